What follows belongs to an exercise in optimizing a design on an open flow for a short achievable clock period and few clock cycles; a production flow would make more cautious choices.
In this exercise RTL edits were held to simulation tests only and were not proved equivalent to the original.
Runs are listed by start time; runs that overlapped did not see each other's results, and the first one shown may already differ from the original design.
Not every run is shown, and edits may drop behaviour that the tests do not exercise.
Power figures rest on the tool's default switching activity, not on a simulated workload.

==> design/flow/design.v <==
module cpusim_core (
    input  wire        clk,
    input  wire        rst,         
    output wire        mem_re,
    output wire [9:0]  mem_raddr,
    input  wire [31:0] mem_rdata,
    output wire        mem_we,
    output wire [9:0]  mem_waddr,
    output wire [31:0] mem_wdata,
    output wire        out_valid,
    output wire [1:0]  out_reg,
    output wire [31:0] out_data,
    output wire        halted,
    output wire [2:0]  fault,
    input  wire [2:0]  dbg_sel,
    output reg  [31:0] dbg_data
);
    localparam [2:0] F_NONE = 3'd0, F_OOB = 3'd1, F_REG = 3'd2, F_DIV0 = 3'd3, F_OPC = 3'd4;
    localparam [7:0] OP_ADD = 8'h00, OP_SUB = 8'h01, OP_MUL = 8'h02, OP_DIV = 8'h03,
                     OP_AND = 8'h04, OP_OR  = 8'h05, OP_XOR = 8'h06, OP_NOT = 8'h07,
                     OP_SHL = 8'h08, OP_SHR = 8'h09,
                     OP_LOAD = 8'h10, OP_STORE = 8'h11, OP_JUMP = 8'h12, OP_JZ = 8'h13,
                     OP_JNZ = 8'h14, OP_CALL = 8'h15, OP_RET = 8'h16, OP_PUSH = 8'h17,
                     OP_POP = 8'h18, OP_HALT = 8'h19, OP_OUT = 8'h1A;
    localparam [2:0] DV_SETUP = 3'd0, DV_SHIFT = 3'd1, DV_ITER = 3'd2, DV_WB = 3'd3;
    reg        halted_r;
    reg [2:0]  fault_r;
    reg [31:0] x [0:3];
    reg [9:0]  sp;              
    reg        flag_z, flag_n, flag_o;
    reg [31:0] fa;
    reg        d_valid;
    reg [31:0] d_pc;
    reg        d_oob;           
    reg        e_valid;
    reg [31:0] e_pc;            
    reg [1:0]  e_rd;
    reg [31:0] e_s1, e_s2;      
    reg [31:0] e_wd;            
    reg [9:0]  e_wa;            
    reg [2:0]  e_fpre;          
    reg        e_ok;            
    reg        e_add, e_sub, e_mul, e_div, e_and, e_or, e_xor, e_not, e_shl, e_shr,
               e_load, e_store, e_jump, e_jz, e_jnz, e_call, e_ret, e_push, e_pop,
               e_halt, e_out;
    reg        e_miss;          
    reg        e_ph;            
    reg        e_dquick;        
    reg        e_dqv;           
    reg [31:0] m_a, m_b;
    reg [31:0] dv_a, dv_b;
    reg [2:0]  dv_st;
    reg [4:0]  dv_dz;           
    reg [3:0]  dv_n;            
    reg [31:0] dv_rem, dv_q;
    reg [32:0] dv_ab;           
    reg [34:0] dv_m3, dv_m5, dv_m7;
    reg [63:0] bt_v;            
    reg [63:0] bt_r;            
    reg [7:0]  bt_t [0:63];     
    reg [8:0]  ras [0:3];       
    reg [1:0]  ras_p;           
    reg [3:0]  c_v;
    reg [5:0]  c_tag [0:3];
    reg [31:0] c_dat [0:3];
    wire e_act = e_valid & ~halted_r;
    wire [31:0] add_r = e_s1 + e_s2;
    wire [31:0] sub_r = e_s1 - e_s2;
    wire add_o = (~e_s1[31] & ~e_s2[31] & add_r[31]) | (e_s1[31] & e_s2[31] & ~add_r[31]);
    wire sub_o = (~e_s1[31] & e_s2[31] & sub_r[31]) | (e_s1[31] & ~e_s2[31] & ~sub_r[31]);
    wire add_z = ((e_s1 ^ e_s2) == {(e_s1[30:0] | e_s2[30:0]), 1'b0});
    wire sub_z = (e_s1 == e_s2);
    wire m_go = 1'b1;
    reg  [31:0] m_r0, m_r1, m_r2, m_r3;
    wire [31:0] mpp0 = m_b[0] ? (m_a << 0) : 32'd0;
    wire [31:0] mpp1 = m_b[1] ? (m_a << 1) : 32'd0;
    wire [31:0] mpp2 = m_b[2] ? (m_a << 2) : 32'd0;
    wire [31:0] mpp3 = m_b[3] ? (m_a << 3) : 32'd0;
    wire [31:0] mpp4 = m_b[4] ? (m_a << 4) : 32'd0;
    wire [31:0] mpp5 = m_b[5] ? (m_a << 5) : 32'd0;
    wire [31:0] mpp6 = m_b[6] ? (m_a << 6) : 32'd0;
    wire [31:0] mpp7 = m_b[7] ? (m_a << 7) : 32'd0;
    wire [31:0] mpp8 = m_b[8] ? (m_a << 8) : 32'd0;
    wire [31:0] mpp9 = m_b[9] ? (m_a << 9) : 32'd0;
    wire [31:0] mpp10 = m_b[10] ? (m_a << 10) : 32'd0;
    wire [31:0] mpp11 = m_b[11] ? (m_a << 11) : 32'd0;
    wire [31:0] mpp12 = m_b[12] ? (m_a << 12) : 32'd0;
    wire [31:0] mpp13 = m_b[13] ? (m_a << 13) : 32'd0;
    wire [31:0] mpp14 = m_b[14] ? (m_a << 14) : 32'd0;
    wire [31:0] mpp15 = m_b[15] ? (m_a << 15) : 32'd0;
    wire [31:0] mpp16 = m_b[16] ? (m_a << 16) : 32'd0;
    wire [31:0] mpp17 = m_b[17] ? (m_a << 17) : 32'd0;
    wire [31:0] mpp18 = m_b[18] ? (m_a << 18) : 32'd0;
    wire [31:0] mpp19 = m_b[19] ? (m_a << 19) : 32'd0;
    wire [31:0] mpp20 = m_b[20] ? (m_a << 20) : 32'd0;
    wire [31:0] mpp21 = m_b[21] ? (m_a << 21) : 32'd0;
    wire [31:0] mpp22 = m_b[22] ? (m_a << 22) : 32'd0;
    wire [31:0] mpp23 = m_b[23] ? (m_a << 23) : 32'd0;
    wire [31:0] mpp24 = m_b[24] ? (m_a << 24) : 32'd0;
    wire [31:0] mpp25 = m_b[25] ? (m_a << 25) : 32'd0;
    wire [31:0] mpp26 = m_b[26] ? (m_a << 26) : 32'd0;
    wire [31:0] mpp27 = m_b[27] ? (m_a << 27) : 32'd0;
    wire [31:0] mpp28 = m_b[28] ? (m_a << 28) : 32'd0;
    wire [31:0] mpp29 = m_b[29] ? (m_a << 29) : 32'd0;
    wire [31:0] mpp30 = m_b[30] ? (m_a << 30) : 32'd0;
    wire [31:0] mpp31 = m_b[31] ? (m_a << 31) : 32'd0;
    wire [31:0] ml0_s0 = mpp0 ^ mpp1 ^ mpp2;
    wire [31:0] ml0_c1 = {((mpp0[30:0] & mpp1[30:0]) | (mpp0[30:0] & mpp2[30:0]) | (mpp1[30:0] & mpp2[30:0])), 1'b0};
    wire [31:0] ml0_s2 = mpp3 ^ mpp4 ^ mpp5;
    wire [31:0] ml0_c3 = {((mpp3[30:0] & mpp4[30:0]) | (mpp3[30:0] & mpp5[30:0]) | (mpp4[30:0] & mpp5[30:0])), 1'b0};
    wire [31:0] ml0_s4 = mpp6 ^ mpp7 ^ mpp8;
    wire [31:0] ml0_c5 = {((mpp6[30:0] & mpp7[30:0]) | (mpp6[30:0] & mpp8[30:0]) | (mpp7[30:0] & mpp8[30:0])), 1'b0};
    wire [31:0] ml0_s6 = mpp9 ^ mpp10 ^ mpp11;
    wire [31:0] ml0_c7 = {((mpp9[30:0] & mpp10[30:0]) | (mpp9[30:0] & mpp11[30:0]) | (mpp10[30:0] & mpp11[30:0])), 1'b0};
    wire [31:0] ml0_s8 = mpp12 ^ mpp13 ^ mpp14;
    wire [31:0] ml0_c9 = {((mpp12[30:0] & mpp13[30:0]) | (mpp12[30:0] & mpp14[30:0]) | (mpp13[30:0] & mpp14[30:0])), 1'b0};
    wire [31:0] ml0_s10 = mpp15 ^ mpp16 ^ mpp17;
    wire [31:0] ml0_c11 = {((mpp15[30:0] & mpp16[30:0]) | (mpp15[30:0] & mpp17[30:0]) | (mpp16[30:0] & mpp17[30:0])), 1'b0};
    wire [31:0] ml0_s12 = mpp18 ^ mpp19 ^ mpp20;
    wire [31:0] ml0_c13 = {((mpp18[30:0] & mpp19[30:0]) | (mpp18[30:0] & mpp20[30:0]) | (mpp19[30:0] & mpp20[30:0])), 1'b0};
    wire [31:0] ml0_s14 = mpp21 ^ mpp22 ^ mpp23;
    wire [31:0] ml0_c15 = {((mpp21[30:0] & mpp22[30:0]) | (mpp21[30:0] & mpp23[30:0]) | (mpp22[30:0] & mpp23[30:0])), 1'b0};
    wire [31:0] ml0_s16 = mpp24 ^ mpp25 ^ mpp26;
    wire [31:0] ml0_c17 = {((mpp24[30:0] & mpp25[30:0]) | (mpp24[30:0] & mpp26[30:0]) | (mpp25[30:0] & mpp26[30:0])), 1'b0};
    wire [31:0] ml0_s18 = mpp27 ^ mpp28 ^ mpp29;
    wire [31:0] ml0_c19 = {((mpp27[30:0] & mpp28[30:0]) | (mpp27[30:0] & mpp29[30:0]) | (mpp28[30:0] & mpp29[30:0])), 1'b0};
    wire [31:0] ml1_s0 = ml0_s0 ^ ml0_c1 ^ ml0_s2;
    wire [31:0] ml1_c1 = {((ml0_s0[30:0] & ml0_c1[30:0]) | (ml0_s0[30:0] & ml0_s2[30:0]) | (ml0_c1[30:0] & ml0_s2[30:0])), 1'b0};
    wire [31:0] ml1_s2 = ml0_c3 ^ ml0_s4 ^ ml0_c5;
    wire [31:0] ml1_c3 = {((ml0_c3[30:0] & ml0_s4[30:0]) | (ml0_c3[30:0] & ml0_c5[30:0]) | (ml0_s4[30:0] & ml0_c5[30:0])), 1'b0};
    wire [31:0] ml1_s4 = ml0_s6 ^ ml0_c7 ^ ml0_s8;
    wire [31:0] ml1_c5 = {((ml0_s6[30:0] & ml0_c7[30:0]) | (ml0_s6[30:0] & ml0_s8[30:0]) | (ml0_c7[30:0] & ml0_s8[30:0])), 1'b0};
    wire [31:0] ml1_s6 = ml0_c9 ^ ml0_s10 ^ ml0_c11;
    wire [31:0] ml1_c7 = {((ml0_c9[30:0] & ml0_s10[30:0]) | (ml0_c9[30:0] & ml0_c11[30:0]) | (ml0_s10[30:0] & ml0_c11[30:0])), 1'b0};
    wire [31:0] ml1_s8 = ml0_s12 ^ ml0_c13 ^ ml0_s14;
    wire [31:0] ml1_c9 = {((ml0_s12[30:0] & ml0_c13[30:0]) | (ml0_s12[30:0] & ml0_s14[30:0]) | (ml0_c13[30:0] & ml0_s14[30:0])), 1'b0};
    wire [31:0] ml1_s10 = ml0_c15 ^ ml0_s16 ^ ml0_c17;
    wire [31:0] ml1_c11 = {((ml0_c15[30:0] & ml0_s16[30:0]) | (ml0_c15[30:0] & ml0_c17[30:0]) | (ml0_s16[30:0] & ml0_c17[30:0])), 1'b0};
    wire [31:0] ml1_s12 = ml0_s18 ^ ml0_c19 ^ mpp30;
    wire [31:0] ml1_c13 = {((ml0_s18[30:0] & ml0_c19[30:0]) | (ml0_s18[30:0] & mpp30[30:0]) | (ml0_c19[30:0] & mpp30[30:0])), 1'b0};
    wire [31:0] ml2_s0 = ml1_s0 ^ ml1_c1 ^ ml1_s2;
    wire [31:0] ml2_c1 = {((ml1_s0[30:0] & ml1_c1[30:0]) | (ml1_s0[30:0] & ml1_s2[30:0]) | (ml1_c1[30:0] & ml1_s2[30:0])), 1'b0};
    wire [31:0] ml2_s2 = ml1_c3 ^ ml1_s4 ^ ml1_c5;
    wire [31:0] ml2_c3 = {((ml1_c3[30:0] & ml1_s4[30:0]) | (ml1_c3[30:0] & ml1_c5[30:0]) | (ml1_s4[30:0] & ml1_c5[30:0])), 1'b0};
    wire [31:0] ml2_s4 = ml1_s6 ^ ml1_c7 ^ ml1_s8;
    wire [31:0] ml2_c5 = {((ml1_s6[30:0] & ml1_c7[30:0]) | (ml1_s6[30:0] & ml1_s8[30:0]) | (ml1_c7[30:0] & ml1_s8[30:0])), 1'b0};
    wire [31:0] ml2_s6 = ml1_c9 ^ ml1_s10 ^ ml1_c11;
    wire [31:0] ml2_c7 = {((ml1_c9[30:0] & ml1_s10[30:0]) | (ml1_c9[30:0] & ml1_c11[30:0]) | (ml1_s10[30:0] & ml1_c11[30:0])), 1'b0};
    wire [31:0] ml2_s8 = ml1_s12 ^ ml1_c13 ^ mpp31;
    wire [31:0] ml2_c9 = {((ml1_s12[30:0] & ml1_c13[30:0]) | (ml1_s12[30:0] & mpp31[30:0]) | (ml1_c13[30:0] & mpp31[30:0])), 1'b0};
    wire [31:0] ml3_s0 = ml2_s0 ^ ml2_c1 ^ ml2_s2;
    wire [31:0] ml3_c1 = {((ml2_s0[30:0] & ml2_c1[30:0]) | (ml2_s0[30:0] & ml2_s2[30:0]) | (ml2_c1[30:0] & ml2_s2[30:0])), 1'b0};
    wire [31:0] ml3_s2 = ml2_c3 ^ ml2_s4 ^ ml2_c5;
    wire [31:0] ml3_c3 = {((ml2_c3[30:0] & ml2_s4[30:0]) | (ml2_c3[30:0] & ml2_c5[30:0]) | (ml2_s4[30:0] & ml2_c5[30:0])), 1'b0};
    wire [31:0] ml3_s4 = ml2_s6 ^ ml2_c7 ^ ml2_s8;
    wire [31:0] ml3_c5 = {((ml2_s6[30:0] & ml2_c7[30:0]) | (ml2_s6[30:0] & ml2_s8[30:0]) | (ml2_c7[30:0] & ml2_s8[30:0])), 1'b0};
    wire [31:0] ml4_s0 = ml3_s0 ^ ml3_c1 ^ ml3_s2;
    wire [31:0] ml4_c1 = {((ml3_s0[30:0] & ml3_c1[30:0]) | (ml3_s0[30:0] & ml3_s2[30:0]) | (ml3_c1[30:0] & ml3_s2[30:0])), 1'b0};
    wire [31:0] ml4_s2 = ml3_c3 ^ ml3_s4 ^ ml3_c5;
    wire [31:0] ml4_c3 = {((ml3_c3[30:0] & ml3_s4[30:0]) | (ml3_c3[30:0] & ml3_c5[30:0]) | (ml3_s4[30:0] & ml3_c5[30:0])), 1'b0};
    wire [31:0] ml5_s0 = ml4_s0 ^ ml4_c1 ^ ml4_s2;
    wire [31:0] ml5_c1 = {((ml4_s0[30:0] & ml4_c1[30:0]) | (ml4_s0[30:0] & ml4_s2[30:0]) | (ml4_c1[30:0] & ml4_s2[30:0])), 1'b0};
    wire [31:0] m_n0 = ml5_s0;
    wire [31:0] m_n1 = ml5_c1;
    wire [31:0] m_n2 = ml4_c3;
    wire [31:0] m_n3 = ml2_c9;
    wire [31:0] ml6_s0 = m_r0 ^ m_r1 ^ m_r2;
    wire [31:0] ml6_c1 = {((m_r0[30:0] & m_r1[30:0]) | (m_r0[30:0] & m_r2[30:0]) | (m_r1[30:0] & m_r2[30:0])), 1'b0};
    wire [31:0] ml7_s0 = ml6_s0 ^ ml6_c1 ^ m_r3;
    wire [31:0] ml7_c1 = {((ml6_s0[30:0] & ml6_c1[30:0]) | (ml6_s0[30:0] & m_r3[30:0]) | (ml6_c1[30:0] & m_r3[30:0])), 1'b0};
    wire [31:0] m_fa = ml7_s0;
    wire [31:0] m_fb = ml7_c1;
    always @(posedge clk) if (m_go) begin
        m_r0 <= m_n0;
        m_r1 <= m_n1;
        m_r2 <= m_n2;
        m_r3 <= m_n3;
    end
    wire [31:0] mul_r = m_fa + m_fb;
    function [4:0] msb32(input [31:0] v);      
        integer i;
        reg [31:0] above;
        begin
            above[31] = 1'b0;
            for (i = 30; i >= 0; i = i - 1)
                above[i] = above[i + 1] | v[i + 1];
            msb32 = 5'd0;
            for (i = 0; i < 32; i = i + 1)
                if (v[i] & ~above[i])
                    msb32 = msb32 | i[4:0];
        end
    endfunction
    wire        dv_lt1 = (dv_a < dv_b);
    wire        dv_lt2 = ({1'b0, dv_a} < {dv_b, 1'b0});
    reg  [3:0]  dv_s;
    always @(*) begin
        case (dv_dz)
            5'd0, 5'd1, 5'd2:    dv_s = 4'd0;
            5'd3, 5'd4, 5'd5:    dv_s = 4'd1;
            5'd6, 5'd7, 5'd8:    dv_s = 4'd2;
            5'd9, 5'd10, 5'd11:  dv_s = 4'd3;
            5'd12, 5'd13, 5'd14: dv_s = 4'd4;
            5'd15, 5'd16, 5'd17: dv_s = 4'd5;
            5'd18, 5'd19, 5'd20: dv_s = 4'd6;
            5'd21, 5'd22, 5'd23: dv_s = 4'd7;
            5'd24, 5'd25, 5'd26: dv_s = 4'd8;
            5'd27, 5'd28, 5'd29: dv_s = 4'd9;
            default:             dv_s = 4'd10;
        endcase
    end
    reg  [31:0] dv_rem0;
    reg  [32:0] dv_ab0;
    always @(*) begin
        case (dv_s)
            4'd0:    begin dv_rem0 = dv_a >> 3;  dv_ab0 = {dv_a[2:0],  30'd0}; end
            4'd1:    begin dv_rem0 = dv_a >> 6;  dv_ab0 = {dv_a[5:0],  27'd0}; end
            4'd2:    begin dv_rem0 = dv_a >> 9;  dv_ab0 = {dv_a[8:0],  24'd0}; end
            4'd3:    begin dv_rem0 = dv_a >> 12; dv_ab0 = {dv_a[11:0], 21'd0}; end
            4'd4:    begin dv_rem0 = dv_a >> 15; dv_ab0 = {dv_a[14:0], 18'd0}; end
            4'd5:    begin dv_rem0 = dv_a >> 18; dv_ab0 = {dv_a[17:0], 15'd0}; end
            4'd6:    begin dv_rem0 = dv_a >> 21; dv_ab0 = {dv_a[20:0], 12'd0}; end
            4'd7:    begin dv_rem0 = dv_a >> 24; dv_ab0 = {dv_a[23:0], 9'd0};  end
            4'd8:    begin dv_rem0 = dv_a >> 27; dv_ab0 = {dv_a[26:0], 6'd0};  end
            4'd9:    begin dv_rem0 = dv_a >> 30; dv_ab0 = {dv_a[29:0], 3'd0};  end
            default: begin dv_rem0 = 32'd0;      dv_ab0 = {1'b0, dv_a};        end
        endcase
    end
    wire [34:0] dv_x  = {dv_rem, dv_ab[32:30]};
    wire [34:0] dv_b1 = {3'd0, dv_b};
    wire [34:0] dv_b2 = {2'd0, dv_b, 1'b0};
    wire [34:0] dv_b4 = {1'd0, dv_b, 2'b0};
    wire [35:0] dv_d1 = {1'b0, dv_x} - {1'b0, dv_b1};
    wire [35:0] dv_d2 = {1'b0, dv_x} - {1'b0, dv_b2};
    wire [35:0] dv_d3 = {1'b0, dv_x} - {1'b0, dv_m3};
    wire [35:0] dv_d4 = {1'b0, dv_x} - {1'b0, dv_b4};
    wire [35:0] dv_d5 = {1'b0, dv_x} - {1'b0, dv_m5};
    wire [35:0] dv_d6 = {1'b0, dv_x} - {1'b0, dv_m3[33:0], 1'b0};
    wire [35:0] dv_d7 = {1'b0, dv_x} - {1'b0, dv_m7};
    reg  [2:0]  dv_q3;
    reg  [31:0] dv_rn;
    always @(*) begin
        if (!dv_d7[35])      begin dv_q3 = 3'd7; dv_rn = dv_d7[31:0]; end
        else if (!dv_d6[35]) begin dv_q3 = 3'd6; dv_rn = dv_d6[31:0]; end
        else if (!dv_d5[35]) begin dv_q3 = 3'd5; dv_rn = dv_d5[31:0]; end
        else if (!dv_d4[35]) begin dv_q3 = 3'd4; dv_rn = dv_d4[31:0]; end
        else if (!dv_d3[35]) begin dv_q3 = 3'd3; dv_rn = dv_d3[31:0]; end
        else if (!dv_d2[35]) begin dv_q3 = 3'd2; dv_rn = dv_d2[31:0]; end
        else if (!dv_d1[35]) begin dv_q3 = 3'd1; dv_rn = dv_d1[31:0]; end
        else                 begin dv_q3 = 3'd0; dv_rn = dv_x[31:0];  end
    end
    wire div0   = e_div & (dv_b == 32'd0);
    wire st_oob = e_store & ((|e_s1[31:10]) | (&e_s1[9:2] & |e_s1[1:0]));
    wire [2:0] e_fcode = ~e_ok  ? e_fpre :
                         div0   ? F_DIV0 :
                         st_oob ? F_OOB  : F_NONE;
    wire e_halt_now = e_act & (~e_ok | div0 | st_oob | e_halt);
    wire e_stall = e_act & ((e_mul & ~e_ph) |
                            (e_div & (dv_st != DV_WB) & ~((dv_st == DV_SETUP) & e_dquick)) |
                            (e_miss & ~e_ph));
    wire e_done  = e_act & ~e_stall;
    wire e_free  = ~e_act | e_done;
    wire e_wrins = e_add | e_sub | e_mul | e_div | e_and | e_or | e_xor | e_not |
                   e_shl | e_shr | e_load | e_pop;
    wire e_wrb   = e_done & e_wrins;                  
    wire e_early = e_load | (e_pop & ~e_miss);        
    reg [31:0] e_res;
    always @(*) begin
        e_res = 32'd0;
        if (e_add)  e_res = e_res | add_r;
        if (e_sub)  e_res = e_res | sub_r;
        if (e_and)  e_res = e_res | (e_s1 & e_s2);
        if (e_or)   e_res = e_res | (e_s1 | e_s2);
        if (e_xor)  e_res = e_res | (e_s1 ^ e_s2);
        if (e_not)  e_res = e_res | ~e_s1;
        if (e_shl)  e_res = e_res | (e_s1 << e_s2[4:0]);
        if (e_shr)  e_res = e_res | (e_s1 >> e_s2[4:0]);
        if (e_early) e_res = e_res | e_s1;
        if (e_pop & e_miss) e_res = e_res | mem_rdata;
        if (e_mul)  e_res = e_res | mul_r;
        if (e_div)  e_res = e_res | (e_dquick ? {31'd0, e_dqv} : dv_q);
    end
    wire [31:0] e_pc4   = e_pc + 32'd4;
    wire [31:0] p_next  = d_valid ? d_pc : fa;
    wire e_taken = e_jump | e_call | (e_ret & ~e_miss) | (e_jz & flag_z) | (e_jnz & ~flag_z);
    wire e_self  = (e_s1 == e_pc);                    
    wire [31:0] e_next = (e_taken & ~e_self) ? e_s1 : e_pc4;
    wire e_wrong = (e_taken & ~e_self) ? (e_s1 != p_next) : (e_pc4 != p_next);
    wire st_code = e_store & (e_s1[9:0] < 10'h103);   
    wire e_redir = e_done & ((e_miss & e_ph) | st_code | e_wrong);
    wire [31:0] e_tgt = (e_miss & e_ret) ? ((mem_rdata == e_pc) ? e_pc4 : mem_rdata) : e_next;
    wire e_pushlike = e_act & (e_push | e_call);
    wire e_poplike  = e_act & (e_pop | e_ret);
    wire [31:0] ins = mem_rdata;
    wire [7:0] opc = ins[31:24];
    wire [7:0] op0 = ins[23:16];
    wire [7:0] op1 = ins[15:8];
    wire [7:0] op2 = ins[7:0];
    wire i_add = opc == OP_ADD,  i_sub = opc == OP_SUB,  i_mul = opc == OP_MUL;
    wire i_div = opc == OP_DIV,  i_and = opc == OP_AND,  i_or  = opc == OP_OR;
    wire i_xor = opc == OP_XOR,  i_not = opc == OP_NOT,  i_shl = opc == OP_SHL;
    wire i_shr = opc == OP_SHR,  i_load = opc == OP_LOAD, i_store = opc == OP_STORE;
    wire i_jump = opc == OP_JUMP, i_jz = opc == OP_JZ,   i_jnz = opc == OP_JNZ;
    wire i_call = opc == OP_CALL, i_ret = opc == OP_RET, i_push = opc == OP_PUSH;
    wire i_pop = opc == OP_POP,  i_halt = opc == OP_HALT, i_out = opc == OP_OUT;
    wire i_alu3  = (opc <= OP_SHR) && (opc != OP_NOT);
    wire i_valid = (opc <= OP_SHR) || ((opc >= OP_LOAD) && (opc <= OP_OUT));
    wire bad0 = |op0[7:2];
    wire bad1 = |op1[7:2];
    wire bad2 = |op2[7:2];
    wire use0 = i_alu3 | i_not | i_load | i_store | i_call | i_push | i_pop | i_out;
    wire use1 = i_alu3 | i_not | i_store;
    wire use2 = i_alu3;
    wire badreg = (use0 & bad0) | (use1 & bad1) | (use2 & bad2);
    wire hit0 = e_wrb && e_rd == op0[1:0];
    wire hit1 = e_wrb && e_rd == op1[1:0];
    wire hit2 = e_wrb && e_rd == op2[1:0];
    wire [31:0] r0v = hit0 ? e_res : x[op0[1:0]];
    wire [31:0] r1v = hit1 ? e_res : x[op1[1:0]];
    wire [31:0] r2v = hit2 ? e_res : x[op2[1:0]];
    wire [31:0] r1e = hit1 ? e_s1 : x[op1[1:0]];
    wire [31:0] r2e = hit2 ? e_s1 : x[op2[1:0]];
    wire late12 = (hit1 | hit2) & ~e_early;
    wire dq_lt1 = (r1e < r2e);
    wire dq_lt2 = ({1'b0, r1e} < {r2e, 1'b0});
    wire d_dquick = ~late12 & dq_lt2;
    wire [9:0] sp_spec = e_pushlike ? sp - 10'd4 : e_poplike ? sp + 10'd4 : sp;
    wire [7:0] tw  = sp_spec[9:2];
    wire [1:0] tix = tw[1:0];
    wire [9:0] sa  = e_s1[9:0];
    wire [7:0] sa1 = sa[9:2] + 8'd1;
    wire st_ovl = e_act & e_store & ((sa[9:2] == tw) | ((sa[1:0] != 2'd0) & (sa1 == tw)));
    wire top_hit = e_pushlike | (c_v[tix] & (c_tag[tix] == tw[7:2]) & ~st_ovl);
    wire [31:0] top = e_pushlike ? e_wd : c_dat[tix];
    wire sp_full  = (sp_spec == 10'h200);
    wire sp_empty = (sp_spec == 10'h300);
    reg [2:0] d_fault;
    always @(*) begin
        d_fault = F_NONE;
        if (d_oob)                                    d_fault = F_OOB;
        else if (!i_valid)                            d_fault = F_OPC;
        else if (badreg)                              d_fault = F_REG;
        else if ((i_call | i_push) & sp_full)         d_fault = F_OOB;
        else if ((i_ret | i_pop) & sp_empty)          d_fault = F_OOB;
    end
    wire [5:0]  fix  = fa[7:2];
    wire        f_in = ~|fa[31:8];
    wire [31:0] f_pred = (f_in & bt_v[fix]) ?
                         (bt_r[fix] ? {23'd0, ras[ras_p]} : {24'd0, bt_t[fix]}) :
                         fa + 32'd4;
    wire st_read = e_act & e_miss & ~e_ph;                    
    assign mem_re    = 1'b1;
    assign mem_raddr = st_read ? sp : (e_stall ? d_pc[9:0] : fa[9:0]);
    assign mem_we    = e_act & (e_store | e_push | e_call) & e_ok & ~st_oob;
    assign mem_waddr = e_wa;
    assign mem_wdata = e_wd;
    assign out_valid = e_act & e_out & e_ok;
    assign out_reg   = e_rd;
    assign out_data  = e_wd;
    assign halted = halted_r | e_halt_now;
    assign fault  = halted_r ? fault_r : e_fcode;
    always @(*) begin
        case (dbg_sel)
            3'd0: dbg_data = x[0];
            3'd1: dbg_data = x[1];
            3'd2: dbg_data = x[2];
            3'd3: dbg_data = x[3];
            3'd4: dbg_data = e_pc;
            3'd5: dbg_data = {22'd0, sp};
            3'd6: dbg_data = {29'd0, flag_o, flag_n, flag_z};
            default: dbg_data = 32'h0000_0300;    
        endcase
    end
    wire e_commit = e_done & e_ok;
    integer i;
    always @(posedge clk) begin
        if (rst) begin
            halted_r <= 1'b0;
            fault_r  <= F_NONE;
            x[0] <= 32'd0;
            x[1] <= 32'd0;
            x[2] <= 32'd0;
            x[3] <= 32'd0;
            sp <= 10'h300;
            flag_z <= 1'b0;
            flag_n <= 1'b0;
            flag_o <= 1'b0;
            fa <= 32'd0;
            d_valid <= 1'b0;
            e_valid <= 1'b0;
            e_ph <= 1'b0;
            dv_st <= DV_SETUP;
            c_v <= 4'd0;
            bt_v <= 64'd0;
            ras_p <= 2'd0;
            for (i = 0; i < 4; i = i + 1)
                ras[i] <= 9'd0;
        end else if (!halted_r) begin
            if (e_halt_now) begin
                halted_r <= 1'b1;
                fault_r  <= e_fcode;
            end
            if (e_commit) begin
                if (e_wrins)
                    x[e_rd] <= e_res;
                if (e_add | e_sub) begin
                    flag_z <= e_add ? add_z : sub_z;
                    flag_n <= e_res[31];
                    flag_o <= e_add ? add_o : sub_o;
                end
                if (e_push | e_call) begin
                    sp <= sp - 10'd4;
                    c_v[e_wa[3:2]]   <= 1'b1;
                    c_tag[e_wa[3:2]] <= e_wa[9:4];
                    c_dat[e_wa[3:2]] <= e_wd;
                end
                if (e_pop | e_ret)
                    sp <= sp + 10'd4;
                bt_v[e_pc[7:2]] <= e_ret | (e_taken & ~e_self & ~|e_s1[31:8]);
                bt_r[e_pc[7:2]] <= e_ret;
                bt_t[e_pc[7:2]] <= e_s1[7:0];
                if (e_call) begin
                    ras[ras_p + 2'd1] <= e_pc4[8:0];
                    ras_p <= ras_p + 2'd1;
                end else if (e_ret)
                    ras_p <= ras_p - 2'd1;
            end
            if (e_act & e_store)
                for (i = 0; i < 4; i = i + 1)
                    if ((c_tag[i] == sa[9:4] && i[1:0] == sa[3:2]) ||
                        (sa[1:0] != 2'd0 && c_tag[i] == sa1[7:2] && i[1:0] == sa1[1:0]))
                        c_v[i] <= 1'b0;
            if (e_act)
                e_ph <= (e_mul | e_miss) & ~e_ph;
            if (e_act & e_div) begin
                case (dv_st)
                    DV_SETUP: if (!e_dquick) begin
                        if (dv_lt2) begin
                            dv_q  <= {31'd0, ~dv_lt1};
                            dv_st <= DV_WB;
                        end else begin
                            dv_st <= DV_SHIFT;
                            dv_dz <= msb32(dv_a) - msb32(dv_b);
                        end
                        dv_m3 <= {3'd0, dv_b} + {2'd0, dv_b, 1'b0};
                        dv_m5 <= {3'd0, dv_b} + {1'd0, dv_b, 2'b0};
                        dv_m7 <= {dv_b, 3'b0} - {3'd0, dv_b};
                    end
                    DV_SHIFT: begin
                        dv_st  <= DV_ITER;
                        dv_n   <= dv_s;
                        dv_rem <= dv_rem0;
                        dv_ab  <= dv_ab0;
                        dv_q   <= 32'd0;
                    end
                    DV_ITER: begin
                        dv_rem <= dv_rn;
                        dv_ab  <= {dv_ab[29:0], 3'b000};
                        dv_q   <= {dv_q[28:0], dv_q3};
                        dv_n   <= dv_n - 4'd1;
                        if (dv_n == 4'd0)
                            dv_st <= DV_WB;
                    end
                    default: dv_st <= DV_SETUP;
                endcase
            end
            if (e_redir)
                e_valid <= 1'b0;
            else if (e_free) begin
                e_valid  <= d_valid;
                if (!e_halt_now)
                    e_pc <= d_pc;
                e_rd     <= op0[1:0];
                e_fpre   <= d_fault;
                e_ok     <= (d_fault == F_NONE);
                e_add <= i_add & ~d_oob;  e_sub <= i_sub & ~d_oob;
                e_mul <= i_mul & ~d_oob;  e_div <= i_div & ~d_oob;
                e_and <= i_and & ~d_oob;  e_or  <= i_or  & ~d_oob;
                e_xor <= i_xor & ~d_oob;  e_not <= i_not & ~d_oob;
                e_shl <= i_shl & ~d_oob;  e_shr <= i_shr & ~d_oob;
                e_load <= i_load & ~d_oob; e_store <= i_store & ~d_oob;
                e_jump <= i_jump & ~d_oob; e_jz <= i_jz & ~d_oob;
                e_jnz <= i_jnz & ~d_oob;
                e_call <= i_call & ~d_oob; e_ret <= i_ret & ~d_oob;
                e_push <= i_push & ~d_oob; e_pop <= i_pop & ~d_oob;
                e_halt <= i_halt & ~d_oob; e_out <= i_out & ~d_oob;
                e_miss <= (i_pop | i_ret) & ~top_hit & ~d_oob;
                e_s1 <= (i_load | i_jump | i_jz | i_jnz) ? {24'd0, (i_load ? op1 : op0)} :
                        (i_pop | i_ret) ? top : i_call ? r0v : r1v;
                e_s2 <= r2v;
                e_wd <= i_call ? d_pc : r0v;
                e_wa <= i_store ? r1v[9:0] : sp_spec - 10'd4;
                e_dquick <= d_dquick;
                e_dqv    <= ~dq_lt1;
                if (i_mul) begin
                    m_a <= r1v;
                    m_b <= r2v;
                end
                if (i_div) begin
                    dv_a <= r1v;
                    dv_b <= r2v;
                end
            end
            if (st_read) begin
                d_valid <= 1'b0;
            end else if (e_redir) begin
                fa      <= e_tgt;
                d_valid <= 1'b0;
            end else if (!e_stall) begin
                d_pc    <= fa;
                d_oob   <= |fa[31:8];
                d_valid <= 1'b1;
                fa      <= f_pred;
            end
        end
    end
endmodule
==> design/flow/run.sh <==
#!/bin/bash
# synth_recipe.tcl (not shown) runs the flow's synth.tcl, then flattens the netlist and writes it again
# the make line also repeats each setting of config.mk as NAME=value (left out here)
make -C /OpenROAD-flow-scripts/flow DESIGN_CONFIG=/design/flow/config.mk WORK_HOME=/design/flow/orfs CLKGATE_MAP_FILE= SYNTH_SCRIPT=/design/flow/synth_recipe.tcl finish
==> design/flow/config.mk <==
export PLATFORM = sky130hd
export DESIGN_NAME = cpusim_core
export DESIGN_NICKNAME = cpusim_core
export VERILOG_FILES = /design/flow/design.v
export SDC_FILE = /design/flow/constraint.sdc
export NUM_CORES = 4
export LEC_CHECK = 0
export ABC_CLOCK_PERIOD_IN_PS = 4000
export CAP_MARGIN = 20
export CORE_MARGIN = 2
export CORE_UTILIZATION = 40
export SETUP_SLACK_MARGIN = 5
export SLEW_MARGIN = 20
==> design/flow/constraint.sdc <==
create_clock -name core_clock -period 10.0 [get_ports {clk}]
set_input_delay 2.0000 -clock core_clock [delete_from_list [all_inputs] [get_ports {clk}]]
set_output_delay 2.0000 -clock core_clock [all_outputs]
set_load 0.01 [all_outputs]
==> notes.md, run 1 <==
vias in the first global route=96100; leading area contributor after synthesis=edfxtp_1; Synth Register Bits=1630; Nets=12700; CTS sink count=1630; crit-path max cell delay=0.51 ns; Post-synth EDFFs=1428; critical path arrival=3.24 ns; CP Capture Type=primary output; TritonCTS clock tree=built; CTS buffer count=190; largest cells by area after synthesis=edfxtp_1, mux4_2, ha_1; Worst R2R Setup Slack=4.88 ns; Final Hold Violating Endpoints=0; Die ar.=304000 um2; critical-path maximum fanout=6; initial DRC count=12900; drt first pass iters=9; die width=552 um; worst-case clock buffer depth=4; Setup Skew=0.134 ns; row count=201; outcome=no timing/DRC/antenna violations; CTS Hold Bufs=0; Yosys warnings=1; Setup violations, final=0; crit path kind=in -> out; Die Y=552 um; Worst-Margin Slew=1.23 ns; Syn Inst Count=11300; RePlAce Congestion=1.06; Area Growth Syn to Fin=15.0%; cells along the critical path=buf_16 > buf_16 > buf_4 > mux4_2 > inv_2 > o22ai_2 > buf_2; Peak VDD IR=0.000164 V; Residual DRC=0; synthesized area=120000 um2; worst r2r dst=e_s1[2]; sequential area share after synthesis=0.391; GR Util All Layers=0.329; Synth top cells by count=edfxtp_1, nand2_1, nor2_1, inv_1, ha_1; port bufs=160; Slew Limit Fails=0; Worst Hold Class=reg -> reg; clock insertion delay at the later pin of the skew report=0.91 ns; top cell type's share of synthesized area=0.358; share of cells above drive strength 1=0.163; number of cells on the worst reg-to-reg path=13; largest net degree at the start of global routing=133; Async S/R FF share, synth=0; Setup TNS Final=0 ns; Cell Pwr Density=169 nW/um2; syn_area_per_cell=10.6 um2; ys flop type=edfxtp_1; global-route wire length before repair=718 mm; crit path from=dbg_sel[0]; WL/cell=32.7 um; clk slew on worst S/H paths=0.06 ns; startpoint types=input pin; most common cell in the synthesized netlist=edfxtp_1; gr ovfl total=0; core footprint=299000 um2; final antenna-violating net count=0; initial antenna violation count=35; WP data required=8.00 ns; RSZ-0062 raised after global routing=yes; number of max-cap violations=0; num ports=162; fin crit share=0.524; count of cell types in the netlist=114; initial core utilization=0.401; WL final=514 mm; fmax=191 MHz; R2R Path Start=e_s2[0]; Net Count, Synth=12500; Max-slew headroom=0.173; crit path to=dbg_data[5]; CP max stage cell=mux4_2; Post-DP HPWL=369 mm; cell mode on critical path=buf_16; H-tree Lvls=4; minimum clock period=5.24 ns; vias per cell=6.37; Layout Utilization=0.461; vias=100000; Pleak=52.2 nW; CTS root buffer=clkbuf_16
-- report_power, final --
part | switching, mW | leakage [nW] | internal, mW
logic | 5.13 | 34.3 | 2.73
clock network | 3.02 | 2.98 | 4.05
registers | 0.486 | 14.9 | 7.86
-- cell families (layout without fill, tap and decap cells) --
family / Yosys count / in the layout / synth area share
simple gates: 3202 / 3205 / 0.129
fa+ha+maj: 1132 / 1132 / 0.145
buf+inv: 1458 / 1840 / 0.0475
mux: 632 / 632 / 0.0972
flops: 1630 / 1630 / 0.391
other cells: 1 / 30 / 0.0000313
compound gates: 2634 / 2634 / 0.143
xor+xnor: 647 / 647 / 0.0475
-- cell type report --
| type | instances | area, um2 |
|---|---|---|
| Timing Repair Buffer | 753 | 7260 |
| Fill cell | 27200 | 161000 |
| Multi-Input combinational cell | 8251 | 69500 |
| Clock buffer | 224 | 4960 |
| Inverter | 744 | 2970 |
| Antenna cell | 29 | 72.6 |
| Clock inverter | 119 | 1190 |
| Tap cell | 3958 | 4950 |
| Sequential cell | 1630 | 46900 |
-- metrics by stage --
stage / cells / power, mW / area [um2] / hold slack, ns / setup WS [ns]
global placement: 15100 / 15.6 / 126000 / 0.453 / 3.33
global route: 15700 / 23.8 / 138000 / 0.499 / 4.72
finish: 15700 / 23.3 / 138000 / 0.470 / 4.76
CTS: 15600 / 22.9 / 136000 / 0.473 / 4.73
detailed placement: 15100 / 15.5 / 126000 / 0.463 / 3.40
floorplan: 11300 / 12.4 / 120000 / 0.406 / 3.09
-- sequential cells by signal, indices dropped and copies added, names as in the netlist, 33 cells and up, named ones only --
signal and flops:
dv_m5 34, bt_r 64, ras 36, c_dat 128
dv_ab 33, x 128, dv_m7 35, bt_v 64
bt_t 512
-- cells in the final DEF (no fill, tap or decap), types with 72 or more instances in the layout --
cell	count
a211oi_1	95
a21o_1	153
a21oi_1	595
a22oi_1	158
a31oi_1	79
and2_1	447
and3_1	77
buf_4	480
clkbuf_16	197
clkdlybuf4s50_1	85
dfxtp_1	194
edfxtp_1	1428
fa_1	424
ha_1	683
inv_1	676
mux2i_1	153
mux4_2	420
nand2_1	839
nand2b_1	108
nand3_1	183
nand4_1	105
nor2_1	777
nor2b_1	80
nor3_1	179
o21a_1	93
o21ai_0	581
o21ai_1	72
xnor2_1	444
xor2_1	198
-- worst min-delay path by stage --
stage               endpoint      from  slack [ns]  depth (start not counted)
floorplan           d_pc[11]    fa[11]        0.41                          0
global placement    bt_v[35]  bt_v[35]        0.45                          2
detailed placement  bt_v[46]  bt_v[46]        0.46                          2
CTS                 bt_v[46]  bt_v[46]        0.47                          2
global route        bt_v[15]  bt_v[15]        0.50                          2
finish              bt_v[46]  bt_v[46]        0.47                          2
-- per-layer routing --
layer | part of all wire | global-route usage
met5 | 0.00026 | 0
met4 | 0.070 | 0.191
met3 | 0.10 | 0.0709
met2 | 0.44 | 0.500
met1 | 0.39 | 0.433
-- critical path: cells and delay by family --
family / cells / cell delay, ns
buf+inv: 5 / 0.62
compound gates: 1 / 0.09
mux: 1 / 0.51
-- repair_timing --
| item | in CTS | in global routing |
|---|---|---|
| setup endpoints to repair | 1111 | 961 |
| pin swaps | 51 | 48 |
| setup buffers | 175 | 87 |
| gates cloned | 16 | 7 |
| resized for setup | 663 | 208 |
| endpoints found under the hold margin | 0 | 0 |
Testbench counts, summed over its fixed seeds: cycles 67,491.
==> run 2: changes to the inputs <==
--- a/design/flow/design.v
+++ b/design/flow/design.v
@@ -50,2 +50,5 @@
     reg [31:0] m_a, m_b;
+    reg        e_mq;            
+    reg [1:0]  m_sm;            
+    reg [31:0] m_big;           
     reg [31:0] dv_a, dv_b;
@@ -179,2 +182,4 @@
     wire [31:0] mul_r = m_fa + m_fb;
+    wire [31:0] mul_q = m_sm[1] ? ((m_sm[0] ? m_big : 32'd0) + {m_big[30:0], 1'b0}) :
+                                  (m_sm[0] ? m_big : 32'd0);
     function [4:0] msb32(input [31:0] v);      
@@ -256,3 +261,3 @@
     wire e_halt_now = e_act & (~e_ok | div0 | st_oob | e_halt);
-    wire e_stall = e_act & ((e_mul & ~e_ph) |
+    wire e_stall = e_act & ((e_mul & ~e_mq & ~e_ph) |
                             (e_div & (dv_st != DV_WB) & ~((dv_st == DV_SETUP) & e_dquick)) |
@@ -278,3 +283,3 @@
         if (e_pop & e_miss) e_res = e_res | mem_rdata;
-        if (e_mul)  e_res = e_res | mul_r;
+        if (e_mul)  e_res = e_res | (e_mq ? mul_q : mul_r);
         if (e_div)  e_res = e_res | (e_dquick ? {31'd0, e_dqv} : dv_q);
@@ -321,3 +326,5 @@
     wire [31:0] r2e = hit2 ? e_s1 : x[op2[1:0]];
-    wire late12 = (hit1 | hit2) & ~e_early;
+    wire late1 = hit1 & ~e_early;
+    wire late2 = hit2 & ~e_early;
+    wire late12 = late1 | late2;
     wire dq_lt1 = (r1e < r2e);
@@ -325,2 +332,4 @@
     wire d_dquick = ~late12 & dq_lt2;
+    wire mq2 = ~late2 & ~|r2e[31:2];
+    wire mq1 = ~late1 & ~|r1e[31:2];
     wire [9:0] sp_spec = e_pushlike ? sp - 10'd4 : e_poplike ? sp + 10'd4 : sp;
@@ -344,2 +353,9 @@
     end
+    wire [31:0] r0e = hit0 ? e_s1 : x[op0[1:0]];
+    wire late0 = hit0 & ~e_early;
+    wire fa_seq = (fa == d_pc + 32'd4);
+    wire d_j_imm = i_jump | ((i_jz | i_jnz) & (op0 < d_pc[7:0]));
+    wire d_j_call = i_call & ~late0;
+    wire d_sredir = d_valid & ~d_oob & fa_seq & (d_j_imm | d_j_call);
+    wire [31:0] d_stgt = i_call ? r0e : {24'd0, op0};
     wire [5:0]  fix  = fa[7:2];
@@ -358,17 +374,16 @@
     assign out_data  = e_wd;
-    assign halted = halted_r | e_halt_now;
-    assign fault  = halted_r ? fault_r : e_fcode;
-    always @(*) begin
-        case (dbg_sel)
-            3'd0: dbg_data = x[0];
-            3'd1: dbg_data = x[1];
-            3'd2: dbg_data = x[2];
-            3'd3: dbg_data = x[3];
-            3'd4: dbg_data = e_pc;
-            3'd5: dbg_data = {22'd0, sp};
-            3'd6: dbg_data = {29'd0, flag_o, flag_n, flag_z};
-            default: dbg_data = 32'h0000_0300;    
-        endcase
-    end
+    assign halted = halted_r | (e_act & (~e_ok | e_halt));
+    assign fault  = halted_r ? fault_r : (e_ok ? F_NONE : e_fpre);
+    always @(*)
+        dbg_data = ({32{dbg_sel == 3'd0}} & x[0]) |
+                   ({32{dbg_sel == 3'd1}} & x[1]) |
+                   ({32{dbg_sel == 3'd2}} & x[2]) |
+                   ({32{dbg_sel == 3'd3}} & x[3]) |
+                   ({32{dbg_sel == 3'd4}} & e_pc) |
+                   ({32{dbg_sel == 3'd5}} & {22'd0, sp}) |
+                   ({32{dbg_sel == 3'd6}} & {29'd0, flag_o, flag_n, flag_z}) |
+                   ({32{dbg_sel == 3'd7}} & 32'h0000_0300);
     wire e_commit = e_done & e_ok;
+    wire e_take = e_free & ~e_redir;                  
+    wire f_go   = ~st_read & ~e_redir & ~e_stall;     
     integer i;
@@ -411,5 +426,3 @@
                     sp <= sp - 10'd4;
-                    c_v[e_wa[3:2]]   <= 1'b1;
-                    c_tag[e_wa[3:2]] <= e_wa[9:4];
-                    c_dat[e_wa[3:2]] <= e_wd;
+                    c_v[e_wa[3:2]] <= 1'b1;
                 end
@@ -418,4 +431,2 @@
                 bt_v[e_pc[7:2]] <= e_ret | (e_taken & ~e_self & ~|e_s1[31:8]);
-                bt_r[e_pc[7:2]] <= e_ret;
-                bt_t[e_pc[7:2]] <= e_s1[7:0];
                 if (e_call) begin
@@ -432,33 +443,9 @@
             if (e_act)
-                e_ph <= (e_mul | e_miss) & ~e_ph;
+                e_ph <= ((e_mul & ~e_mq) | e_miss) & ~e_ph;
             if (e_act & e_div) begin
                 case (dv_st)
-                    DV_SETUP: if (!e_dquick) begin
-                        if (dv_lt2) begin
-                            dv_q  <= {31'd0, ~dv_lt1};
-                            dv_st <= DV_WB;
-                        end else begin
-                            dv_st <= DV_SHIFT;
-                            dv_dz <= msb32(dv_a) - msb32(dv_b);
-                        end
-                        dv_m3 <= {3'd0, dv_b} + {2'd0, dv_b, 1'b0};
-                        dv_m5 <= {3'd0, dv_b} + {1'd0, dv_b, 2'b0};
-                        dv_m7 <= {dv_b, 3'b0} - {3'd0, dv_b};
-                    end
-                    DV_SHIFT: begin
-                        dv_st  <= DV_ITER;
-                        dv_n   <= dv_s;
-                        dv_rem <= dv_rem0;
-                        dv_ab  <= dv_ab0;
-                        dv_q   <= 32'd0;
-                    end
-                    DV_ITER: begin
-                        dv_rem <= dv_rn;
-                        dv_ab  <= {dv_ab[29:0], 3'b000};
-                        dv_q   <= {dv_q[28:0], dv_q3};
-                        dv_n   <= dv_n - 4'd1;
-                        if (dv_n == 4'd0)
-                            dv_st <= DV_WB;
-                    end
-                    default: dv_st <= DV_SETUP;
+                    DV_SETUP: if (!e_dquick) dv_st <= dv_lt2 ? DV_WB : DV_SHIFT;
+                    DV_SHIFT: dv_st <= DV_ITER;
+                    DV_ITER:  if (dv_n == 4'd0) dv_st <= DV_WB;
+                    default:  dv_st <= DV_SETUP;
                 endcase
@@ -467,37 +454,4 @@
                 e_valid <= 1'b0;
-            else if (e_free) begin
-                e_valid  <= d_valid;
-                if (!e_halt_now)
-                    e_pc <= d_pc;
-                e_rd     <= op0[1:0];
-                e_fpre   <= d_fault;
-                e_ok     <= (d_fault == F_NONE);
-                e_add <= i_add & ~d_oob;  e_sub <= i_sub & ~d_oob;
-                e_mul <= i_mul & ~d_oob;  e_div <= i_div & ~d_oob;
-                e_and <= i_and & ~d_oob;  e_or  <= i_or  & ~d_oob;
-                e_xor <= i_xor & ~d_oob;  e_not <= i_not & ~d_oob;
-                e_shl <= i_shl & ~d_oob;  e_shr <= i_shr & ~d_oob;
-                e_load <= i_load & ~d_oob; e_store <= i_store & ~d_oob;
-                e_jump <= i_jump & ~d_oob; e_jz <= i_jz & ~d_oob;
-                e_jnz <= i_jnz & ~d_oob;
-                e_call <= i_call & ~d_oob; e_ret <= i_ret & ~d_oob;
-                e_push <= i_push & ~d_oob; e_pop <= i_pop & ~d_oob;
-                e_halt <= i_halt & ~d_oob; e_out <= i_out & ~d_oob;
-                e_miss <= (i_pop | i_ret) & ~top_hit & ~d_oob;
-                e_s1 <= (i_load | i_jump | i_jz | i_jnz) ? {24'd0, (i_load ? op1 : op0)} :
-                        (i_pop | i_ret) ? top : i_call ? r0v : r1v;
-                e_s2 <= r2v;
-                e_wd <= i_call ? d_pc : r0v;
-                e_wa <= i_store ? r1v[9:0] : sp_spec - 10'd4;
-                e_dquick <= d_dquick;
-                e_dqv    <= ~dq_lt1;
-                if (i_mul) begin
-                    m_a <= r1v;
-                    m_b <= r2v;
-                end
-                if (i_div) begin
-                    dv_a <= r1v;
-                    dv_b <= r2v;
-                end
-            end
+            else if (e_free)
+                e_valid <= d_valid;
             if (st_read) begin
@@ -508,7 +462,80 @@
             end else if (!e_stall) begin
-                d_pc    <= fa;
-                d_oob   <= |fa[31:8];
-                d_valid <= 1'b1;
-                fa      <= f_pred;
+                d_valid <= ~d_sredir;
+                fa      <= d_sredir ? d_stgt : f_pred;
+            end
+        end
+    end
+    always @(posedge clk) begin
+        if (e_commit & (e_push | e_call)) begin
+            c_tag[e_wa[3:2]] <= e_wa[9:4];
+            c_dat[e_wa[3:2]] <= e_wd;
+        end
+        if (e_commit) begin
+            bt_r[e_pc[7:2]] <= e_ret;
+            bt_t[e_pc[7:2]] <= e_s1[7:0];
+        end
+        if (e_act & e_div) begin
+            case (dv_st)
+                DV_SETUP: begin
+                    dv_q  <= {31'd0, ~dv_lt1};
+                    dv_dz <= msb32(dv_a) - msb32(dv_b);
+                    dv_m3 <= {3'd0, dv_b} + {2'd0, dv_b, 1'b0};
+                    dv_m5 <= {3'd0, dv_b} + {1'd0, dv_b, 2'b0};
+                    dv_m7 <= {dv_b, 3'b0} - {3'd0, dv_b};
+                end
+                DV_SHIFT: begin
+                    dv_n   <= dv_s;
+                    dv_rem <= dv_rem0;
+                    dv_ab  <= dv_ab0;
+                    dv_q   <= 32'd0;
+                end
+                DV_ITER: begin
+                    dv_rem <= dv_rn;
+                    dv_ab  <= {dv_ab[29:0], 3'b000};
+                    dv_q   <= {dv_q[28:0], dv_q3};
+                    dv_n   <= dv_n - 4'd1;
+                end
+                default: ;
+            endcase
+        end
+        if (e_take & ~e_halt_now & ~halted_r)
+            e_pc <= d_pc;                             
+        if (e_take) begin
+            e_rd     <= op0[1:0];
+            e_fpre   <= d_fault;
+            e_ok     <= (d_fault == F_NONE);
+            e_add <= i_add & ~d_oob;  e_sub <= i_sub & ~d_oob;
+            e_mul <= i_mul & ~d_oob;  e_div <= i_div & ~d_oob;
+            e_and <= i_and & ~d_oob;  e_or  <= i_or  & ~d_oob;
+            e_xor <= i_xor & ~d_oob;  e_not <= i_not & ~d_oob;
+            e_shl <= i_shl & ~d_oob;  e_shr <= i_shr & ~d_oob;
+            e_load <= i_load & ~d_oob; e_store <= i_store & ~d_oob;
+            e_jump <= i_jump & ~d_oob; e_jz <= i_jz & ~d_oob;
+            e_jnz <= i_jnz & ~d_oob;
+            e_call <= i_call & ~d_oob; e_ret <= i_ret & ~d_oob;
+            e_push <= i_push & ~d_oob; e_pop <= i_pop & ~d_oob;
+            e_halt <= i_halt & ~d_oob; e_out <= i_out & ~d_oob;
+            e_miss <= (i_pop | i_ret) & ~top_hit & ~d_oob;
+            e_s1 <= (i_load | i_jump | i_jz | i_jnz) ? {24'd0, (i_load ? op1 : op0)} :
+                    (i_pop | i_ret) ? top : i_call ? r0v : r1v;
+            e_s2 <= r2v;
+            e_wd <= i_call ? d_pc : r0v;
+            e_wa <= i_store ? r1v[9:0] : sp_spec - 10'd4;
+            e_dquick <= d_dquick;
+            e_dqv    <= ~dq_lt1;
+            e_mq <= mq1 | mq2;
+            if (i_mul) begin
+                m_a <= r1v;
+                m_b <= r2v;
+                m_sm  <= mq2 ? r2e[1:0] : r1e[1:0];
+                m_big <= mq2 ? r1v : r2v;
             end
+            if (i_div) begin
+                dv_a <= r1v;
+                dv_b <= r2v;
+            end
+        end
+        if (f_go) begin
+            d_pc  <= fa;
+            d_oob <= |fa[31:8];
         end
==> run 2 against run 1 <==
  * Largest cell class unchanged
  * Register-to-register slack barely moved
  * Non-clock buffer count is 63 higher
  * Clock skew up 0.028 ns
  * Still clean
  * Largest power group is now combinational cells
  * Highest routed layer unchanged
==> notes.md, run 2 <==
outcome=no timing/DRC/antenna violations (unchanged); Residual DRC=0 (unchanged); TritonCTS clock tree=built (unchanged); Final Cell Area=145000 um2 (was 138000 um2); H-tree Lvls=4 (unchanged); number of max-cap violations=0 (unchanged); ys flop type=edfxtp_1 (unchanged); clk slew on worst S/H paths=0.06 ns (about the same); syn_area_per_cell=10.4 um2 (was 10.6 um2); minimum clock period=5.32 ns (was 5.24 ns); Final Hold Violating Endpoints=0 (unchanged); clock insertion delay at the later pin of the skew report=1.01 ns (was 0.91 ns); overall power=33.9 mW (was 23.3 mW); largest cells by area after synthesis=edfxtp_1, ha_1, mux4_2 (was edfxtp_1, mux4_2, ha_1); drt first pass iters=9 (unchanged); RePlAce Congestion=1.10 (was 1.06); port bufs=160 (unchanged); fin crit share=0.532 (was 0.524); Die ar.=319000 um2 (was 304000 um2); GR Util All Layers=0.358 (was 0.329); Layout Utilization=0.465 (was 0.461); R2R Path Start=m_r0[15] (was e_s2[0]); gr ovfl total=0 (unchanged); Area Growth Syn to Fin=15.6% (was 15.0%); crit path kind=in -> out (unchanged); initial antenna violation count=62 (was 35); Setup violations, final=0 (unchanged); Setup TNS Final=0 ns (unchanged); RSZ-0062 raised after global routing=yes (unchanged); CTS sink count=1665 (was 1630); CTS Hold Bufs=0 (unchanged); Async S/R FF share, synth=0 (unchanged); CTS buffer count=196 (was 190); WP data required=8.00 ns (about the same); Max-slew headroom=0.0766 (was 0.173); global-route wire length before repair=811 mm (was 718 mm); WL/cell=35.1 um (was 32.7 um); critical-path maximum fanout=22 (was 6); Post-DP HPWL=426 mm (was 369 mm); Worst R2R Setup Slack=4.88 ns (about the same); crit path to=dbg_data[30] (was dbg_data[5]); fmax=188 MHz (was 191 MHz); Synth Register Bits=1665 (was 1630); row count=205 (was 201); Slew Limit Fails=0 (unchanged); critical path arrival=3.32 ns (was 3.24 ns); worst-case clock buffer depth=4 (unchanged); Pleak=55.3 nW (was 52.2 nW); share of cells above drive strength 1=0.159 (was 0.163); Syn Inst Count=12100 (was 11300); most common cell in the synthesized netlist=edfxtp_1 (unchanged); vias in the first global route=104000 (was 96100); top cell type's share of synthesized area=0.349 (was 0.358); Peak VDD IR=0.000156 V (was 0.000164 V); most frequent cells in the layout=edfxtp_1, nor2_1, nand2_1, inv_1, ha_1 (was edfxtp_1, nand2_1, nor2_1, ha_1, inv_1); core footprint=312000 um2 (was 299000 um2); Worst-Margin Slew=1.38 ns (was 1.23 ns); vias per cell=6.58 (was 6.37); startpoint types=input pin (unchanged); Placed Area=133000 um2 (was 126000 um2); synthesized area=126000 um2 (was 120000 um2); worst setup margin=4.68 ns (was 4.76 ns); max reg flops=512 (unchanged); Yosys warnings=1 (unchanged); vias=110000 (was 100000); Synth top cells by count=edfxtp_1, nor2_1, nand2_1, inv_1 (was edfxtp_1, nand2_1, nor2_1, inv_1, ha_1); leading area contributor after synthesis=edfxtp_1 (unchanged); die width=565 um (was 552 um); initial core utilization=0.403 (was 0.401); Net Count, Synth=13300 (was 12500); DP Worst Slack=2.87 ns (was 3.40 ns); final antenna-violating net count=0 (unchanged); Setup Skew=0.162 ns (was 0.134 ns); Post-synth EDFFs=1463 (was 1428); Worst Hold Class=reg -> reg (unchanged); number of cells on the worst reg-to-reg path=15 (was 13); initial DRC count=16800 (was 12900); CTS root buffer=clkbuf_16 (unchanged); Nets=13600 (was 12700); largest net degree at the start of global routing=85 (was 133); count of cell types in the netlist=105 (was 114); crit path from=dbg_sel[0] (unchanged); sequential area share after synthesis=0.381 (was 0.391); WL final=588 mm (was 514 mm); CP Capture Type=primary output (unchanged); num ports=162 (unchanged); Die Y=565 um (was 552 um); worst r2r dst=e_wd[31] (was e_s1[2]); leading cell type in the layout, fill and taps excluded=edfxtp_1 (unchanged); Cell Pwr Density=233 nW/um2 (was 169 nW/um2)
[run 2: changes by cell type after synthesis, sizes merged, moves of 29 or more]
cell	change
a21oi	+123
a21o	+74
xor2	+74
o22ai	+52
clkbuf	+51
nor2	+51
o21ai	+49
and2	+41
ha	+38
edfxtp	+35
nand4	+29
[run 2: per-layer routing]
layer  wire, um  vias to the layer above  share of wire  global-route usage
met2     246000                     7988           0.42               0.516
met1     223000                    55100           0.38               0.462
li1           -                    45200              -                   -
met5        459                        -        0.00078             0.00506
met4      45100                       37          0.077               0.231
met3      73000                     1821           0.12               0.115
[run 2: what timing repair did]
item                       in CTS  in global routing
setup endpoints to repair     898                456
pin swaps                      74                 65
gates cloned                   15                 10
setup buffers                 186                 84
gates resized for setup       604                256
[run 2: area by class of cell]
type | instances | area, um2
clock buffers | 231 | 5170
clock inverters | 128 | 1520
flip-flops and latches | 1665 | 48000
inverters | 758 | 2920
well taps | 4140 | 5180
diodes | 49 | 123
fillers | 28800 | 167000
repair buffers | 816 | 8090
multi-input cells | 8946 | 74400
[run 2: cells by family (layout without fill, tap and decap cells)]
group | Yosys count | after routing | share of synthesized area
buffers and inverters | 1530 | 1933 | 0.0474
AOI/OAI and AO/OA | 2966 | 2966 | 0.151
and+or+nand+nor | 3402 | 3408 | 0.132
adders and majority gates | 1171 | 1171 | 0.142
DFF | 1665 | 1665 | 0.381
other | 1 | 50 | 0.0000298
xor gates and xnor gates | 735 | 735 | 0.0512
muxes | 665 | 665 | 0.0947
[run 2: power by group]
| part | leakage (nW) | switching [mW] | internal (mW) |
|---|---|---|---|
| Combinational | 36.6 | 11.3 | 5.53 |
| Sequential | 15.5 | 0.941 | 8.52 |
| Clock | 3.24 | 3.25 | 4.39 |
| Total | 55.3 | 15.5 | 18.4 |
[run 2: how the worst min path moves through the flow]
stage	startpoint	to	cells past startpoint
5_1_grt	bt_v[21]	bt_v[21]	2
2_1_floorplan	fa[20]	d_pc[20]	0
3_5_place_dp	sp[9]	sp[9]	2
6_report	bt_v[21]	bt_v[21]	2
4_1_cts	sp[9]	sp[9]	2
3_3_place_gp	sp[9]	sp[9]	2
[run 2: per-stage QoR]
| step | hold WS [ns] | instances |
|---|---|---|
| 6_report | 0.473 | 16700 |
| 5_1_grt | 0.492 | 16700 |
| 4_1_cts | 0.474 | 16600 |
| 3_5_place_dp | 0.458 | 16000 |
| 3_3_place_gp | 0.453 | 16000 |
| 2_1_floorplan | 0.403 | 12100 |
[run 2: worst max-delay path, stage by stage]
cell        delay, ns
buf_16           0.14
clkinvlp_4       0.16
buf_12           0.20
nor2_1           0.12
a21oi_1          0.08
o22ai_4          0.40
buf_6            0.17
Testbench counts for the RTL of run 2, summed over its fixed seeds: cycles 66,723.
==> run 3: changes to the inputs <==
--- a/design/flow/design.v
+++ b/design/flow/design.v
@@ -24,3 +24,3 @@
                      OP_POP = 8'h18, OP_HALT = 8'h19, OP_OUT = 8'h1A;
-    localparam [2:0] DV_SETUP = 3'd0, DV_SHIFT = 3'd1, DV_ITER = 3'd2, DV_WB = 3'd3;
+    localparam [1:0] DV_SETUP = 2'd0, DV_ITER = 2'd1, DV_WB = 2'd2;
     reg        halted_r;
@@ -54,4 +54,3 @@
     reg [31:0] dv_a, dv_b;
-    reg [2:0]  dv_st;
-    reg [4:0]  dv_dz;           
+    reg [1:0]  dv_st;
     reg [3:0]  dv_n;            
@@ -199,2 +198,3 @@
     wire        dv_lt2 = ({1'b0, dv_a} < {dv_b, 1'b0});
+    wire [4:0]  dv_dz = msb32(dv_a) - msb32(dv_b);
     reg  [3:0]  dv_s;
@@ -356,6 +356,7 @@
     wire fa_seq = (fa == d_pc + 32'd4);
-    wire d_j_imm = i_jump | ((i_jz | i_jnz) & (op0 < d_pc[7:0]));
+    wire [7:0] pc4_8 = d_pc[7:0] + 8'd4;
+    wire d_j_imm = (i_jump | ((i_jz | i_jnz) & (op0 < d_pc[7:0]))) & (op0 != pc4_8);
     wire d_j_call = i_call & ~late0;
-    wire d_sredir = d_valid & ~d_oob & fa_seq & (d_j_imm | d_j_call);
-    wire [31:0] d_stgt = i_call ? r0e : {24'd0, op0};
+    wire d_sredir = d_valid & ~d_oob & fa_seq & (d_j_imm | d_j_call | i_ret);
+    wire [31:0] d_stgt = i_call ? r0e : i_ret ? {23'd0, ras[ras_p]} : {24'd0, op0};
     wire [5:0]  fix  = fa[7:2];
@@ -446,4 +447,3 @@
                 case (dv_st)
-                    DV_SETUP: if (!e_dquick) dv_st <= dv_lt2 ? DV_WB : DV_SHIFT;
-                    DV_SHIFT: dv_st <= DV_ITER;
+                    DV_SETUP: if (!e_dquick) dv_st <= dv_lt2 ? DV_WB : DV_ITER;
                     DV_ITER:  if (dv_n == 4'd0) dv_st <= DV_WB;
@@ -479,9 +479,3 @@
                 DV_SETUP: begin
-                    dv_q  <= {31'd0, ~dv_lt1};
-                    dv_dz <= msb32(dv_a) - msb32(dv_b);
-                    dv_m3 <= {3'd0, dv_b} + {2'd0, dv_b, 1'b0};
-                    dv_m5 <= {3'd0, dv_b} + {1'd0, dv_b, 2'b0};
-                    dv_m7 <= {dv_b, 3'b0} - {3'd0, dv_b};
-                end
-                DV_SHIFT: begin
+                    dv_q   <= {31'd0, dv_lt2 & ~dv_lt1};    
                     dv_n   <= dv_s;
@@ -489,3 +483,5 @@
                     dv_ab  <= dv_ab0;
-                    dv_q   <= 32'd0;
+                    dv_m3  <= {3'd0, dv_b} + {2'd0, dv_b, 1'b0};
+                    dv_m5  <= {3'd0, dv_b} + {1'd0, dv_b, 2'b0};
+                    dv_m7  <= {dv_b, 3'b0} - {3'd0, dv_b};
                 end
==> run 3 against run 2 <==
  * Synthesized cell count decreased by 0.15%
  * Sequential share of layout area decreased by 0.50 points
  * Sequential cell count decreased by 9
  * Non-clock buffer count increased by 95
  * Final cell count increased by 0.38%
==> notes.md, run 3 <==
Async S/R FF share, synth=0 (unchanged); synthesized area=125000 um2 (was 126000 um2); most frequent cells in the layout=edfxtp_1, nand2_1, nor2_1, inv_1, ha_1 (was edfxtp_1, nor2_1, nand2_1, inv_1, ha_1); RSZ-0062 raised after global routing=yes (unchanged); Net Count, Synth=13300 (about the same); cell mode on critical path=buf_12; Worst Hold Class=reg -> reg (unchanged); ys flop type=edfxtp_1 (unchanged); CTS buffer count=196 (unchanged); global-route wire length before repair=824 mm (was 811 mm); die width=564 um (was 565 um); number of cells on the worst reg-to-reg path=21 (was 15); cells along the critical path=buf_12 > buf_12 > nor2b_4 > buf_6 > buf_16 > buf_12 > a22oi_2 > o22ai_2 > buf_2 (was buf_16 > clkinvlp_4 > buf_12 > nor2_1 > a21oi_1 > o22ai_4 > buf_6); Post-synth EDFFs=1458 (was 1463); crit path to=dbg_data[31] (was dbg_data[30]); max reg flops=512 (unchanged); Max-slew headroom=0.119 (was 0.0766); Synth Register Bits=1656 (was 1665); Setup Skew=0.113 ns (was 0.162 ns); Final Cell Area=147000 um2 (was 145000 um2); initial core utilization=0.402 (was 0.403); CTS sink count=1656 (was 1665); outcome=no timing/DRC/antenna violations (unchanged); Area Growth Syn to Fin=17.0% (was 15.6%); RePlAce Congestion=1.05 (was 1.10); crit path from=dbg_sel[1] (was dbg_sel[0]); R2R Path Start=dv_a[27] (was m_r0[15]); GR Util All Layers=0.365 (was 0.358); gr ovfl total=0 (unchanged); Peak VDD IR=0.000242 V (was 0.000156 V); initial DRC count=15500 (was 16800); Setup violations, final=0 (unchanged); WL final=599 mm (was 588 mm); critical-path maximum fanout=5 (was 22); Die ar.=318000 um2 (was 319000 um2); largest cells by area after synthesis=edfxtp_1, ha_1, fa_1 (was edfxtp_1, ha_1, mux4_2); Layout Utilization=0.471 (was 0.465); Residual DRC=0 (unchanged); vias in the first global route=105000 (was 104000); Nets=13600 (about the same); fmax=186 MHz (was 188 MHz); Syn Inst Count=12100 (about the same); DP Worst Slack=3.17 ns (was 2.87 ns); count of cell types in the netlist=97 (was 105); Slew Limit Fails=0 (unchanged); Yosys warnings=1 (unchanged); CP max stage cell=o22ai_2 (was o22ai_4); critical path arrival=3.37 ns (was 3.32 ns); leading area contributor after synthesis=edfxtp_1 (unchanged); fin cells=16800 (was 16700); Worst R2R Setup Slack=4.67 ns (was 4.88 ns); CTS Hold Bufs=0 (unchanged); Cell Pwr Density=258 nW/um2 (was 233 nW/um2); clk slew on worst S/H paths=0.06 ns (about the same); Setup TNS Final=0 ns (unchanged); Worst-Margin Slew=1.32 ns (was 1.38 ns); CTS root buffer=clkbuf_16 (unchanged); sequential area share after synthesis=0.381 (about the same); worst-case clock buffer depth=4 (unchanged); crit path kind=in -> out (unchanged); top cell type's share of synthesized area=0.349 (about the same); number of max-cap violations=0 (unchanged); Synth top cells by count=edfxtp_1, nand2_1, nor2_1, inv_1, ha_1 (was edfxtp_1, nor2_1, nand2_1, inv_1); WP data required=8.00 ns (about the same); crit-path max cell delay=0.26 ns (was 0.40 ns); final antenna-violating net count=0 (unchanged); row count=205 (unchanged); startpoint types=input pin (unchanged); drt first pass iters=10 (was 9); worst r2r dst=dv_rem[6] (was e_wd[31]); core footprint=312000 um2 (about the same); vias=110000 (about the same); Placed Area=133000 um2 (about the same); overall power=37.9 mW (was 33.9 mW); leading cell type in the layout, fill and taps excluded=edfxtp_1 (unchanged); largest net degree at the start of global routing=105 (was 85); WHS=0.473 ns (about the same); minimum clock period=5.37 ns (was 5.32 ns); placed cell count=16000 (about the same); share of cells above drive strength 1=0.169 (was 0.159); initial antenna violation count=75 (was 62); worst setup margin=4.63 ns (was 4.68 ns); Post-DP HPWL=427 mm (was 426 mm); syn_area_per_cell=10.4 um2 (about the same); H-tree Lvls=4 (unchanged); CP Capture Type=primary output (unchanged); WL/cell=35.7 um (was 35.1 um); Die Y=564 um (was 565 um); Final Hold Violating Endpoints=0 (unchanged); fillcell total=28700 (was 28800); clock insertion delay at the later pin of the skew report=0.95 ns (was 1.01 ns); TritonCTS clock tree=built (unchanged); vias per cell=6.54 (was 6.58); most common cell in the synthesized netlist=edfxtp_1 (unchanged); Pleak=56.0 nW (was 55.3 nW); fin crit share=0.537 (was 0.532); num ports=162 (unchanged); port bufs=160 (unchanged)
## run 3: worst min path at each step
stage	depth (start not counted)	start	endpoint
floorplan	0	fa[10]	d_pc[10]
global placement	2	bt_v[42]	bt_v[42]
detailed placement	2	bt_v[21]	bt_v[21]
CTS	2	bt_v[18]	bt_v[18]
global route	2	bt_v[29]	bt_v[29]
finish	2	bt_v[55]	bt_v[55]
## run 3: cell families after synthesis
group | share of synthesized area
AND/OR/NAND/NOR | 0.129
AO/OA/AOI/OAI | 0.157
flip-flops | 0.381
buffers and inverters | 0.0484
adder cells (fa/ha/maj) | 0.142
XOR/XNOR | 0.0525
multiplexers | 0.0911
other | 0.0000299
## run 3: per-layer routing
layer | share of wire | GRT usage | wire length, um | vias up
met4 | 0.092 | 0.273 | 55400 | 34
met5 | 0.00073 | 0.00670 | 439 | -
met1 | 0.37 | 0.442 | 219000 | 55000
li1 | - | - | - | 45400
met2 | 0.43 | 0.551 | 259000 | 7433
met3 | 0.11 | 0.106 | 65100 | 2116
## run 3: layout make-up
class,instances,area (um2),area share
Clock buffer,232,5140,0.0350
Multi-Input combinational cell,8907,74800,0.509
Timing Repair Buffer,911,9300,0.0633
Tap cell,4140,5180,0.0353
Antenna cell,59,148,0.00101
Sequential cell,1656,47800,0.325
Clock inverter,128,1560,0.0106
Inverter,764,2970,0.0202
## run 3: power by group
part	internal [mW]	total (mW)	switching (mW)	leakage (nW)
Clock	4.35	7.62	3.27	3.21
Combinational	6.57	20.3	13.7	37.4
Sequential	8.77	9.94	1.17	15.4
Total	19.7	37.9	18.2	56.0
## run 3: what timing repair did
action / in CTS / in global routing
resized for setup: 733 / 301
setup endpoints to repair: 775 / 653
setup buffers: 199 / 132
gates cloned: 30 / 13
pin swaps: 164 / 171
## run 3: worst max-delay path, delay by kind of cell
| kind | cells | cell delay, ns |
|---|---|---|
| simple gates | 1 | 0.19 |
| compound gates | 2 | 0.33 |
| buf+inv | 6 | 0.84 |
Testbench counts for the RTL of run 3, summed over its fixed seeds: cycles 66,220.
==> run 4: changes to the inputs <==
--- a/design/flow/design.v
+++ b/design/flow/design.v
@@ -28,2 +28,3 @@
     reg [31:0] x [0:3];
+    reg [3:0]  x_sm;            
     reg [9:0]  sp;              
@@ -332,4 +333,5 @@
     wire d_dquick = ~late12 & dq_lt2;
-    wire mq2 = ~late2 & ~|r2e[31:2];
-    wire mq1 = ~late1 & ~|r1e[31:2];
+    wire e_s1_sm = ~|e_s1[31:2];
+    wire mq2 = hit2 ? (e_early & e_s1_sm) : x_sm[op2[1:0]];
+    wire mq1 = hit1 ? (e_early & e_s1_sm) : x_sm[op1[1:0]];
     wire [9:0] sp_spec = e_pushlike ? sp - 10'd4 : e_poplike ? sp + 10'd4 : sp;
@@ -398,2 +400,3 @@
             x[3] <= 32'd0;
+            x_sm <= 4'hf;
             sp <= 10'h300;
@@ -418,4 +421,6 @@
             if (e_commit) begin
-                if (e_wrins)
-                    x[e_rd] <= e_res;
+                if (e_wrins) begin
+                    x[e_rd]    <= e_res;
+                    x_sm[e_rd] <= ~|e_res[31:2];
+                end
                 if (e_add | e_sub) begin
--- a/design/flow/config.mk
+++ b/design/flow/config.mk
@@ -10,3 +10,3 @@
 export CORE_MARGIN = 2
-export CORE_UTILIZATION = 40
+export CORE_UTILIZATION = 50
 export SETUP_SLACK_MARGIN = 5
==> run 4 against run 3 <==
  * Register-to-register slack lost 0.05 ns
  * Highest routed layer unchanged
  * First-iteration DRC count rose by 5.2%
  * Wire length decreased by 3.5%
  * Still clean
  * Largest power group unchanged
  * Fmax about the same
==> notes.md, run 4 <==
TritonCTS clock tree=built (unchanged); gr ovfl total=0 (unchanged); Max-slew headroom=0.0683 (was 0.119); Flop pwr share=0.311 (was 0.262); worst-case clock buffer depth=3 (was 4); Worst Hold Depth=2 (unchanged); minimum clock period=5.38 ns (was 5.37 ns); Area Growth Syn to Fin=15.6% (was 17.0%); Clk pwr share=0.242 (was 0.201); Psw=12.8 mW (was 18.2 mW); cells along the critical path=nor4_4 > nand3_2 > buf_4 > buf_4 > buf_4 > buf_4 > buf_4 > o22ai_2 > nor3_1 > and3_1 > ha_2 > fa_2 > inv_1 > a21o_1 > a21oi_1 > xnor3_2 > maj3_2 > o211ai_1 > a21o_2 > mux2_4 > a21oi_4 > o32ai_2 > a221o_1 > a21o_1 (was buf_12 > buf_12 > nor2b_4 > buf_6 > buf_16 > buf_12 > a22oi_2 > o22ai_2 > buf_2); Residual DRC=0 (unchanged); Pint=16.8 mW (was 19.7 mW); ys flop type=edfxtp_1 (unchanged); Pleak=55.9 nW (was 56.0 nW); Sw Ratio=0.432 (was 0.480); share of cells above drive strength 1=0.171 (was 0.169); die width=508 um (was 564 um); leading cell type in the layout, fill and taps excluded=edfxtp_1 (unchanged); most common cell in the synthesized netlist=edfxtp_1 (unchanged); number of cells on the worst reg-to-reg path=24 (was 21); largest cells by area after synthesis=edfxtp_1, mux4_2, ha_1 (was edfxtp_1, ha_1, fa_1); initial antenna violation count=49 (was 75); Cell Pwr Density=202 nW/um2 (was 258 nW/um2); critical-path maximum fanout=7 (was 5); global-route wire length before repair=804 mm (was 824 mm); placed cell count=15400 (was 16000); Synth Register Bits=1660 (was 1656); WL final=578 mm (was 599 mm); crit-path max cell delay=0.49 ns (was 0.26 ns); Async S/R FF share, synth=0 (unchanged); crit path kind=reg -> reg (was in -> out); Post-synth EDFFs=1458 (unchanged); clock insertion delay at the later pin of the skew report=0.94 ns (was 0.95 ns); Layout Utilization=0.582 (was 0.471); Synth top cells by count=edfxtp_1, nor2_1, nand2_1, inv_1, ha_1 (was edfxtp_1, nand2_1, nor2_1, inv_1, ha_1); Net Count, Synth=13500 (was 13300); outcome=no timing/DRC/antenna violations (unchanged); H-tree Lvls=4 (unchanged); critical path arrival=6.00 ns (was 3.37 ns); WL/cell=35.7 um (about the same); Post-DP HPWL=408 mm (was 427 mm); vias in the first global route=107000 (was 105000); Die Y=508 um (was 564 um); CTS root buffer=clkbuf_16 (unchanged); RSZ-0062 raised after global routing=yes (unchanged); drt first pass iters=10 (unchanged); Syn Inst Count=12300 (was 12100); WHS=0.474 ns (was 0.473 ns); Yosys warnings=1 (unchanged); core footprint=252000 um2 (was 312000 um2); Setup Skew=0.120 ns (was 0.113 ns); top cell type's share of synthesized area=0.345 (was 0.349); Slew Limit Fails=0 (unchanged); clk slew on worst S/H paths=0.06 ns (about the same); RePlAce Congestion=1.12 (was 1.05); WP data required=10.62 ns (was 8.00 ns); count of cell types in the netlist=105 (was 97); Die ar.=258000 um2 (was 318000 um2); Setup TNS Final=0 ns (unchanged); Nets=13800 (was 13600); vias=112000 (was 110000); largest net degree at the start of global routing=87 (was 105); fmax=186 MHz (about the same); syn_area_per_cell=10.3 um2 (was 10.4 um2); Final Hold Violating Endpoints=0 (unchanged); Worst-Margin Slew=1.40 ns (was 1.32 ns); initial DRC count=16300 (was 15500); number of max-cap violations=0 (unchanged); cell mode on critical path=buf_4 (was buf_12); row count=184 (was 205); port bufs=160 (unchanged); CTS Hold Bufs=0 (unchanged); sequential area share after synthesis=0.377 (was 0.381); initial core utilization=0.504 (was 0.402); fin cells=16200 (was 16800); GR Util All Layers=0.436 (was 0.365); overall power=29.6 mW (was 37.9 mW); fillcell total=21300 (was 28700); CP Capture Type=flip-flop (was primary output); Setup violations, final=0 (unchanged); vias per cell=6.90 (was 6.54); num ports=162 (unchanged); leading area contributor after synthesis=edfxtp_1 (unchanged); most frequent cells in the layout=edfxtp_1, nor2_1, nand2_1, ha_1, inv_1 (was edfxtp_1, nand2_1, nor2_1, inv_1, ha_1); Worst Hold Class=reg -> reg (unchanged); CTS buffer count=187 (was 196); CTS sink count=1660 (was 1656); synthesized area=127000 um2 (was 125000 um2); Comb pwr share=0.448 (was 0.537); startpoint types=flip-flop (was input pin); Peak VDD IR=0.000207 V (was 0.000242 V); CP max stage cell=edfxtp_1 (was o22ai_2); max reg flops=512 (unchanged); fin crit share=0.538 (was 0.537); final antenna-violating net count=0 (unchanged)
## run 4: changes by cell type after synthesis, sizes merged, moves of 30 or more
cell | before | now
a211oi | 207 | 113
a21oi | 730 | 662
a221oi | 94 | 64
buf | 167 | 197
mux2 | 94 | 63
mux2i | 186 | 219
mux4 | 378 | 420
nand2 | 892 | 958
nand3 | 171 | 243
nor2 | 871 | 1011
o21ai | 688 | 655
## run 4: worst max-delay path, delay by kind of cell, from the launching register on
family          cells  cell delay [ns]
flops               1             0.49
compound gates      9             1.55
mux                 1             0.35
buf+inv             6             0.73
simple gates        4             0.80
fa+ha+maj           3             0.88
xor+xnor            1             0.29
## run 4: final timing paths
path | startpoint | endpoint | slack [ns]
setup reg to reg | dv_a[29] | dv_rem[9] | 4.62
hold / removal | bt_v[10] | bt_v[10] | 0.47
setup / recovery | dv_a[29] | dv_rem[9] | 4.62
hold reg to reg | bt_v[10] | bt_v[10] | 0.47
## run 4: power groups by stage
stage               logic (mW)  registers [mW]  clock network [mW]
floorplan                 6.71            8.83                   0
global placement          11.3            9.34                   0
detailed placement        11.3            9.35                   0
CTS                       12.1            9.14                7.19
global route              13.4            9.20                7.45
finish                    13.2            9.19                7.15
## run 4: timing repair
item	in CTS	in global routing
cloned	23	26
gates resized for setup	646	326
setup buffers	226	151
pin swaps	116	107
hold endpoints to repair	0	0
setup endpoints to repair	760	571
## run 4: per-layer routing
layer  track usage  up-vias  wire, um
met3         0.137     1976     73300
met4         0.275       29     45500
met1         0.557    55700    213000
li1              -    45900         -
met5        0.0154        -       713
met2         0.639     8102    246000
## run 4: stage by stage
stage	area [um2]	setup slack, ns
2_1_floorplan	128000	4.12
3_3_place_gp	133000	3.31
3_5_place_dp	133000	3.20
4_1_cts	144000	4.67
5_1_grt	147000	4.50
6_report	147000	4.62
## run 4: final cells by class
class                   count  area [um2]  area share
multi-input cells        9097       76100       0.519
flip-flops and latches   1660       47800       0.326
repair buffers            937        9190      0.0627
clock buffers             241        5050      0.0345
well taps                3348        4190      0.0286
inverters                 757        2980      0.0203
clock inverters           108        1260     0.00862
diodes                     35        87.6    0.000597
## run 4: logic make-up after synthesis
kind of cell | after synthesis | share of synthesized area
simple gates | 3695 | 0.141
compound gates | 2815 | 0.146
fa+ha+maj | 1173 | 0.141
xor+xnor | 704 | 0.0487
flops | 1660 | 0.377
mux | 702 | 0.0974
other cells | 1 | 0.0000296
buf+inv | 1574 | 0.0485
Testbench counts for the RTL of run 4, summed over its fixed seeds: cycles 66,220.
==> run 5: changes to the inputs <==
--- a/design/flow/design.v
+++ b/design/flow/design.v
@@ -52,3 +52,3 @@
     reg        e_mq;            
-    reg [1:0]  m_sm;            
+    reg [2:0]  m_sm;            
     reg [31:0] m_big;           
@@ -56,6 +56,6 @@
     reg [1:0]  dv_st;
-    reg [3:0]  dv_n;            
+    reg [2:0]  dv_n;            
     reg [31:0] dv_rem, dv_q;
-    reg [32:0] dv_ab;           
-    reg [34:0] dv_m3, dv_m5, dv_m7;
+    reg [31:0] dv_ab;           
+    reg [35:0] dv_m3, dv_m5, dv_m7, dv_m9, dv_m11, dv_m13, dv_m15;    
     reg [63:0] bt_v;            
@@ -182,4 +182,8 @@
     wire [31:0] mul_r = m_fa + m_fb;
-    wire [31:0] mul_q = m_sm[1] ? ((m_sm[0] ? m_big : 32'd0) + {m_big[30:0], 1'b0}) :
-                                  (m_sm[0] ? m_big : 32'd0);
+    wire [31:0] mq_r0 = m_sm[0] ? m_big : 32'd0;
+    wire [31:0] mq_r1 = m_sm[1] ? {m_big[30:0], 1'b0} : 32'd0;
+    wire [31:0] mq_r2 = m_sm[2] ? {m_big[29:0], 2'b0} : 32'd0;
+    wire [31:0] mq_s  = mq_r0 ^ mq_r1 ^ mq_r2;
+    wire [31:0] mq_c  = {((mq_r0[30:0] & mq_r1[30:0]) | (mq_r0[30:0] & mq_r2[30:0]) | (mq_r1[30:0] & mq_r2[30:0])), 1'b0};
+    wire [31:0] mul_q = mq_s + mq_c;
     function [4:0] msb32(input [31:0] v);      
@@ -200,58 +204,58 @@
     wire [4:0]  dv_dz = msb32(dv_a) - msb32(dv_b);
-    reg  [3:0]  dv_s;
-    always @(*) begin
-        case (dv_dz)
-            5'd0, 5'd1, 5'd2:    dv_s = 4'd0;
-            5'd3, 5'd4, 5'd5:    dv_s = 4'd1;
-            5'd6, 5'd7, 5'd8:    dv_s = 4'd2;
-            5'd9, 5'd10, 5'd11:  dv_s = 4'd3;
-            5'd12, 5'd13, 5'd14: dv_s = 4'd4;
-            5'd15, 5'd16, 5'd17: dv_s = 4'd5;
-            5'd18, 5'd19, 5'd20: dv_s = 4'd6;
-            5'd21, 5'd22, 5'd23: dv_s = 4'd7;
-            5'd24, 5'd25, 5'd26: dv_s = 4'd8;
-            5'd27, 5'd28, 5'd29: dv_s = 4'd9;
-            default:             dv_s = 4'd10;
-        endcase
-    end
-    reg  [31:0] dv_rem0;
-    reg  [32:0] dv_ab0;
+    wire [2:0]  dv_s  = dv_dz[4:2];
+    reg  [31:0] dv_rem0, dv_ab0;
     always @(*) begin
         case (dv_s)
-            4'd0:    begin dv_rem0 = dv_a >> 3;  dv_ab0 = {dv_a[2:0],  30'd0}; end
-            4'd1:    begin dv_rem0 = dv_a >> 6;  dv_ab0 = {dv_a[5:0],  27'd0}; end
-            4'd2:    begin dv_rem0 = dv_a >> 9;  dv_ab0 = {dv_a[8:0],  24'd0}; end
-            4'd3:    begin dv_rem0 = dv_a >> 12; dv_ab0 = {dv_a[11:0], 21'd0}; end
-            4'd4:    begin dv_rem0 = dv_a >> 15; dv_ab0 = {dv_a[14:0], 18'd0}; end
-            4'd5:    begin dv_rem0 = dv_a >> 18; dv_ab0 = {dv_a[17:0], 15'd0}; end
-            4'd6:    begin dv_rem0 = dv_a >> 21; dv_ab0 = {dv_a[20:0], 12'd0}; end
-            4'd7:    begin dv_rem0 = dv_a >> 24; dv_ab0 = {dv_a[23:0], 9'd0};  end
-            4'd8:    begin dv_rem0 = dv_a >> 27; dv_ab0 = {dv_a[26:0], 6'd0};  end
-            4'd9:    begin dv_rem0 = dv_a >> 30; dv_ab0 = {dv_a[29:0], 3'd0};  end
-            default: begin dv_rem0 = 32'd0;      dv_ab0 = {1'b0, dv_a};        end
+            3'd0:    begin dv_rem0 = dv_a >> 4;  dv_ab0 = {dv_a[3:0],  28'd0}; end
+            3'd1:    begin dv_rem0 = dv_a >> 8;  dv_ab0 = {dv_a[7:0],  24'd0}; end
+            3'd2:    begin dv_rem0 = dv_a >> 12; dv_ab0 = {dv_a[11:0], 20'd0}; end
+            3'd3:    begin dv_rem0 = dv_a >> 16; dv_ab0 = {dv_a[15:0], 16'd0}; end
+            3'd4:    begin dv_rem0 = dv_a >> 20; dv_ab0 = {dv_a[19:0], 12'd0}; end
+            3'd5:    begin dv_rem0 = dv_a >> 24; dv_ab0 = {dv_a[23:0], 8'd0};  end
+            3'd6:    begin dv_rem0 = dv_a >> 28; dv_ab0 = {dv_a[27:0], 4'd0};  end
+            default: begin dv_rem0 = 32'd0;      dv_ab0 = dv_a;                end
         endcase
     end
-    wire [34:0] dv_x  = {dv_rem, dv_ab[32:30]};
-    wire [34:0] dv_b1 = {3'd0, dv_b};
-    wire [34:0] dv_b2 = {2'd0, dv_b, 1'b0};
-    wire [34:0] dv_b4 = {1'd0, dv_b, 2'b0};
-    wire [35:0] dv_d1 = {1'b0, dv_x} - {1'b0, dv_b1};
-    wire [35:0] dv_d2 = {1'b0, dv_x} - {1'b0, dv_b2};
-    wire [35:0] dv_d3 = {1'b0, dv_x} - {1'b0, dv_m3};
-    wire [35:0] dv_d4 = {1'b0, dv_x} - {1'b0, dv_b4};
-    wire [35:0] dv_d5 = {1'b0, dv_x} - {1'b0, dv_m5};
-    wire [35:0] dv_d6 = {1'b0, dv_x} - {1'b0, dv_m3[33:0], 1'b0};
-    wire [35:0] dv_d7 = {1'b0, dv_x} - {1'b0, dv_m7};
-    reg  [2:0]  dv_q3;
-    reg  [31:0] dv_rn;
-    always @(*) begin
-        if (!dv_d7[35])      begin dv_q3 = 3'd7; dv_rn = dv_d7[31:0]; end
-        else if (!dv_d6[35]) begin dv_q3 = 3'd6; dv_rn = dv_d6[31:0]; end
-        else if (!dv_d5[35]) begin dv_q3 = 3'd5; dv_rn = dv_d5[31:0]; end
-        else if (!dv_d4[35]) begin dv_q3 = 3'd4; dv_rn = dv_d4[31:0]; end
-        else if (!dv_d3[35]) begin dv_q3 = 3'd3; dv_rn = dv_d3[31:0]; end
-        else if (!dv_d2[35]) begin dv_q3 = 3'd2; dv_rn = dv_d2[31:0]; end
-        else if (!dv_d1[35]) begin dv_q3 = 3'd1; dv_rn = dv_d1[31:0]; end
-        else                 begin dv_q3 = 3'd0; dv_rn = dv_x[31:0];  end
-    end
+    wire [35:0] dv_x = {dv_rem, dv_ab[31:28]};
+    wire [35:0] dv_mul [1:15];
+    assign dv_mul[1]  = {4'd0, dv_b};
+    assign dv_mul[2]  = {3'd0, dv_b, 1'b0};
+    assign dv_mul[3]  = dv_m3;
+    assign dv_mul[4]  = {2'd0, dv_b, 2'b0};
+    assign dv_mul[5]  = dv_m5;
+    assign dv_mul[6]  = {dv_m3[34:0], 1'b0};
+    assign dv_mul[7]  = dv_m7;
+    assign dv_mul[8]  = {1'd0, dv_b, 3'b0};
+    assign dv_mul[9]  = dv_m9;
+    assign dv_mul[10] = {dv_m5[34:0], 1'b0};
+    assign dv_mul[11] = dv_m11;
+    assign dv_mul[12] = {dv_m3[33:0], 2'b0};
+    assign dv_mul[13] = dv_m13;
+    assign dv_mul[14] = {dv_m7[34:0], 1'b0};
+    assign dv_mul[15] = dv_m15;
+    wire [36:0] dv_d [1:15];
+    wire [16:1] dv_ge;
+    genvar gj;
+    generate
+        for (gj = 1; gj <= 15; gj = gj + 1) begin : g_dv
+            assign dv_d[gj]  = {1'b0, dv_x} - {1'b0, dv_mul[gj]};
+            assign dv_ge[gj] = ~dv_d[gj][36];
+        end
+    endgenerate
+    assign dv_ge[16] = 1'b0;
+    wire [15:1] dv_sel = dv_ge[15:1] & ~dv_ge[16:2];
+    wire [3:0]  dv_q4 = ({4{dv_sel[1]}}  & 4'd1)  | ({4{dv_sel[2]}}  & 4'd2)  | ({4{dv_sel[3]}}  & 4'd3)  |
+                        ({4{dv_sel[4]}}  & 4'd4)  | ({4{dv_sel[5]}}  & 4'd5)  | ({4{dv_sel[6]}}  & 4'd6)  |
+                        ({4{dv_sel[7]}}  & 4'd7)  | ({4{dv_sel[8]}}  & 4'd8)  | ({4{dv_sel[9]}}  & 4'd9)  |
+                        ({4{dv_sel[10]}} & 4'd10) | ({4{dv_sel[11]}} & 4'd11) | ({4{dv_sel[12]}} & 4'd12) |
+                        ({4{dv_sel[13]}} & 4'd13) | ({4{dv_sel[14]}} & 4'd14) | ({4{dv_sel[15]}} & 4'd15);
+    wire [31:0] dv_rn = ({32{~dv_ge[1]}}  & dv_x[31:0]) |
+                        ({32{dv_sel[1]}}  & dv_d[1][31:0])  | ({32{dv_sel[2]}}  & dv_d[2][31:0])  |
+                        ({32{dv_sel[3]}}  & dv_d[3][31:0])  | ({32{dv_sel[4]}}  & dv_d[4][31:0])  |
+                        ({32{dv_sel[5]}}  & dv_d[5][31:0])  | ({32{dv_sel[6]}}  & dv_d[6][31:0])  |
+                        ({32{dv_sel[7]}}  & dv_d[7][31:0])  | ({32{dv_sel[8]}}  & dv_d[8][31:0])  |
+                        ({32{dv_sel[9]}}  & dv_d[9][31:0])  | ({32{dv_sel[10]}} & dv_d[10][31:0]) |
+                        ({32{dv_sel[11]}} & dv_d[11][31:0]) | ({32{dv_sel[12]}} & dv_d[12][31:0]) |
+                        ({32{dv_sel[13]}} & dv_d[13][31:0]) | ({32{dv_sel[14]}} & dv_d[14][31:0]) |
+                        ({32{dv_sel[15]}} & dv_d[15][31:0]);
     wire div0   = e_div & (dv_b == 32'd0);
@@ -333,3 +337,3 @@
     wire d_dquick = ~late12 & dq_lt2;
-    wire e_s1_sm = ~|e_s1[31:2];
+    wire e_s1_sm = ~|e_s1[31:3];
     wire mq2 = hit2 ? (e_early & e_s1_sm) : x_sm[op2[1:0]];
@@ -389,4 +393,2 @@
     wire e_commit = e_done & e_ok;
-    wire e_take = e_free & ~e_redir;                  
-    wire f_go   = ~st_read & ~e_redir & ~e_stall;     
     integer i;
@@ -423,3 +425,3 @@
                     x[e_rd]    <= e_res;
-                    x_sm[e_rd] <= ~|e_res[31:2];
+                    x_sm[e_rd] <= ~|e_res[31:3];
                 end
@@ -453,3 +455,3 @@
                     DV_SETUP: if (!e_dquick) dv_st <= dv_lt2 ? DV_WB : DV_ITER;
-                    DV_ITER:  if (dv_n == 4'd0) dv_st <= DV_WB;
+                    DV_ITER:  if (dv_n == 3'd0) dv_st <= DV_WB;
                     default:  dv_st <= DV_SETUP;
@@ -488,5 +490,9 @@
                     dv_ab  <= dv_ab0;
-                    dv_m3  <= {3'd0, dv_b} + {2'd0, dv_b, 1'b0};
-                    dv_m5  <= {3'd0, dv_b} + {1'd0, dv_b, 2'b0};
-                    dv_m7  <= {dv_b, 3'b0} - {3'd0, dv_b};
+                    dv_m3  <= {4'd0, dv_b} + {3'd0, dv_b, 1'b0};
+                    dv_m5  <= {4'd0, dv_b} + {2'd0, dv_b, 2'b0};
+                    dv_m7  <= {1'd0, dv_b, 3'b0} - {4'd0, dv_b};
+                    dv_m9  <= {1'd0, dv_b, 3'b0} + {4'd0, dv_b};
+                    dv_m11 <= {1'd0, dv_b, 3'b0} + {4'd0, dv_b} + {3'd0, dv_b, 1'b0};
+                    dv_m13 <= {1'd0, dv_b, 3'b0} + {4'd0, dv_b} + {2'd0, dv_b, 2'b0};
+                    dv_m15 <= {dv_b, 4'b0} - {4'd0, dv_b};
                 end
@@ -494,5 +500,5 @@
                     dv_rem <= dv_rn;
-                    dv_ab  <= {dv_ab[29:0], 3'b000};
-                    dv_q   <= {dv_q[28:0], dv_q3};
-                    dv_n   <= dv_n - 4'd1;
+                    dv_ab  <= {dv_ab[27:0], 4'b0000};
+                    dv_q   <= {dv_q[27:0], dv_q4};
+                    dv_n   <= dv_n - 3'd1;
                 end
@@ -501,5 +507,5 @@
         end
-        if (e_take & ~e_halt_now & ~halted_r)
+        if (e_free & ~e_halt_now & ~halted_r)
             e_pc <= d_pc;                             
-        if (e_take) begin
+        if (e_free) begin
             e_rd     <= op0[1:0];
@@ -530,3 +536,3 @@
                 m_b <= r2v;
-                m_sm  <= mq2 ? r2e[1:0] : r1e[1:0];
+                m_sm  <= mq2 ? r2e[2:0] : r1e[2:0];
                 m_big <= mq2 ? r1v : r2v;
@@ -538,3 +544,3 @@
         end
-        if (f_go) begin
+        if (!e_stall) begin
             d_pc  <= fa;
--- a/design/flow/config.mk
+++ b/design/flow/config.mk
@@ -10,3 +10,3 @@
 export CORE_MARGIN = 2
-export CORE_UTILIZATION = 50
+export CORE_UTILIZATION = 40
 export SETUP_SLACK_MARGIN = 5
==> run 5 against run 4 <==
  * Synthesized cell count increased by 21%
  * Cell area is 17% higher
  * Fmax is 1.2% lower
  * Clock skew is 0.035 ns higher
  * Worst setup slack lost 0.063 ns
  * Final cell count up 27%
  * Critical endpoint is now mem_we
  * Largest cell class unchanged
==> notes.md, run 5 <==
top cell type's share of synthesized area=0.322 (was 0.345); minimum clock period=5.44 ns (was 5.38 ns); Net Count, Synth=16600 (was 13500); Residual DRC=0 (unchanged); vias in the first global route=122000 (was 107000); clk slew on worst S/H paths=0.06 ns (about the same); CP max stage cell=a221oi_4 (was edfxtp_1); CP Buf/Inv Count=3 (was 6); Slew Limit Fails=0 (unchanged); Layout Utilization=0.466 (was 0.582); fmax=184 MHz (was 186 MHz); sequential area share after synthesis=0.349 (was 0.377); CTS root buffer=clkbuf_16 (unchanged); startpoint types=flip-flop (unchanged); initial antenna violation count=47 (was 49); Pleak=66.7 nW (was 55.9 nW); max reg flops=512 (unchanged); ys flop type=edfxtp_1 (unchanged); critical-path maximum fanout=4 (was 7); CTS sink count=1793 (was 1660); cells along the critical path=inv_1 > nand4_1 > nor4_2 > buf_4 > o21ai_4 > a221oi_4 > buf_2 (was nor4_4 > nand3_2 > buf_4 > buf_4 > buf_4 > buf_4 > buf_4 > o22ai_2 > nor3_1 > and3_1 > ha_2 > fa_2 > inv_1 > a21o_1 > a21oi_1 > xnor3_2 > maj3_2 > o211ai_1 > a21o_2 > mux2_4 > a21oi_4 > o32ai_2 > a221o_1 > a21o_1); row count=223 (was 184); Area Growth Syn to Fin=15.7% (was 15.6%); num ports=162 (unchanged); CTS Hold Bufs=0 (unchanged); Nets=17000 (was 13800); FF/Latch Area=51800 um2 (was 47800 um2); leading cell type in the layout, fill and taps excluded=edfxtp_1 (unchanged); WL final=664 mm (was 578 mm); Cell Pwr Density=128 nW/um2 (was 202 nW/um2); count of cell types in the netlist=110 (was 105); fin crit share=0.544 (was 0.538); WL/cell=32.4 um (was 35.7 um); Async S/R FF share, synth=0 (unchanged); TritonCTS clock tree=built (unchanged); share of cells above drive strength 1=0.157 (was 0.171); initial DRC count=18600 (was 16300); global-route wire length before repair=926 mm (was 804 mm); crit-path max cell delay=0.48 ns (was 0.49 ns); largest net degree at the start of global routing=148 (was 87); largest cells by area after synthesis=edfxtp_1, ha_1, mux4_2 (was edfxtp_1, mux4_2, ha_1); drt first pass iters=12 (was 10); core footprint=369000 um2 (was 252000 um2); number of max-cap violations=0 (unchanged); Post-DP HPWL=485 mm (was 408 mm); crit path kind=reg -> out (was reg -> reg); Yosys warnings=1 (unchanged); worst setup margin=4.56 ns (was 4.62 ns); Die Y=613 um (was 508 um); final antenna-violating net count=0 (unchanged); Syn Inst Count=14900 (was 12300); initial core utilization=0.402 (was 0.504); critical path arrival=3.44 ns (was 6.00 ns); synthesized area=148000 um2 (was 127000 um2); gr ovfl total=0 (unchanged); port bufs=160 (unchanged); CP Capture Type=primary output (was flip-flop); Post-synth EDFFs=1591 (was 1458); GR Util All Layers=0.343 (was 0.436); vias=130000 (was 112000); Synth Register Bits=1793 (was 1660); outcome=no timing/DRC/antenna violations (unchanged); vias per cell=6.34 (was 6.90); Setup TNS Final=0 ns (unchanged); Final Hold Violating Endpoints=0 (unchanged); RePlAce Congestion=1.09 (was 1.12); most common cell in the synthesized netlist=edfxtp_1 (unchanged); Setup Skew=0.155 ns (was 0.120 ns); syn_area_per_cell=9.94 um2 (was 10.3 um2); RSZ-0062 raised after global routing=yes (unchanged); clock insertion delay at the later pin of the skew report=1.02 ns (was 0.94 ns); fillcell total=34600 (was 21300); H-tree Lvls=4 (unchanged); Die ar.=376000 um2 (was 258000 um2); DP Worst Slack=2.34 ns (was 3.20 ns); leading area contributor after synthesis=edfxtp_1 (unchanged); Multi-input gate area=93900 um2 (was 76100 um2); Synth top cells by count=edfxtp_1, nor2_1, ha_1, nand2_1, a21oi_1 (was edfxtp_1, nor2_1, nand2_1, inv_1, ha_1); CTS buffer count=210 (was 187); die width=613 um (was 508 um); Peak VDD IR=0.000175 V (was 0.000207 V); Setup violations, final=0 (unchanged); most frequent cells in the layout=edfxtp_1, nor2_1, ha_1, nand2_1, inv_1 (was edfxtp_1, nor2_1, nand2_1, ha_1, inv_1); Worst-Margin Slew=1.26 ns (was 1.40 ns); Largest delay share family, worst path=buffers and inverters (was compound AO/OA/AOI/OAI gates); Max-slew headroom=0.159 (was 0.0683); worst-case clock buffer depth=4 (was 3); WP data required=8.00 ns (was 10.62 ns); Worst Hold Class=reg -> reg (unchanged)
==> run 5: cell types whose count changed after synthesis, moves of 135 or more <==
cell | before | now
a21o_1 | 184 | 347
inv_1 | 749 | 989
xnor2_1 | 452 | 700
nand2_1 | 958 | 1093
ha_1 | 746 | 1130
nor2_1 | 1011 | 1192
a21oi_1 | 660 | 993
o21ai_0 | 641 | 893
==> run 5: through the flow <==
step	instance area [um2]	cells	hold slack, ns	total power [mW]
final	172000	20500	0.471	22.0
after global routing	172000	20500	0.483	22.5
after CTS	169000	20300	0.472	21.7
after detailed placement	157000	19700	0.464	13.6
after global placement	157000	19700	0.454	13.6
after floorplan	149000	14900	0.403	11.4
==> run 5: what timing repair did <==
item	in CTS	in global routing
setup buffers	245	150
resized for setup	766	430
pin swaps	101	154
endpoints found under the hold margin	0	0
cloned	14	4
endpoints found under the setup margin	496	422
==> run 5: area by class of cell <==
cell class,instances,share of cell area
Multi-Input combinational cell,11400,0.547
Sequential cell,1793,0.302
Clock inverter,127,0.00846
Antenna cell,43,0.000626
Tap cell,4950,0.0360
Clock buffer,257,0.0321
Timing Repair Buffer,979,0.0519
Inverter,1001,0.0228
==> run 5: worst min-delay path, cell delays in order (launching register included) <==
cell     delay, ns
dfxtp_1       0.30
o21ai_0       0.06
a21oi_1       0.06
==> run 5: kinds of logic after synthesis <==
logic type,Yosys count,synth area share
and+or+nand+nor,4224,0.138
muxes,690,0.0819
adders and majority gates,1589,0.157
other,1,0.0000253
buffers and inverters,1793,0.0470
xor gates and xnor gates,1071,0.0634
DFF,1793,0.349
AOI/OAI and AO/OA,3778,0.163
==> run 5: worst paths after layout <==
check / from / endpoint / slack, ns / cells past startpoint
setup / recovery: e_s1[15] / mem_we / 4.56 / 7
setup reg to reg: e_s1[25] / e_s1[1] / 4.89 / 15
hold reg to reg: bt_v[63] / bt_v[63] / 0.47 / 2
hold / removal: bt_v[63] / bt_v[63] / 0.47 / 2
==> run 5: routing by layer <==
layer  share of wire  global-route usage  vias up
met5         0.00045                   0        -
met4           0.081               0.226       30
met3            0.12              0.0945     1930
met2            0.41               0.489     8764
met1            0.39               0.455    63800
li1                -                   -    55600
==> run 5: where the power goes <==
group          internal [mW]  total (mW)  switching [mW]
Sequential              8.36        8.70           0.339
Clock                   4.51        8.05            3.55
Combinational           1.75        5.24            3.49
Testbench counts for the RTL of run 5, summed over its fixed seeds: cycles 65,761.
==> run 6: changes to the inputs <==
--- a/design/flow/design.v
+++ b/design/flow/design.v
@@ -363,6 +363,11 @@
     wire [7:0] pc4_8 = d_pc[7:0] + 8'd4;
-    wire d_j_imm = (i_jump | ((i_jz | i_jnz) & (op0 < d_pc[7:0]))) & (op0 != pc4_8);
-    wire d_j_call = i_call & ~late0;
-    wire d_sredir = d_valid & ~d_oob & fa_seq & (d_j_imm | d_j_call | i_ret);
-    wire [31:0] d_stgt = i_call ? r0e : i_ret ? {23'd0, ras[ras_p]} : {24'd0, op0};
+    wire z_known = ~(e_act & (e_add | e_sub));
+    wire i_jc    = i_jz | i_jnz;
+    wire jc_tk   = z_known ? (i_jz ? flag_z : ~flag_z) : (op0 < d_pc[7:0]);
+    wire fa_imm  = (fa == {24'd0, op0});
+    wire d_j_imm = (i_jump | (i_jc & jc_tk)) & (op0 != pc4_8) & ~fa_imm;
+    wire d_j_nt  = i_jc & z_known & ~jc_tk & ~fa_seq;
+    wire d_j_call = i_call & ~late0 & fa_seq;
+    wire d_sredir = d_valid & ~d_oob & (d_j_imm | d_j_nt | d_j_call | (i_ret & fa_seq));
+    wire [31:0] d_stgt = i_call ? r0e : i_ret ? {23'd0, ras[ras_p]} : d_j_nt ? d_pc + 32'd4 : {24'd0, op0};
     wire [5:0]  fix  = fa[7:2];
==> run 6 against run 5 <==
  * Still clean on timing, DRC and antenna
  * Wire length rose by 2.1%
  * Global-route usage barely moved
  * Power fell by 0.23%
  * Fmax rose by 1.1%
  * Die area rose by 0.62%
  * First-iteration DRC count rose by 0.28%
  * Combinational power fell by 4%
  * Worst setup slack improved by 0.057 ns
  * Core utilization rose by 0.29 points
  * Register-to-register slack got worse by 0.27 ns
  * Synthesized cell count rose by 0.70%
  * Clock power rose by 1%
  * Critical endpoint is now dbg_data[10]
  * Largest power group unchanged
==> notes.md, run 6 <==
WL met2=282 mm (was 272 mm); initial antenna violation count=61 (was 47); port bufs=160 (unchanged); Max-slew headroom=0.173 (was 0.159); crit path to=dbg_data[10] (was mem_we); CTS root buffer=clkbuf_16 (unchanged); initial DRC count=18700 (was 18600); CP max stage cell=o22ai_2 (was a221oi_4); crit-path max cell delay=0.26 ns (was 0.48 ns); Worst-Margin Slew=1.23 ns (was 1.26 ns); sequential area share after synthesis=0.347 (was 0.349); Area Growth Syn to Fin=16.6% (was 15.7%); top routing layer in use=met5 (unchanged); crit path from=dbg_sel[1] (was e_s1[15]); Nets=17100 (was 17000); XOR/XNOR Fraction of Synth Area=0.0621 (was 0.0634); wire length on met1=257 mm (was 259 mm); vias in the first global route=122000 (about the same); ys flop type=edfxtp_1 (unchanged); syn_area_per_cell=9.93 um2 (was 9.94 um2); vias per cell=6.38 (was 6.34); clk slew on worst S/H paths=0.06 ns (about the same); RePlAce Congestion=1.09 (about the same); largest net degree at the start of global routing=113 (was 148); GR Util All Layers=0.344 (was 0.343); worst r2r dst=dv_m11[35] (was e_s1[1]); leading cell type in the layout, fill and taps excluded=edfxtp_1 (unchanged); Setup TNS Final=0 ns (unchanged); most frequent cells in the layout=edfxtp_1, nor2_1, nand2_1, ha_1, inv_1 (was edfxtp_1, nor2_1, ha_1, nand2_1, inv_1); Setup Skew=0.196 ns (was 0.155 ns); Worst Hold Class=reg -> reg (unchanged); Final Cell Area=174000 um2 (was 172000 um2); synthesized area=149000 um2 (was 148000 um2); DP Worst Slack=3.15 ns (was 2.34 ns); vias=132000 (was 130000); worst-case clock buffer depth=4 (unchanged); most common cell in the synthesized netlist=edfxtp_1 (unchanged); WP data required=8.00 ns (about the same); CP Buf/Inv Count=6 (was 3); largest cells by area after synthesis=edfxtp_1, ha_1, fa_1 (was edfxtp_1, ha_1, mux4_2); Synth top cells by count=edfxtp_1, nor2_1, ha_1, nand2_1, a21oi_1 (unchanged); TritonCTS clock tree=built (unchanged); number of cells on the worst reg-to-reg path=25 (was 15); Peak VDD IR=0.000165 V (was 0.000175 V); Met3 Wirelength=80.7 mm (was 79.1 mm); Async S/R FF share, synth=0 (unchanged); Worst R2R Setup Slack=4.62 ns (was 4.89 ns); num ports=162 (unchanged); Syn Inst Count=15000 (was 14900); Adder-Cell Fraction of Synth Area=0.156 (was 0.157); max reg flops=512 (unchanged); Layout Utilization=0.468 (was 0.466); fin cells=20700 (was 20500); Multi-input gate area=95400 um2 (was 93900 um2); share of cells above drive strength 1=0.158 (was 0.157); cells along the critical path=buf_12 > buf_12 > nor2b_4 > buf_6 > buf_6 > buf_6 > a22oi_2 > o22ai_2 > buf_2 (was inv_1 > nand4_1 > nor4_2 > buf_4 > o21ai_4 > a221oi_4 > buf_2); Setup violations, final=0 (unchanged); clock insertion delay at the later pin of the skew report=1.05 ns (was 1.02 ns); CP Depth=9 (was 7); overall power=21.9 mW (was 22.0 mW); RSZ-0062 raised after global routing=yes (unchanged); Die Y=615 um (was 613 um); Compound-Gate Fraction of Synth Area=0.166 (was 0.163); Die ar.=378000 um2 (was 376000 um2); main combinational cell family by area after synthesis=compound AO/OA/AOI/OAI gates (unchanged); H-tree Lvls=4 (unchanged); count of cell types in the netlist=111 (was 110); CP Capture Type=primary output (unchanged); Cell Pwr Density=126 nW/um2 (was 128 nW/um2); WL final=678 mm (was 664 mm); drt first pass iters=9 (was 12); mux share of post-synthesis cell area=0.0825 (was 0.0819); core footprint=372000 um2 (was 369000 um2); FF/Latch Area=51800 um2 (unchanged); die width=615 um (was 613 um); final antenna-violating net count=0 (unchanged); Post-DP HPWL=493 mm (was 485 mm); critical path arrival=3.38 ns (was 3.44 ns); fmax=186 MHz (was 184 MHz); Simple-Gate Fraction of Synth Area=0.140 (was 0.138); crit path kind=in -> out (was reg -> out); minimum clock period=5.38 ns (was 5.44 ns); Placed Area=158000 um2 (was 157000 um2); CTS sink count=1793 (unchanged); CTS Hold Bufs=0 (unchanged); top cell type's share of synthesized area=0.320 (was 0.322); fillcell total=34700 (was 34600); Slew Limit Fails=0 (unchanged); Largest delay share family, worst path=buffers and inverters (unchanged); startpoint types=input pin (was flip-flop); worst setup margin=4.62 ns (was 4.56 ns); placed cell count=19800 (was 19700); Pleak=67.9 nW (was 66.7 nW); leading area contributor after synthesis=edfxtp_1 (unchanged); gr ovfl total=0 (unchanged); fin crit share=0.538 (was 0.544); cell mode on critical path=buf_6; R2R Path Start=dv_b[3] (was e_s1[25]); Synth Register Bits=1793 (unchanged); row count=224 (was 223); Final Hold Violating Endpoints=0 (unchanged); initial core utilization=0.402 (about the same); number of max-cap violations=0 (unchanged); WL/cell=32.8 um (was 32.4 um); Residual DRC=0 (unchanged); critical-path maximum fanout=6 (was 4); Post-synth EDFFs=1591 (unchanged); global-route wire length before repair=938 mm (was 926 mm); WHS=0.471 ns (about the same); CTS buffer count=212 (was 210); Net Count, Synth=16700 (was 16600); Hold Path Origin=bt_v[9] (was bt_v[63]); Yosys warnings=1 (unchanged); outcome=no timing/DRC/antenna violations (unchanged)
## run 6: changes by cell type after synthesis, sizes merged, moves of 15 or more
cell    change
nand4      -41
inv        -24
nor3       +43
xor2       +17
nand2      +19
clkbuf     +20
a211oi     +26
and2       +31
xnor2      -35
o22ai      +25
a221oi     -15
o21ai      -53
nor2b      +24
## run 6: power breakdown
part / switching [mW] / internal, mW
Sequential: 0.362 / 8.36
Combinational: 3.30 / 1.76
Clock: 3.56 / 4.60
Total: 7.23 / 14.7
## run 6: routing by layer
metal	vias to the layer above	GRT usage
met3	2305	0.100
met1	64700	0.439
met4	30	0.237
met2	8888	0.500
met5	-	0
li1	56200	-
## run 6: kinds of logic (layout without fill, tap and decap cells)
| family | Yosys count | after routing |
|---|---|---|
| muxes | 695 | 695 |
| xor gates and xnor gates | 1054 | 1054 |
| and+or+nand+nor | 4300 | 4303 |
| adders and majority gates | 1589 | 1589 |
| other | 1 | 85 |
| DFF | 1793 | 1793 |
| AOI/OAI and AO/OA | 3820 | 3821 |
| buffers and inverters | 1791 | 2389 |
## run 6: cell type report
| class | instances | area share |
|---|---|---|
| flip-flops and latches | 1793 | 0.298 |
| multi-input cells | 11500 | 0.547 |
| clock buffers | 265 | 0.0325 |
| inverters | 977 | 0.0215 |
| well taps | 4972 | 0.0357 |
| clock inverters | 129 | 0.00837 |
| diodes | 84 | 0.00121 |
| repair buffers | 1018 | 0.0558 |
## run 6: worst min path at each step
stage | slack [ns] | end | cells past startpoint
floorplan | 0.41 | d_pc[10] | 0
global placement | 0.46 | bt_v[47] | 2
detailed placement | 0.46 | bt_v[18] | 2
CTS | 0.47 | bt_v[18] | 2
global route | 0.49 | bt_v[43] | 2
finish | 0.47 | bt_v[9] | 2
## run 6: timing repair
action / CTS / global route
cloned: 17 / 8
gates resized for setup: 861 / 464
endpoints found under the setup margin: 580 / 281
setup buffers: 261 / 150
pin swaps: 160 / 179
## run 6: tightest hold or removal path, stage by stage (launching register included)
cell,delay [ns]
dfxtp_1,0.30
o21ai_0,0.06
a21oi_1,0.06
Testbench counts for the RTL of run 6, summed over its fixed seeds: cycles 65,573.
==> run 7: changes to the inputs <==
--- a/design/flow/design.v
+++ b/design/flow/design.v
@@ -388,11 +388,14 @@
     assign fault  = halted_r ? fault_r : (e_ok ? F_NONE : e_fpre);
-    always @(*)
-        dbg_data = ({32{dbg_sel == 3'd0}} & x[0]) |
-                   ({32{dbg_sel == 3'd1}} & x[1]) |
-                   ({32{dbg_sel == 3'd2}} & x[2]) |
-                   ({32{dbg_sel == 3'd3}} & x[3]) |
-                   ({32{dbg_sel == 3'd4}} & e_pc) |
-                   ({32{dbg_sel == 3'd5}} & {22'd0, sp}) |
-                   ({32{dbg_sel == 3'd6}} & {29'd0, flag_o, flag_n, flag_z}) |
-                   ({32{dbg_sel == 3'd7}} & 32'h0000_0300);
+    always @(*) begin
+        case (dbg_sel)
+            3'd0: dbg_data = x[0];
+            3'd1: dbg_data = x[1];
+            3'd2: dbg_data = x[2];
+            3'd3: dbg_data = x[3];
+            3'd4: dbg_data = e_pc;
+            3'd5: dbg_data = {22'd0, sp};
+            3'd6: dbg_data = {29'd0, flag_o, flag_n, flag_z};
+            default: dbg_data = 32'h0000_0300;    
+        endcase
+    end
     wire e_commit = e_done & e_ok;
==> run 7 against run 6 <==
  * Die area fell by 0.18%
  * Clock skew fell by 0.067 ns
  * Register-to-register slack improved by 0.15 ns
  * Non-clock buffer count rose by 39
  * Critical path type unchanged
  * Critical endpoint is now dbg_data[5]
  * Largest cell class unchanged
==> notes.md, run 7 <==
crit-path max cell delay=0.31 ns (was 0.26 ns); Die Y=615 um (about the same); crit path to=dbg_data[5] (was dbg_data[10]); crit path from=dbg_sel[1] (unchanged); Worst R2R Setup Slack=4.77 ns (was 4.62 ns); CP Capture Type=primary output (unchanged); outcome=no timing/DRC/antenna violations (unchanged); fin crit share=0.534 (was 0.538); clk slew on worst S/H paths=0.06 ns (about the same); ys flop type=edfxtp_1 (unchanged); initial core utilization=0.401 (was 0.402); Die ar.=378000 um2 (about the same); vias per cell=6.30 (was 6.38); die width=615 um (about the same); DP Worst Slack=3.13 ns (was 3.15 ns); Slew Limit Fails=0 (unchanged); Yosys warnings=1 (unchanged); gr busiest metal=met2 (unchanged); initial DRC count=18800 (was 18700); number of max-cap violations=0 (unchanged); Area Growth Syn to Fin=16.8% (was 16.6%); Flop pwr share=0.398 (about the same); critical path arrival=3.34 ns (was 3.38 ns); initial antenna violation count=59 (was 61); R2R Path Start=dv_b[3] (unchanged); CTS buffer count=208 (was 212); WL/cell=30.7 um (was 32.8 um); share of cells above drive strength 1=0.165 (was 0.158); count of cell types in the netlist=107 (was 111); Setup violations, final=0 (unchanged); CTS root buffer=clkbuf_16 (unchanged); syn_area_per_cell=9.97 um2 (was 9.93 um2); Synth top cells by count=edfxtp_1, nor2_1, ha_1, nand2_1, inv_1 (was edfxtp_1, nor2_1, ha_1, nand2_1, a21oi_1); max reg flops=512 (unchanged); CP max stage cell=o22ai_2 (unchanged); row count=224 (unchanged); num ports=162 (unchanged); Placed Area=157000 um2 (was 158000 um2); largest cells by area after synthesis=edfxtp_1, ha_1, mux4_2 (was edfxtp_1, ha_1, fa_1); critical-path maximum fanout=7 (was 6); Pleak=67.4 nW (was 67.9 nW); CP Depth=9 (unchanged); CTS sink count=1793 (unchanged); CP Buf/Inv Count=5 (was 6); vias=130000 (was 132000); Setup TNS Final=0 ns (unchanged); cells along the critical path=buf_16 > buf_16 > buf_6 > buf_6 > mux2i_1 > nor2_1 > a31oi_1 > o22ai_2 > buf_2 (was buf_12 > buf_12 > nor2b_4 > buf_6 > buf_6 > buf_6 > a22oi_2 > o22ai_2 > buf_2); Net Count, Synth=16600 (was 16700); number of cells on the worst reg-to-reg path=24 (was 25); fmax=187 MHz (was 186 MHz); startpoint types=input pin (unchanged); Sw Ratio=0.324 (was 0.329); top cell type's share of synthesized area=0.320 (about the same); Worst Hold Class=reg -> reg (unchanged); Post-synth EDFFs=1591 (unchanged); minimum clock period=5.34 ns (was 5.38 ns); gr ovfl total=0 (unchanged); RSZ-0062 raised after global routing=yes (unchanged); WL final=633 mm (was 678 mm); Pint=14.8 mW (was 14.7 mW); worst r2r dst=dv_m11[34] (was dv_m11[35]); Cell Pwr Density=126 nW/um2 (about the same); most common cell in the synthesized netlist=edfxtp_1 (unchanged); core footprint=372000 um2 (about the same); Psw=7.09 mW (was 7.23 mW); routing usage on met2=0.458 (was 0.500); Setup Skew=0.129 ns (was 0.196 ns); CTS Hold Bufs=0 (unchanged); overall power=21.9 mW (about the same); met3 usage in global routing=0.100 (about the same); crit path kind=in -> out (unchanged); Comb pwr share=0.228 (was 0.230); Max-slew headroom=0.113 (was 0.173); Syn Inst Count=15000 (about the same); Peak VDD IR=0.000150 V (was 0.000165 V); H-tree Lvls=4 (unchanged); Worst-Margin Slew=1.32 ns (was 1.23 ns); Post-DP HPWL=458 mm (was 493 mm); clock insertion delay at the later pin of the skew report=1.00 ns (was 1.05 ns); Async S/R FF share, synth=0 (unchanged); TritonCTS clock tree=built (unchanged); worst setup margin=4.66 ns (was 4.62 ns); port bufs=160 (unchanged); largest net degree at the start of global routing=113 (unchanged); Final Cell Area=174000 um2 (about the same); Synth Register Bits=1793 (unchanged); GR Layer Usage met1=0.428 (was 0.439); WP data required=8.00 ns (about the same); most frequent cells in the layout=edfxtp_1, nor2_1, nand2_1, ha_1, inv_1 (unchanged); Final Hold Violating Endpoints=0 (unchanged); GR Util All Layers=0.321 (was 0.344); Residual DRC=0 (unchanged); sequential area share after synthesis=0.347 (about the same); Largest delay share family, worst path=buffers and inverters (unchanged); Clk pwr share=0.374 (was 0.372); global-route wire length before repair=889 mm (was 938 mm); leading cell type in the layout, fill and taps excluded=edfxtp_1 (unchanged); worst-case clock buffer depth=4 (unchanged); Layout Utilization=0.469 (was 0.468); drt first pass iters=9 (unchanged); leading area contributor after synthesis=edfxtp_1 (unchanged); final antenna-violating net count=0 (unchanged); fillcell total=34700 (about the same); RePlAce Congestion=1.06 (was 1.09); Nets=17100 (about the same); vias in the first global route=122000 (about the same); synthesized area=149000 um2 (about the same)
-- run 7: cell types whose count changed in the layout (fill, tap and decap cells not counted), moves of 34 or more --
cell and change:
xor2_1 -76, xnor2_1 +74, buf_4 +66, mux4_2 +58, a21oi_1 -39, diode_2 -39
o211ai_1 -34
-- run 7: per-stage QoR --
stage               hold WS [ns]  std cells
global placement           0.454      19700
global route               0.488      20600
finish                     0.472      20600
detailed placement         0.464      19700
floorplan                  0.406      15000
CTS                        0.473      20400
-- run 7: cell type report --
| type | instances | area, um2 | area share |
|---|---|---|---|
| inverter | 1028 | 4060 | 0.0233 |
| tap | 4972 | 6220 | 0.0357 |
| multi-input combinational | 11300 | 94800 | 0.544 |
| antenna | 45 | 113 | 0.000647 |
| sequential | 1793 | 51800 | 0.298 |
| timing repair inverter | 2 | 17.5 | 0.000101 |
| timing repair buffer | 1057 | 9980 | 0.0573 |
| clock inverter | 114 | 1490 | 0.00857 |
| clock buffer | 270 | 5620 | 0.0322 |
-- run 7: worst min path at each step --
stage / startpoint / to / slack [ns] / cells after the start
floorplan: fa[11] / d_pc[11] / 0.41 / 0
global placement: bt_v[55] / bt_v[55] / 0.45 / 2
CTS: bt_v[58] / bt_v[58] / 0.47 / 2
finish: bt_v[3] / bt_v[3] / 0.47 / 2
global route: bt_v[51] / bt_v[51] / 0.49 / 2
detailed placement: bt_v[58] / bt_v[58] / 0.46 / 2
-- run 7: worst reg2reg max path, cell delays in order (launching register included) --
cell       delay (ns)
edfxtp_1         0.42
buf_12           0.17
ha_4             0.17
fa_2             0.33
nor2b_4          0.14
or3_4            0.36
a211oi_4         0.28
nor3_4           0.08
o211ai_1         0.17
buf_4            0.16
buf_6            0.11
o21ai_4          0.09
a211oi_2         0.26
o31ai_2          0.11
xnor2_1          0.16
ha_2             0.35
o21a_1           0.17
nand3_1          0.10
a211oi_2         0.25
nor2_2           0.13
a2111oi_4        0.37
nor2_2           0.10
a211oi_2         0.27
o21ai_2          0.10
xnor2_1          0.12
-- run 7: what timing repair did --
action / 4_1_cts / 5_1_grt
pin swaps: 144 / 207
setup endpoints to repair: 447 / 286
cloned: 16 / 9
setup buffers: 278 / 179
gates resized for setup: 874 / 521
-- run 7: cells by family after synthesis --
group           after synthesis  synth area share
flops                      1793             0.347
compound gates             3677             0.159
buf+inv                    1829            0.0477
simple gates               4298             0.140
other cells                   1         0.0000251
fa+ha+maj                  1589             0.156
mux                         697            0.0849
xor+xnor                   1070            0.0642
-- run 7: routing by layer --
metal / part of all wire / up-vias / wire length (um)
met3: 0.13 / 1796 / 80700
met2: 0.41 / 8457 / 260000
met4: 0.069 / 28 / 43700
li1: - / 55900 / -
met5: 0.00082 / - / 522
met1: 0.39 / 63700 / 248000
-- run 7: power groups by stage --
stage / logic, mW / clock network [mW] / registers [mW]
2_1_floorplan: 2.72 / 0 / 8.68
3_3_place_gp: 4.34 / 0 / 8.89
3_5_place_dp: 4.35 / 0 / 8.89
4_1_cts: 4.59 / 8.24 / 8.69
5_1_grt: 5.13 / 8.49 / 8.72
6_report: 4.99 / 8.18 / 8.71
Testbench counts for the RTL of run 7, summed over its fixed seeds: cycles 65,573.
==> run 8: changes to the inputs <==
--- a/design/flow/design.v
+++ b/design/flow/design.v
@@ -65,2 +65,6 @@
     reg [1:0]  ras_p;           
+    reg        w_v;
+    reg [9:0]  w_a;
+    reg [31:0] w_d;
+    reg        w_code;          
     reg [3:0]  c_v;
@@ -265,4 +269,4 @@
                          st_oob ? F_OOB  : F_NONE;
-    wire e_halt_now = e_act & (~e_ok | div0 | st_oob | e_halt);
-    wire e_stall = e_act & ((e_mul & ~e_mq & ~e_ph) |
+    wire e_halt_now = e_act & (((~e_ok | e_halt) & ~w_v) | div0 | st_oob);
+    wire e_stall = e_act & ((e_mul & ~e_mq & ~e_ph) | ((~e_ok | e_halt) & w_v) |
                             (e_div & (dv_st != DV_WB) & ~((dv_st == DV_SETUP) & e_dquick)) |
@@ -377,8 +381,9 @@
                          fa + 32'd4;
-    wire st_read = e_act & e_miss & ~e_ph;                    
+    wire st_read = e_act & e_miss & ~e_ph & ~w_v;
     assign mem_re    = 1'b1;
     assign mem_raddr = st_read ? sp : (e_stall ? d_pc[9:0] : fa[9:0]);
-    assign mem_we    = e_act & (e_store | e_push | e_call) & e_ok & ~st_oob;
-    assign mem_waddr = e_wa;
-    assign mem_wdata = e_wd;
+    wire e_write     = e_act & (e_store | e_push | e_call) & e_ok & ~st_oob;
+    assign mem_we    = w_v;
+    assign mem_waddr = w_a;
+    assign mem_wdata = w_d;
     assign out_valid = e_act & e_out & e_ok;
@@ -386,3 +391,3 @@
     assign out_data  = e_wd;
-    assign halted = halted_r | (e_act & (~e_ok | e_halt));
+    assign halted = halted_r | (e_act & (~e_ok | e_halt) & ~w_v);
     assign fault  = halted_r ? fault_r : (e_ok ? F_NONE : e_fpre);
@@ -419,2 +424,3 @@
             e_ph <= 1'b0;
+            w_v <= 1'b0;
             dv_st <= DV_SETUP;
@@ -430,2 +436,4 @@
             end
+            w_v    <= e_write;
+            w_code <= e_store & (e_s1[9:0] < 10'h103);
             if (e_commit) begin
@@ -459,3 +467,3 @@
             if (e_act)
-                e_ph <= ((e_mul & ~e_mq) | e_miss) & ~e_ph;
+                e_ph <= ((e_mul & ~e_mq) | (e_miss & ~w_v)) & ~e_ph;
             if (e_act & e_div) begin
@@ -476,2 +484,4 @@
                 d_valid <= 1'b0;
+            end else if (w_v & w_code) begin
+                d_valid <= 1'b0;                      
             end else if (!e_stall) begin
@@ -552,2 +562,4 @@
         end
+        w_a <= e_wa;
+        w_d <= e_wd;
         if (!e_stall) begin
==> run 8 against run 7 <==
  * Synthesized cell count rose by 0.39%
  * Synthesized area rose by 1.2%
  * Core utilization is 0.39 points lower
  * Hold slack worse by 0.12 ns
  * Cell area increased by 0.22%
  * Largest cell class unchanged
  * Clock skew increased by 0.065 ns
  * Sequential cell count rose by 44
  * Fmax is 0.34% higher
  * Critical path type unchanged
==> notes.md, run 8 <==
max reg flops=512 (unchanged); largest cells by area after synthesis=edfxtp_1, ha_1, mux4_2 (unchanged); leading cell type in the layout, fill and taps excluded=edfxtp_1 (unchanged); cells along the critical path=buf_12 > buf_12 > buf_6 > mux4_2 > inv_2 > o22ai_4 > buf_6 (was buf_16 > buf_16 > buf_6 > buf_6 > mux2i_1 > nor2_1 > a31oi_1 > o22ai_2 > buf_2); Worst R2R Setup Slack=4.68 ns (was 4.77 ns); Setup TNS Final=0 ns (unchanged); Residual DRC=0 (unchanged); crit path kind=in -> out (unchanged); Async S/R FF share, synth=0 (unchanged); number of cells on the worst reg-to-reg path=22 (was 24); Die Y=618 um (was 615 um); core footprint=376000 um2 (was 372000 um2); Setup Skew=0.194 ns (was 0.129 ns); Post-DP HPWL=466 mm (was 458 mm); share of cells above drive strength 1=0.158 (was 0.165); GR Util All Layers=0.325 (was 0.321); critical path arrival=3.32 ns (was 3.34 ns); CP Capture Type=primary output (unchanged); WL final=644 mm (was 633 mm); die width=618 um (was 615 um); most common cell in the synthesized netlist=edfxtp_1 (unchanged); row count=225 (was 224); Worst-Margin Slew=1.33 ns (was 1.32 ns); gr ovfl total=0 (unchanged); H-tree Lvls=4 (unchanged); TritonCTS clock tree=built (unchanged); sequential area share after synthesis=0.349 (was 0.347); fmax=188 MHz (was 187 MHz); crit-path max cell delay=0.53 ns (was 0.31 ns); count of cell types in the netlist=117 (was 107); drt first pass iters=9 (unchanged); Setup violations, final=0 (unchanged); Area Growth Syn to Fin=15.6% (was 16.8%); Synth top cells by count=edfxtp_1, nor2_1, ha_1, nand2_1, inv_1 (unchanged); CP max stage cell=mux4_2 (was o22ai_2); CTS sink count=1837 (was 1793); critical-path maximum fanout=6 (was 7); Die ar.=382000 um2 (was 378000 um2); Final Cell Area=175000 um2 (was 174000 um2); Worst Hold Class=reg -> reg (unchanged); fin cells=20600 (about the same); Layout Utilization=0.465 (was 0.469); startpoint types=input pin (unchanged); fin crit share=0.532 (was 0.534); Post-synth EDFFs=1592 (was 1591); initial DRC count=18000 (was 18800); num ports=162 (unchanged); worst-case clock buffer depth=4 (unchanged); synthesized area=151000 um2 (was 149000 um2); most frequent cells in the layout=edfxtp_1, nor2_1, ha_1, nand2_1, inv_1 (was edfxtp_1, nor2_1, nand2_1, ha_1, inv_1); port bufs=160 (unchanged); syn_area_per_cell=10.1 um2 (was 9.97 um2); crit path from=dbg_sel[1] (unchanged); RePlAce Congestion=1.07 (was 1.06); ys flop type=edfxtp_1 (unchanged); placed cell count=19800 (was 19700); Syn Inst Count=15000 (about the same); fillcell total=35100 (was 34700); top cell type's share of synthesized area=0.317 (was 0.320); outcome=no timing/DRC/antenna violations (unchanged); clk slew on worst S/H paths=0.06 ns (about the same); WP data required=8.00 ns (about the same); vias in the first global route=122000 (about the same); initial antenna violation count=41 (was 59); Placed Area=159000 um2 (was 157000 um2); Slew Limit Fails=0 (unchanged); vias per cell=6.32 (was 6.30); worst r2r dst=dv_m13[33] (was dv_m11[34]); WL/cell=31.3 um (was 30.7 um); largest net degree at the start of global routing=116 (was 113); Nets=17000 (was 17100); overall power=22.6 mW (was 21.9 mW); final antenna-violating net count=0 (unchanged); Net Count, Synth=16600 (about the same); Max-slew headroom=0.114 (was 0.113); crit path to=dbg_data[3] (was dbg_data[5]); vias=130000 (about the same); initial core utilization=0.402 (was 0.401); Final Hold Violating Endpoints=0 (unchanged); R2R Path Start=dv_b[1] (was dv_b[3]); CTS buffer count=216 (was 208); clock insertion delay at the later pin of the skew report=1.05 ns (was 1.00 ns); Peak VDD IR=0.000181 V (was 0.000150 V); CTS root buffer=clkbuf_16 (unchanged); number of max-cap violations=0 (unchanged); Pleak=67.5 nW (was 67.4 nW); global-route wire length before repair=902 mm (was 889 mm); minimum clock period=5.32 ns (was 5.34 ns); Yosys warnings=1 (unchanged); Synth Register Bits=1837 (was 1793); RSZ-0062 raised after global routing=yes (unchanged); leading area contributor after synthesis=edfxtp_1 (unchanged); Cell Pwr Density=129 nW/um2 (was 126 nW/um2)
run 8: cell count changes in the layout (fill, tap and decap cells not counted), sizes merged, moves of 24 or more:
| cell | delta |
|---|---|
| nor3 | -35 |
| xor2 | +31 |
| dfxtp | +43 |
| xnor2 | -45 |
| nand2 | -24 |
| nand2b | +44 |
| buf | -134 |
run 8: area by class of cell:
type | instances | area, um2 | area share
clock inverters | 136 | 1630 | 0.00935
multi-input cells | 11400 | 95500 | 0.547
clock buffers | 263 | 5700 | 0.0327
flip-flops and latches | 1837 | 52700 | 0.302
well taps | 4994 | 6250 | 0.0358
inverters | 1022 | 4050 | 0.0232
diodes | 27 | 67.6 | 0.000387
repair buffers | 914 | 8560 | 0.0490
repair inverters | 2 | 25.0 | 0.000143
run 8: worst min path at each step:
stage / endpoint / start / depth (start not counted) / slack, ns
detailed placement: w_a[1] / e_wa[1] / 0 / 0.34
CTS: w_a[1] / e_wa[1] / 0 / 0.36
floorplan: w_a[0] / e_wa[0] / 0 / 0.32
finish: w_a[1] / e_wa[1] / 0 / 0.36
global route: w_a[1] / e_wa[1] / 0 / 0.37
global placement: w_a[1] / e_wa[1] / 0 / 0.34
run 8: timing repair:
action | CTS | global route
setup endpoints to repair | 468 | 300
setup buffers | 180 | 150
hold buffers | 0 | 0
gates resized for setup | 723 | 568
gates cloned | 18 | 9
pin swaps | 118 | 208
run 8: logic make-up after synthesis:
| logic type | Yosys count | synth area share |
|---|---|---|
| muxes | 718 | 0.0854 |
| other | 1 | 0.0000248 |
| and+or+nand+nor | 4282 | 0.139 |
| AOI/OAI and AO/OA | 3735 | 0.162 |
| xor gates and xnor gates | 1060 | 0.0633 |
| buffers and inverters | 1791 | 0.0464 |
| DFF | 1837 | 0.349 |
| adders and majority gates | 1589 | 0.155 |
run 8: routing by layer:
layer  part of all wire  up-vias  global-route usage  routed length, um
met4              0.074       22               0.194              47800
met5            0.00021        -                   0                136
met1               0.39    63900               0.423             248000
met2               0.42     8355               0.472             268000
li1                   -    55900                   -                  -
met3               0.12     1992               0.100              79700
run 8: where the power goes:
group | total [mW] | switching, mW | internal (mW)
logic | 5.27 | 3.42 | 1.85
clock network | 8.43 | 3.66 | 4.77
registers | 8.86 | 0.310 | 8.55
run 8: worst max-delay path, delay by kind of cell:
kind,cells,cell delay [ns]
compound gates,1,0.11
buf+inv,5,0.67
mux,1,0.53
run 8: metrics by stage:
stage,worst slack [ns],hold WS (ns)
after global placement,3.12,0.342
after floorplan,3.27,0.323
final,4.68,0.356
after CTS,4.74,0.358
after detailed placement,3.03,0.338
after global routing,4.53,0.372
Testbench counts for the RTL of run 8, summed over its fixed seeds: cycles 65,592.
==> run 9: changes to the inputs <==
--- a/design/flow/design.v
+++ b/design/flow/design.v
@@ -222,2 +222,10 @@
     end
+    wire [35:0] dv_b1x = {4'd0, dv_b};
+    wire [35:0] dv_b2x = {3'd0, dv_b, 1'b0};
+    wire [35:0] dv_b4x = {2'd0, dv_b, 2'b0};
+    wire [35:0] dv_b8x = {1'd0, dv_b, 3'b0};
+    wire [35:0] dv_c11s = dv_b8x ^ dv_b1x ^ dv_b2x;
+    wire [35:0] dv_c11c = {((dv_b8x[34:0] & dv_b1x[34:0]) | (dv_b8x[34:0] & dv_b2x[34:0]) | (dv_b1x[34:0] & dv_b2x[34:0])), 1'b0};
+    wire [35:0] dv_c13s = dv_b8x ^ dv_b1x ^ dv_b4x;
+    wire [35:0] dv_c13c = {((dv_b8x[34:0] & dv_b1x[34:0]) | (dv_b8x[34:0] & dv_b4x[34:0]) | (dv_b1x[34:0] & dv_b4x[34:0])), 1'b0};
     wire [35:0] dv_x = {dv_rem, dv_ab[31:28]};
@@ -512,4 +520,4 @@
                     dv_m9  <= {1'd0, dv_b, 3'b0} + {4'd0, dv_b};
-                    dv_m11 <= {1'd0, dv_b, 3'b0} + {4'd0, dv_b} + {3'd0, dv_b, 1'b0};
-                    dv_m13 <= {1'd0, dv_b, 3'b0} + {4'd0, dv_b} + {2'd0, dv_b, 2'b0};
+                    dv_m11 <= dv_c11s + dv_c11c;
+                    dv_m13 <= dv_c13s + dv_c13c;
                     dv_m15 <= {dv_b, 4'b0} - {4'd0, dv_b};
==> run 9 against run 8 <==
  * Cell area increased by 0.40%
  * Register-to-register slack improved by 0.19 ns
  * Die area increased by 0.44%
  * Fmax about the same
  * Wire length increased by 3.1%
  * Synthesized area increased by 0.44%
  * Non-clock buffer count increased by 72
  * Clock skew decreased by 0.0095 ns
  * Largest cell class unchanged
==> notes.md, run 9 <==
outcome=no timing/DRC/antenna violations (unchanged); Flop pwr share=0.392 (was 0.393); CP max stage cell=mux4_2 (unchanged); fin crit share=0.532 (about the same); die width=620 um (was 618 um); largest cells by area after synthesis=edfxtp_1, ha_1, fa_1 (was edfxtp_1, ha_1, mux4_2); Multi-input gate area=95700 um2 (was 95500 um2); port bufs=160 (unchanged); max reg flops=512 (unchanged); Sw Ratio=0.332 (was 0.328); synthesized area=152000 um2 (was 151000 um2); most frequent cells in the layout=edfxtp_1, nor2_1, ha_1, nand2_1, inv_1 (unchanged); RePlAce Congestion=1.06 (was 1.07); WL/cell=31.9 um (was 31.3 um); fillcell total=35400 (was 35100); Adder-Cell Fraction of Synth Area=0.162 (was 0.155); cells along the critical path=buf_16 > buf_4 > buf_16 > mux4_2 > clkinvlp_4 > o21ai_1 > buf_2 (was buf_12 > buf_12 > buf_6 > mux4_2 > inv_2 > o22ai_4 > buf_6); CTS buffer count=216 (unchanged); Psw=7.52 mW (was 7.39 mW); WHS=0.355 ns (was 0.356 ns); cell mode on critical path=buf_16; startpoint types=input pin (unchanged); XOR/XNOR Fraction of Synth Area=0.0609 (was 0.0633); most common cell in the synthesized netlist=edfxtp_1 (unchanged); minimum clock period=5.32 ns (about the same); Setup violations, final=0 (unchanged); Final Hold Violating Endpoints=0 (unchanged); vias in the first global route=123000 (was 122000); worst setup margin=4.68 ns (about the same); worst-case clock buffer depth=4 (unchanged); top cell type's share of synthesized area=0.315 (was 0.317); initial core utilization=0.401 (was 0.402); sequential area share after synthesis=0.348 (was 0.349); global-route wire length before repair=927 mm (was 902 mm); critical-path maximum fanout=13 (was 6); leading area contributor after synthesis=edfxtp_1 (unchanged); Syn Inst Count=15100 (was 15000); drt first pass iters=7 (was 9); fmax=188 MHz (about the same); Compound-Gate Fraction of Synth Area=0.160 (was 0.162); Synth top cells by count=edfxtp_1, nor2_1, ha_1, nand2_1, inv_1 (unchanged); WL final=664 mm (was 644 mm); FF/Latch Area=52700 um2 (about the same); syn_area_per_cell=10.0 um2 (was 10.1 um2); CTS root buffer=clkbuf_16 (unchanged); Yosys warnings=1 (unchanged); leading cell type in the layout, fill and taps excluded=edfxtp_1 (unchanged); crit-path max cell delay=0.27 ns (was 0.53 ns); CTS Hold Bufs=0 (unchanged); clock insertion delay at the later pin of the skew report=1.04 ns (was 1.05 ns); Setup TNS Final=0 ns (unchanged); initial DRC count=18000 (about the same); count of cell types in the netlist=110 (was 117); critical path arrival=3.32 ns (about the same); Post-synth EDFFs=1592 (unchanged); Net Count, Synth=16800 (was 16600); Die Y=620 um (was 618 um); Setup Skew=0.185 ns (was 0.194 ns); Largest delay share family, worst path=buffers and inverters (unchanged); clk slew on worst S/H paths=0.07 ns (was 0.06 ns); Worst Hold Class=reg -> reg (unchanged); crit path kind=in -> out (unchanged); Simple-Gate Fraction of Synth Area=0.139 (about the same); largest net degree at the start of global routing=131 (was 116); Synth Register Bits=1837 (unchanged); CTS sink count=1837 (unchanged); ys flop type=edfxtp_1 (unchanged); Die ar.=384000 um2 (was 382000 um2); vias=131000 (was 130000); Clk pwr share=0.363 (was 0.374); GR Util All Layers=0.335 (was 0.325); Async S/R FF share, synth=0 (unchanged); Pleak=68.1 nW (was 67.5 nW); CP Buf/Inv Count=5 (unchanged); row count=226 (was 225); final antenna-violating net count=0 (unchanged); core footprint=378000 um2 (was 376000 um2); num ports=162 (unchanged); H-tree Lvls=4 (unchanged); number of max-cap violations=0 (unchanged); initial antenna violation count=57 (was 41); share of cells above drive strength 1=0.155 (was 0.158); mux share of post-synthesis cell area=0.0848 (was 0.0854); Max-slew headroom=0.146 (was 0.114); Slew Limit Fails=0 (unchanged); Post-DP HPWL=485 mm (was 466 mm); Area Growth Syn to Fin=15.6% (about the same); CP Capture Type=primary output (unchanged); Worst-Margin Slew=1.27 ns (was 1.33 ns); TritonCTS clock tree=built (unchanged); Cell Pwr Density=129 nW/um2 (about the same); Pint=15.2 mW (about the same); Peak VDD IR=0.000198 V (was 0.000181 V); DP Worst Slack=2.88 ns (was 3.03 ns); vias per cell=6.30 (was 6.32); Residual DRC=0 (unchanged); gr ovfl total=0 (unchanged); main combinational cell family by area after synthesis=adder cells (was compound AO/OA/AOI/OAI gates); Comb pwr share=0.244 (was 0.234); RSZ-0062 raised after global routing=yes (unchanged); Nets=17300 (was 17000); WP data required=8.00 ns (about the same)
## run 9: changes by cell type in the layout (fill, tap and decap cells not counted), sizes merged, moves of 29 or more
cell	delta
o21ai	+36
a21oi	+40
fa	+60
xor2	+29
xnor2	-37
buf	+66
## run 9: routing by layer
layer  vias to the layer above  wire length [um]  global-route usage
li1                      56300                 -                   -
met5                         -               308            0.000884
met2                      8074            280000               0.496
met3                      1981             75500              0.0883
met1                     64500            255000               0.432
met4                        46             53100               0.217
## run 9: area by class of cell
cell class	count	area share
repair buffers	986	0.0528
well taps	5016	0.0358
diodes	26	0.000371
clock buffers	270	0.0330
multi-input cells	11500	0.546
flip-flops and latches	1837	0.301
inverters	1043	0.0232
clock inverters	122	0.00782
## run 9: timing repair
action / CTS / global route
setup endpoints to repair: 442 / 310
gates resized for setup: 748 / 468
setup buffers: 236 / 139
cloned: 17 / 13
pin swaps: 96 / 140
## run 9: metrics by stage
step	std cells	utilization	area, um2	power (mW)
after floorplan	15100	-	152000	11.8
after global placement	20000	0.423	160000	14.0
after detailed placement	20000	0.424	160000	14.0
after CTS	20600	0.454	172000	22.4
after global routing	20800	0.463	175000	23.2
final	20800	0.463	175000	22.7
## run 9: power groups by stage
stage / Combinational, mW / Sequential [mW] / Clock, mW
3_5_place_dp: 4.85 / 9.12 / 0
5_1_grt: 5.68 / 8.89 / 8.58
3_3_place_gp: 4.86 / 9.12 / 0
2_1_floorplan: 2.89 / 8.86 / 0
6_report: 5.54 / 8.89 / 8.24
4_1_cts: 5.15 / 8.88 / 8.32
## run 9: worst reg2reg max path, cell delays in order (launching register included)
cell	delay, ns
edfxtp_1	0.37
buf_12	0.17
clkinvlp_4	0.17
buf_4	0.17
ha_1	0.37
o21a_1	0.22
o31ai_2	0.09
a21oi_1	0.23
o31ai_2	0.38
o21ai_2	0.19
a21oi_2	0.25
a31o_2	0.24
o41a_1	0.34
or2_4	0.33
nand2_1	0.26
or4_1	0.54
a222oi_1	0.37
o22ai_2	0.17
## run 9: path summary, 6_finish.rpt
kind | startpoint | end | slack [ns] | cells past startpoint
max | dbg_sel[1] | dbg_data[29] | 4.68 | 7
min | e_wa[0] | w_a[0] | 0.35 | 0
max reg2reg | dv_b[2] | dv_rem[0] | 4.87 | 17
min reg2reg | e_wa[0] | w_a[0] | 0.35 | 0
## run 9: logic make-up after synthesis
| kind of cell | count (synthesis) |
|---|---|
| AOI/OAI and AO/OA | 3747 |
| xor gates and xnor gates | 1042 |
| adders and majority gates | 1652 |
| buffers and inverters | 1829 |
| DFF | 1837 |
| muxes | 721 |
| other | 1 |
| and+or+nand+nor | 4317 |
Testbench counts for the RTL of run 9, summed over its fixed seeds: cycles 65,592.

## afterwards: timing with drivers on the ports
No port has a modelled driver above. Below, the same layouts with a new extraction and two added sets of constraints.
Step 1 sets driving cells, clkbuf_16 on the clock port and buf_2 on the other inputs (assumed; they add their load-dependent delay and slew).
Step 2 times the ports against the registers' clock, not the clock port: input delays grow and output delays shrink by t, the midpoint of the rising clock arrivals with the driver on.
a / b / c = no drivers / after step 1 / after step 2; a / b = the first two.
run	shift t [ns]	slack for setup (ns)	worst setup path at the end
run 1	0.963	4.762 / 4.472 / 4.049	input to register
run 2	1.040	4.676 / 4.407 / 3.834	input to register
run 3	1.004	4.627 / 4.547 / 3.854	input to register
run 4	0.997	4.623 / 4.569 / 3.864	input to register
run 5	1.073	4.559 / 4.434 / 3.784	input to register
run 6	1.077	4.616 / 4.551 / 3.948	input to register
run 7	1.072	4.660 / 4.405 / 3.957	input to register
run 8	1.079	4.679 / 4.399 / 3.871	input to register
run 9	1.072	4.680 / 4.540 / 3.928	input to register
After both steps every run listed still meets setup and hold. The setup slack of run 2, which loses most, moves by -0.269 ns with the drivers and by -0.842 ns with both steps.
